This is an optimization exercise on Yosys and OpenROAD, whose aim is small area, a short achievable clock period and few clock cycles, not a production implementation.
At most, simulation tests tie the RTL to the original design; equivalence was not proved.
The runs stand in the order in which they began. Some may have run side by side, so a run need not build on the results above it, and the first need not be the original design.
Some runs may be left out. An edit can pass the tests and still lose a function that they never use.
Function not checked in run 2: the RTL went through the layout flow alone.
Power and IR drop assume default switching activity.

--- design/flow/constraint.sdc ---
create_clock -name core_clock -period 10.0 [get_ports {clk}]
set_input_delay 2.0000 -clock core_clock [delete_from_list [all_inputs] [get_ports {clk}]]
set_output_delay 2.0000 -clock core_clock [all_outputs]
set_load 0.01 [all_outputs]
--- design/flow/design.v ---
module ege_rqcc (
    input  wire         clk,
    input  wire         rst,           
    input  wire         req_valid,
    input  wire         req_agent,     
    input  wire [127:0] req_word,
    output wire         req_ready,
    output wire         rsp_valid,
    output wire [127:0] rsp_word,
    output wire         fault_valid,
    output wire [3:0]   fault_cause,
    output wire         fault_agent,
    output wire [127:0] fault_req
);
    localparam OP_PUSH       = 4'h0;
    localparam OP_POP        = 4'h1;
    localparam OP_ENC_BEGIN  = 4'h2;
    localparam OP_PUSH_CLEAR = 4'h3;
    localparam OP_PUSH_RECT  = 4'h4;
    localparam OP_ENC_SEAL   = 4'h5;
    localparam OP_ENC_SIZE   = 4'h6;
    localparam OP_DECODE     = 4'h7;
    localparam OP_DECODE_N   = 4'h8;
    localparam OP_FB_READ    = 4'h9;
    localparam F_ILLEGAL    = 4'd1;
    localparam F_BAD_UNIT   = 4'd2;
    localparam F_PORT       = 4'd3;
    localparam F_NOT_WRITE  = 4'd5;
    localparam F_OVERFLOW   = 4'd6;
    localparam F_BAD_LENGTH = 4'd7;
    localparam F_FB_INDEX   = 4'd8;
    localparam F_UNWRITTEN  = 4'd9;
    integer i, j;
    reg          pend;            
    reg  [127:0] req_q;
    reg          agent_q;
    reg  [3:0]   scause_q;        
    reg          vhi_q;           
    reg          fault_q;
    reg  [3:0]   cause_q;
    wire [3:0]   in_op    = req_word[3:0];
    wire [7:0]   in_unit  = req_word[15:8];
    wire [7:0]   in_layer = req_word[23:16];
    wire [31:0]  in_val   = req_word[63:32];
    wire         in_rsv   = (req_word[7:4] != 4'd0) || (req_word[31:24] != 8'd0);
    wire         in_lnz   = (in_layer != 8'd0);
    wire         in_vnz   = (in_val != 32'd0);
    wire         in_xnz   = (req_word[127:64] != 64'd0);
    reg          in_illegal;
    always @(*) begin
        case (in_op)
            OP_PUSH:       in_illegal = in_lnz | in_xnz;
            OP_POP,
            OP_ENC_BEGIN,
            OP_ENC_SEAL,
            OP_ENC_SIZE,
            OP_DECODE:     in_illegal = in_lnz | in_vnz | in_xnz;
            OP_PUSH_CLEAR,
            OP_DECODE_N:   in_illegal = in_lnz | in_xnz;
            OP_PUSH_RECT:  in_illegal = 1'b0;
            OP_FB_READ:    in_illegal = (in_unit != 8'd0) | in_lnz | in_xnz;
            default:       in_illegal = 1'b1;
        endcase
        in_illegal = in_illegal | in_rsv;
    end
    wire         in_bad_unit = (in_op <= OP_DECODE_N) && (in_unit[7:1] != 7'd0);
    reg          in_port_bad;
    always @(*) begin
        case (in_op)
            OP_PUSH:       in_port_bad = (req_agent != in_unit[0]);
            OP_POP:        in_port_bad = (req_agent == in_unit[0]);
            OP_ENC_BEGIN,
            OP_PUSH_CLEAR,
            OP_PUSH_RECT,
            OP_ENC_SEAL:   in_port_bad = req_agent;
            OP_DECODE,
            OP_DECODE_N,
            OP_FB_READ:    in_port_bad = !req_agent;
            default:       in_port_bad = 1'b0;
        endcase
    end
    wire         in_bad_len = (in_op == OP_DECODE_N) && (in_val > 32'd64);
    wire [3:0]   in_scause = in_illegal  ? F_ILLEGAL  :
                             in_bad_unit ? F_BAD_UNIT :
                             in_port_bad ? F_PORT     :
                             in_bad_len  ? F_BAD_LENGTH : 4'd0;
    reg  [31:0]  q_slot [0:5];         
    reg  [1:0]   q_head [0:1];
    reg  [1:0]   q_cnt  [0:1];
    reg  [1023:0] mem;                 
    reg  [6:0]   cursor [0:1];
    reg  [6:0]   hw     [0:1];         
    reg  [3:0]   nrec   [0:1];         
    reg  [1:0]   writable;
    reg  [104:0] fb [0:7];
    reg  [3:0]   fb_count;
    reg          e_busy;
    reg          e_full;              
    reg          e_buf;
    reg  [6:0]   e_pos;
    reg  [6:0]   e_len;
    reg  [3:0]   e_n;
    reg          dn_done;             
    reg  [1:0]   dn_reason;
    wire [3:0]   op  = req_q[3:0];
    wire         ub  = req_q[8];
    wire [31:0]  val = req_q[63:32];
    wire is_push   = (op == OP_PUSH);
    wire is_pop    = (op == OP_POP);
    wire is_begin  = (op == OP_ENC_BEGIN);
    wire is_rec    = (op == OP_PUSH_CLEAR) || (op == OP_PUSH_RECT);
    wire is_rect   = (op == OP_PUSH_RECT);
    wire is_seal   = (op == OP_ENC_SEAL);
    wire is_size   = (op == OP_ENC_SIZE);
    wire is_dec    = (op == OP_DECODE);
    wire is_decn   = (op == OP_DECODE_N);
    wire is_fbr    = (op == OP_FB_READ);
    wire [6:0]   cur     = cursor[ub];
    wire [6:0]   rec_sz  = is_rect ? 7'd14 : 7'd5;
    wire [7:0]   cur_end = {1'b0, cur} + {1'b0, rec_sz};
    wire stall = e_busy && (is_dec || is_decn ||
                            (is_fbr && (val[2:0] >= e_n[2:0])) ||
                            ((is_begin || is_rec) && (ub == e_buf)));
    wire exec = pend && !stall;
    wire d_not_wr = is_rec && !writable[ub];
    wire d_ovf    = is_rec && (cur_end > 8'd64);
    wire d_fbidx  = is_fbr && (vhi_q || (val[3:0] >= fb_count));
    wire [3:0] cause_now = (scause_q != 4'd0) ? scause_q :
                           d_not_wr ? F_NOT_WRITE :
                           d_ovf    ? F_OVERFLOW  :
                           d_fbidx  ? F_FB_INDEX  : 4'd0;
    wire fault_now = (scause_q != 4'd0) || d_not_wr || d_ovf || d_fbidx;
    wire [1:0]   qh      = q_head[ub];
    wire [1:0]   qc      = q_cnt[ub];
    wire         q_full  = (qc == 2'd3);
    wire         q_empty = (qc == 2'd0);
    wire [1:0]   qh1     = (qh == 2'd2) ? 2'd0 : qh + 2'd1;
    wire [2:0]   q_wr_s  = (qh + qc >= 3'd3) ? qh + qc - 3'd3 : qh + qc;
    wire [31:0]  q_front = ub ? (qh == 2'd0 ? q_slot[3] : qh == 2'd1 ? q_slot[4] : q_slot[5])
                              : (qh == 2'd0 ? q_slot[0] : qh == 2'd1 ? q_slot[1] : q_slot[2]);
    wire [3:0]   nr       = nrec[ub];
    wire         dec_ff   = (nr > 4'd8);
    wire [3:0]   dec_n    = dec_ff ? 4'd8 : nr;
    wire [104:0] fb_sel   = fb[val[2:0]];
    wire [127:0] recv = is_rect ? {16'd0, req_q[127:64], req_q[63:32], req_q[23:16], 8'h01}
                                : {88'd0, req_q[63:32], 8'h00};
    wire [3:0]   c_lo = cur[3:0];
    wire [255:0] recv2 = {recv, recv} << (8 * c_lo);
    wire [127:0] lane_w = recv2[255:128];    
    reg  [15:0]  lane_on;                    
    reg  [3:0]   lane_row [0:15];            
    reg  [3:0]   kk;
    reg  [1:0]   rr;
    always @(*) begin
        for (i = 0; i < 16; i = i + 1) begin
            kk = i[3:0] - c_lo;
            lane_on[i] = ({3'd0, kk} < rec_sz);
            rr = cur[5:4] + ((i[3:0] < c_lo) ? 2'd1 : 2'd0);
            lane_row[i] = 4'b0001 << rr;
        end
    end
    wire wr_go = exec && is_rec;
    wire         e_start = exec && (is_dec || is_decn) && (scause_q == 4'd0) && !fault_q;
    wire         s_act   = e_start || (e_busy && !fault_q);
    wire         s_buf   = e_start ? ub : e_buf;
    wire [6:0]   s_pos   = e_start ? 7'd0 : e_pos;
    wire [6:0]   s_len   = e_start ? (is_dec ? cur : val[6:0]) : e_len;
    wire [3:0]   s_n     = e_start ? 4'd0 : e_n;
    wire         s_full  = e_start ? is_decn : e_full;
    wire [6:0]   s_hw    = hw[s_buf];
    reg  [127:0] bank;                       
    reg  [1:0]   rd_row;
    always @(*) begin
        for (i = 0; i < 16; i = i + 1) begin
            rd_row = s_pos[5:4] + ((i[3:0] < s_pos[3:0]) ? 2'd1 : 2'd0);
            bank[8*i +: 8] = mem[8*{s_buf, rd_row, i[3:0]} +: 8];
        end
    end
    wire [255:0] bank2 = {bank, bank} >> (8 * s_pos[3:0]);
    wire [111:0] win   = bank2[111:0];       
    wire [7:0]   w_op    = win[7:0];
    wire         w_rect  = w_op[0];
    wire [6:0]   w_sz    = w_rect ? 7'd14 : 7'd5;
    wire [7:0]   w_end   = {1'b0, s_pos} + {1'b0, w_sz};
    wire         t_exh   = (s_pos >= s_len);
    wire         t_unw0  = (s_pos >= s_hw);
    wire         t_bad   = (w_op[7:1] != 7'd0);
    wire         t_trunc = (w_end > {1'b0, s_len});
    wire         t_fbf   = s_n[3];
    wire         t_unw1  = (w_end > {1'b0, s_hw});
    wire         t_stop  = t_exh | t_unw0 | t_bad | t_trunc | t_fbf | t_unw1;
    wire         t_fault = !t_exh && (t_unw0 || (!t_bad && !t_trunc && !t_fbf && t_unw1));
    wire [1:0]   t_reason = t_exh ? 2'd0 : t_bad ? 2'd2 : t_trunc ? 2'd1 : 2'd3;
    wire [104:0] w_entry = w_rect ? {1'b1, win[15:8], win[47:16], win[111:48]}
                                  : {1'b0, 8'h00, win[39:8], 64'd0};
    reg  [127:0] rsp_x;
    always @(*) begin
        rsp_x = 128'd0;
        rsp_x[0] = 1'b1;
        if (is_push)
            rsp_x[0] = !q_full;
        if (is_pop) begin
            rsp_x[0] = !q_empty;
            rsp_x[63:32] = q_empty ? 32'd0 : q_front;
        end
        if (is_rec)
            rsp_x[38:32] = cur_end[6:0];
        if (is_seal || is_size)
            rsp_x[38:32] = cur;
        if (is_dec) begin
            rsp_x[5:4]   = dec_ff ? 2'd3 : 2'd0;
            rsp_x[35:32] = dec_n;
        end
        if (is_fbr) begin
            rsp_x[8]      = fb_sel[104];
            rsp_x[23:16]  = fb_sel[103:96];
            rsp_x[63:32]  = fb_sel[95:64];
            rsp_x[127:64] = fb_sel[63:0];
        end
    end
    assign rsp_valid = (exec && !fault_now && !is_decn) || dn_done;
    assign rsp_word  = dn_done ? {92'd0, fb_count, 26'd0, dn_reason, 4'b0001} : rsp_x;
    assign req_ready   = !fault_q && !(pend && stall) && !(e_busy && e_full);
    wire   accept      = req_valid && req_ready;
    assign fault_valid = fault_q;
    assign fault_cause = cause_q;
    assign fault_agent = fault_q & agent_q;
    assign fault_req   = {128{fault_q}} & req_q;
    always @(posedge clk) begin
        if (accept) begin
            req_q    <= req_word;
            agent_q  <= req_agent;
            scause_q <= in_scause;
            vhi_q    <= (in_val[31:4] != 28'd0);
        end
    end
    always @(posedge clk) begin
        for (j = 0; j < 128; j = j + 1)
            if (wr_go && (j / 64 == ub) && lane_on[j % 16] && lane_row[j % 16][(j / 16) % 4])
                mem[8*j +: 8] <= lane_w[8 * (j % 16) +: 8];
    end
    always @(posedge clk) begin
        if (exec && is_push && !q_full)
            q_slot[{1'b0, ub, 1'b0} + {1'b0, ub} + q_wr_s] <= val;
    end
    always @(posedge clk) begin
        if (s_act && !s_n[3])
            fb[s_n[2:0]] <= w_entry;
    end
    always @(posedge clk) begin
        if (rst) begin
            pend      <= 1'b0;
            fault_q   <= 1'b0;
            cause_q   <= 4'd0;
            q_head[0] <= 2'd0;
            q_head[1] <= 2'd0;
            q_cnt[0]  <= 2'd0;
            q_cnt[1]  <= 2'd0;
            cursor[0] <= 7'd0;
            cursor[1] <= 7'd0;
            hw[0]     <= 7'd0;
            hw[1]     <= 7'd0;
            nrec[0]   <= 4'd0;
            nrec[1]   <= 4'd0;
            writable  <= 2'b00;
            fb_count  <= 4'd0;
            e_busy    <= 1'b0;
            e_full    <= 1'b0;
            dn_done   <= 1'b0;
        end else begin
            dn_done <= 1'b0;
            if (exec)
                pend <= 1'b0;
            if (accept)
                pend <= 1'b1;
            if (exec && fault_now && !fault_q) begin
                fault_q <= 1'b1;
                cause_q <= cause_now;
            end
            if (exec) begin
                if (is_push && !q_full)
                    q_cnt[ub] <= qc + 2'd1;
                if (is_pop && !q_empty) begin
                    q_cnt[ub]  <= qc - 2'd1;
                    q_head[ub] <= qh1;
                end
                if (is_begin) begin
                    cursor[ub]   <= 7'd0;
                    writable[ub] <= 1'b1;
                    nrec[ub]     <= 4'd0;
                end
                if (is_rec) begin
                    cursor[ub] <= cur_end[6:0];
                    if (cur_end[6:0] > hw[ub])
                        hw[ub] <= cur_end[6:0];
                    nrec[ub]   <= nr + 4'd1;
                end
                if (is_seal)
                    writable[ub] <= 1'b0;
                if (is_dec)
                    fb_count <= dec_n;
            end
            if (s_act) begin
                e_buf  <= s_buf;
                e_len  <= s_len;
                e_full <= s_full;
                e_pos  <= w_end[6:0];
                e_n    <= s_n + 4'd1;
                e_busy <= 1'b1;
                if (s_full) begin
                    if (t_stop) begin
                        e_busy <= 1'b0;
                        if (t_fault) begin
                            fault_q <= 1'b1;
                            cause_q <= F_UNWRITTEN;
                        end else begin
                            dn_done   <= 1'b1;
                            dn_reason <= t_reason;
                            fb_count  <= s_n;
                        end
                    end
                end else begin
                    if (t_stop || (w_end >= {1'b0, s_len}) || (s_n == 4'd7))
                        e_busy <= 1'b0;
                end
            end
        end
    end
endmodule
--- design/flow/config.mk ---
export PLATFORM = sky130hd
export DESIGN_NAME = ege_rqcc
export DESIGN_NICKNAME = ege_rqcc
export VERILOG_FILES = /design/flow/design.v
export SDC_FILE = /design/flow/constraint.sdc
export NUM_CORES = 4
export LEC_CHECK = 0
export CAP_MARGIN = 20
export CORE_MARGIN = 2
export CORE_UTILIZATION = 40
export SLEW_MARGIN = 20
--- design/flow/run.sh ---
#!/bin/bash
# synth_recipe.tcl (not shown) runs the flow's synth.tcl, then flattens the netlist and writes it again
# the make line also repeats each setting of config.mk as NAME=value (left out here)
make -C /OpenROAD-flow-scripts/flow DESIGN_CONFIG=/design/flow/config.mk WORK_HOME=/design/flow/orfs CLKGATE_MAP_FILE= SYNTH_SCRIPT=/design/flow/synth_recipe.tcl finish
==> results.json, run 1 <==
{
  "slew_headroom_pct": 6.92,
  "maxcap_viol_count": 0,
  "max_stage_delay_ns": 0.72,
  "number_of_instances_in_the_synthesized_netlist": 7203,
  "ff2ff_setup_slack_ns": 1.11,
  "r2r-end": "dn_reason[1]$_SDFFCE_PP0P_",
  "r2r-start": "req_q[0]$_DFFE_PP_",
  "final_hold_viol_count": 0,
  "routed_wirelength_microns": 348000,
  "gp_routability_congestion": 0.983,
  "ffs_latches_synth": 2273,
  "number_of_antenna_violations_at_the_first_check_in_global_routing": 18,
  "synth_largest_area_cell": "edfxtp_1",
  "initial_cell_density_of_the_core_pct": 40.2,
  "total_leakage_power_uw": 0.0403,
  "cts_inserted_buffers": 224,
  "grt_pass1_vias": 63200,
  "layout-drive-gt1-share_pct": 15.0,
  "worst_skew_pair.late_latency_ns": 0.90,
  "ys_dominant_reg_cell": "edfxtp_1",
  "grt_start_max_net_pins": 142,
  "numClockSinks": 2273,
  "cts.path.max_buffers": 3,
  "cp_slowest_cell": "edfxtp_1",
  "outcome": "timing/DRC/antenna clean",
  "layout-area-overhead-vs-synth_pct": 14.9,
  "critical_path_required_ns": 10.57,
  "power.density_cell_area_nw_per_um2": 173,
  "timing.fmax_mhz": 112,
  "final_period_minus_worst_setup_slack_ns": 8.89,
  "post_cts_buffers": 0,
  "rsz0062_at_grt": "no",
  "synth_cell_types": 86,
  "synth_warnings": 2,
  "globalRouteOverflowTotal": 0,
  "detailedPlacementHpwl_microns": 252000,
  "total_power_uw": 20700,
  "top_level_ports": 396,
  "synth_edf_count": 2254,
  "h_tree_levels": 4,
  "ctsRootBufferMaster": "clkbuf_16",
  "synth-async-reset-ratio_pct": 0,
  "floorplan.die_area_sq_um": 265000,
  "drt_first_iter_violations": 9123,
  "post_drt_via_cell_ratio": 5.96,
  "cts_tree": "built",
  "clock_pin_slew_on_the_worst_setup_and_hold_paths_ns": 0.06,
  "fp.dieH_microns": 515,
  "worstPathArrival_ns": 9.47,
  "hold_path_depth": 2,
  "critical_path_class": "flop to flop",
  "finalSetupTns_ns": 0,
  "ant_nets_after_route": 0,
  "pins_over_slew_limit": 0,
  "post_synth_main_area_contributors": "edfxtp_1, mux4_2, mux2i_1",
  "path_max_fanout": 17,
  "die-width_microns": 515,
  "final-setup-viol-count": 0,
  "vdd_ir_drop_max_mv": 0.191,
  "via_count": 66400,
  "syn_area_per_cell_sq_um": 14.5,
  "cts_hold_buf": 0,
  "layout.core_utilization_pct": 46.2,
  "total_iterations_of_the_first_detailed_routing_run": 7,
  "number_of_design_rule_violations_left_after_detail_routing": 0,
  "crit_path_end_kind": "flop",
  "first_pass_grt_wire_length_microns": 485000,
  "yosysSeqAreaShare_pct": 65.2,
  "yosysTopAreaCellShare_pct": 64.9,
  "number_of_buffers_added_on_ports": 375,
  "hp-class": "flop to flop",
  "sequential_standard_cell_area_sq_um": 68100,
  "multi_input_area_sq_um": 34300,
  "worstRegToRegCells": 32,
  "cp-start-kind": "flop",
  "post_synth_instance_area_sq_um": 104000,
  "final_cycle_utilization_of_the_critical_path_pct": 88.9,
  "finalNetCount": 7804,
  "max_slew.worst_pin.slew_ns": 1.39,
  "routed_wire_length_per_instance_microns": 31.3,
  "fillers": 22500,
  "cpMostUsedCell": "nand2_1",
  "floorplan.core_area_sq_um": 259000,
  "core.rowCount": 187,
  "grt_usage_pct": 25.8,
  "postCtsResizedCells": 0,
  "worst_clk_skew_ns": 0.0477
}
[power breakdown]
group / internal, uW / switching (uW)
clock: 4680 / 3630
combinational: 570 / 1160
sequential: 10600 / 109
total: 15800 / 4890
[cells in the mapped netlist (all sizes together) (49+ instances only)]
| cell type | count |
|---|---|
| o211ai | 52 |
| a31oi | 117 |
| and2 | 137 |
| mux2i | 483 |
| nor2 | 728 |
| a22oi | 127 |
| mux4 | 491 |
| and3 | 76 |
| edfxtp | 2254 |
| o21ai | 234 |
| xnor2 | 49 |
| nand3 | 82 |
| ha | 114 |
| nor3 | 70 |
| clkbuf | 307 |
| inv | 145 |
| a21oi | 350 |
| buf | 182 |
| nand2b | 55 |
| nand2 | 796 |
[cells by family after synthesis]
logic type	share of synthesized area, %
compound gates	6.40
xor+xnor	0.462
fa+ha+maj	1.49
buf+inv	2.46
flops	65.2
mux	15.3
other cells	0.00359
simple gates	8.63
[critical path, delay by kind of cell (launching register included)]
| family | cells | cell delay [ns] |
|---|---|---|
| compound gates | 9 | 2.60 |
| xor+xnor | 1 | 0.41 |
| fa+ha+maj | 3 | 0.87 |
| buf+inv | 3 | 0.44 |
| flops | 1 | 0.72 |
| mux | 2 | 0.58 |
| simple gates | 14 | 2.92 |
[area by class of cell]
| cell class | count | area share (%) |
|---|---|---|
| Tap cell | 3402 | 3.55 |
| Sequential cell | 2273 | 56.8 |
| Antenna cell | 6 | 0.0125 |
| Clock buffer | 268 | 4.81 |
| Timing Repair Buffer | 593 | 4.63 |
| Inverter | 148 | 0.479 |
| Clock inverter | 138 | 1.19 |
| Multi-Input combinational cell | 4312 | 28.6 |
[sequential cells by signal, summed over array words and instances (netlist names), 2 cells and up, named ones only]
| register | count |
|---|---|
| mem | 1024 |
| fb | 840 |
| q_slot | 192 |
| req_q | 128 |
| cursor | 14 |
| hw | 14 |
| nrec | 8 |
| e_len | 7 |
| e_pos | 7 |
| cause_q | 4 |
| e_n | 4 |
| fb_count | 4 |
| q_cnt | 4 |
| q_head | 4 |
| scause_q | 3 |
| dn_reason | 2 |
[through the flow]
| stage | instance area [sq um] | hold slack (ns) | cells | setup WS (ns) |
|---|---|---|---|---|
| floorplan | 104000 | 0.466 | 7222 | 1.00 |
| global placement | 113000 | 0.486 | 10700 | 1.19 |
| detailed placement | 113000 | 0.510 | 10700 | 1.16 |
| CTS | 120000 | 0.518 | 11100 | 1.15 |
| global route | 120000 | 0.541 | 11100 | 0.563 |
| finish | 120000 | 0.530 | 11100 | 1.11 |
[cell usage in the layout (no fill, tap or decap), types with 108 or more instances in the layout]
cell	instances
nor2_1	702
mux2i_1	475
clkbuf_16	224
edfxtp_1	2254
clkdlybuf4s50_1	375
and2_1	135
ha_1	114
o21ai_0	207
mux4_2	491
buf_4	203
inv_1	135
nand2_1	794
a22oi_1	126
a21oi_1	341
a31oi_1	108
[metal layers]
layer | routed length (microns) | global-route usage [%]
met5 | 69 | 0
met4 | 15000 | 9.77
met3 | 34200 | 5.84
met2 | 156000 | 39.1
met1 | 143000 | 36.3
[worst max-delay path by stage]
stage                            endpoint  depth (start not counted)  slack (ns)                start
2_1_floorplan          fb[2][0]$_DFFE_PP_                          5        1.00  e_busy$_SDFFE_PP0N_
3_3_place_gp   dn_reason[1]$_SDFFCE_PP0P_                         32        1.19   req_q[0]$_DFFE_PP_
3_5_place_dp   dn_reason[0]$_SDFFCE_PP0P_                         32        1.16   req_q[0]$_DFFE_PP_
4_1_cts        dn_reason[1]$_SDFFCE_PP0P_                         32        1.15   req_q[0]$_DFFE_PP_
5_1_grt        dn_reason[1]$_SDFFCE_PP0P_                         32        0.56   req_q[0]$_DFFE_PP_
6_report       dn_reason[1]$_SDFFCE_PP0P_                         32        1.11   req_q[0]$_DFFE_PP_
Testbench counts, summed over its fixed seeds: cycles 8,638.
==> inputs of run 2 (changes only) <==
==> design/flow/design.v (replaced) <==
module ege_rqcc (
    input  wire         clk,
    input  wire         rst,           
    input  wire         req_valid,
    input  wire         req_agent,     
    input  wire [127:0] req_word,
    output wire         req_ready,
    output wire         rsp_valid,
    output wire [127:0] rsp_word,
    output wire         fault_valid,
    output wire [3:0]   fault_cause,
    output wire         fault_agent,
    output wire [127:0] fault_req
);
    localparam OP_PUSH       = 4'h0;
    localparam OP_POP        = 4'h1;
    localparam OP_ENC_BEGIN  = 4'h2;
    localparam OP_PUSH_CLEAR = 4'h3;
    localparam OP_PUSH_RECT  = 4'h4;
    localparam OP_ENC_SEAL   = 4'h5;
    localparam OP_ENC_SIZE   = 4'h6;
    localparam OP_DECODE     = 4'h7;
    localparam OP_DECODE_N   = 4'h8;
    localparam OP_FB_READ    = 4'h9;
    localparam F_ILLEGAL    = 4'd1;
    localparam F_BAD_UNIT   = 4'd2;
    localparam F_PORT       = 4'd3;
    localparam F_NOT_WRITE  = 4'd5;
    localparam F_OVERFLOW   = 4'd6;
    localparam F_BAD_LENGTH = 4'd7;
    localparam F_FB_INDEX   = 4'd8;
    localparam F_UNWRITTEN  = 4'd9;
    integer i, j;
    reg          ready_q;
    reg          rsp_valid_q;
    reg  [127:0] rsp_q;
    reg          fault_q;
    reg  [3:0]   cause_q;
    reg          fagent_q;
    reg  [127:0] freq_q;
    reg  [31:0]  q_slot [0:5];         
    reg  [1:0]   q_head [0:1];
    reg  [1:0]   q_cnt  [0:1];
    reg  [1023:0] mem;                 
    reg  [6:0]   cursor [0:1];
    reg  [6:0]   hw     [0:1];         
    reg  [3:0]   nrec   [0:1];         
    reg  [7:0]   rtype  [0:1];         
    reg  [1:0]   writable;
    reg  [1:0]   room_c;              
    reg  [1:0]   room_r;              
    reg  [104:0] fb [0:7];
    reg  [3:0]   fb_count;
    reg          e_busy;
    reg          e_full;              
    reg          e_hold;              
    reg          e_buf;
    reg  [6:0]   e_pos;
    reg  [6:0]   e_len;
    reg  [3:0]   e_n;                 
    reg  [3:0]   e_cnt;               
    reg  [6:0]   e_types;             
    reg          e_ph;                
    reg  [7:0]   k_op;                
    reg          k_exh, k_unw0, k_tr5, k_tr14, k_uw5, k_uw14;
    reg          r_wait;
    reg  [2:0]   r_idx;
    wire [3:0]   op     = req_word[3:0];
    wire [7:0]   unit   = req_word[15:8];
    wire [7:0]   layer  = req_word[23:16];
    wire [31:0]  val    = req_word[63:32];
    wire         ub     = unit[0];
    wire         accept = req_valid && ready_q;
    wire is_push   = (op == OP_PUSH);
    wire is_pop    = (op == OP_POP);
    wire is_begin  = (op == OP_ENC_BEGIN);
    wire is_rec    = (op == OP_PUSH_CLEAR) || (op == OP_PUSH_RECT);
    wire is_rect   = (op == OP_PUSH_RECT);
    wire is_seal   = (op == OP_ENC_SEAL);
    wire is_size   = (op == OP_ENC_SIZE);
    wire is_dec    = (op == OP_DECODE);
    wire is_decn   = (op == OP_DECODE_N);
    wire is_fbr    = (op == OP_FB_READ);
    wire         f_rsv  = (req_word[7:4] != 4'd0) || (req_word[31:24] != 8'd0);
    wire         f_lnz  = (layer != 8'd0);
    wire         f_vnz  = (val != 32'd0);
    wire         f_xnz  = (req_word[127:64] != 64'd0);
    reg          f_illegal;
    always @(*) begin
        case (op)
            OP_PUSH:       f_illegal = f_lnz | f_xnz;
            OP_POP,
            OP_ENC_BEGIN,
            OP_ENC_SEAL,
            OP_ENC_SIZE,
            OP_DECODE:     f_illegal = f_lnz | f_vnz | f_xnz;
            OP_PUSH_CLEAR,
            OP_DECODE_N:   f_illegal = f_lnz | f_xnz;
            OP_PUSH_RECT:  f_illegal = 1'b0;
            OP_FB_READ:    f_illegal = (unit != 8'd0) | f_lnz | f_xnz;
            default:       f_illegal = 1'b1;
        endcase
        f_illegal = f_illegal | f_rsv;
    end
    wire         f_unit = (op <= OP_DECODE_N) && (unit[7:1] != 7'd0);
    reg          f_port;
    always @(*) begin
        case (op)
            OP_PUSH:       f_port = (req_agent != ub);
            OP_POP:        f_port = (req_agent == ub);
            OP_ENC_BEGIN,
            OP_PUSH_CLEAR,
            OP_PUSH_RECT,
            OP_ENC_SEAL:   f_port = req_agent;
            OP_DECODE,
            OP_DECODE_N,
            OP_FB_READ:    f_port = !req_agent;
            default:       f_port = 1'b0;
        endcase
    end
    wire [6:0]   cur     = cursor[ub];
    wire [6:0]   rec_sz  = is_rect ? 7'd14 : 7'd5;
    wire [7:0]   cur_end = {1'b0, cur} + {1'b0, rec_sz};
    wire         f_nwr  = is_rec && !writable[ub];
    wire         f_ovf  = is_rec && !(is_rect ? room_r[ub] : room_c[ub]);
    wire         f_len  = is_decn && (val > 32'd64);
    wire         f_idx  = is_fbr && ((val[31:4] != 28'd0) || (val[3:0] >= fb_count));
    wire [3:0]   f_cause = f_illegal ? F_ILLEGAL    :
                           f_unit    ? F_BAD_UNIT   :
                           f_port    ? F_PORT       :
                           f_nwr     ? F_NOT_WRITE  :
                           f_ovf     ? F_OVERFLOW   :
                           f_len     ? F_BAD_LENGTH :
                           f_idx     ? F_FB_INDEX   : 4'd0;
    wire         f_any  = f_illegal | f_unit | f_port | f_nwr | f_ovf | f_len | f_idx;
    wire [1:0]   qh      = q_head[ub];
    wire [1:0]   qc      = q_cnt[ub];
    wire         q_full  = (qc == 2'd3);
    wire         q_empty = (qc == 2'd0);
    wire [1:0]   qh1     = (qh == 2'd2) ? 2'd0 : qh + 2'd1;
    wire [2:0]   q_wr_s  = (qh + qc >= 3'd3) ? qh + qc - 3'd3 : qh + qc;
    wire [31:0]  q_front = ub ? (qh == 2'd0 ? q_slot[3] : qh == 2'd1 ? q_slot[4] : q_slot[5])
                              : (qh == 2'd0 ? q_slot[0] : qh == 2'd1 ? q_slot[1] : q_slot[2]);
    wire [3:0]   nr      = nrec[ub];
    wire         dec_ff  = (nr > 4'd8);
    wire [3:0]   dec_n   = dec_ff ? 4'd8 : nr;
    wire         fbr_now = !e_busy || (e_full ? 1'b0 : (val[2:0] < e_n[2:0]));
    wire [2:0]   fb_ri   = r_wait ? r_idx : val[2:0];
    wire [104:0] fb_sel  = fb[fb_ri];
    wire         r_done  = r_wait && (!e_busy || (r_idx < e_n[2:0]));
    wire [127:0] recv = is_rect ? {16'd0, req_word[127:64], val, layer, 8'h01}
                                : {88'd0, val, 8'h00};
    wire [3:0]   c_lo = cur[3:0];
    wire [255:0] recv2 = {recv, recv} << (8 * c_lo);
    wire [127:0] lane_w = recv2[255:128];    
    reg  [15:0]  lane_on;                    
    reg  [3:0]   lane_row [0:15];            
    reg  [3:0]   kk;
    reg  [1:0]   rr;
    always @(*) begin
        for (i = 0; i < 16; i = i + 1) begin
            kk = i[3:0] - c_lo;
            lane_on[i] = ({3'd0, kk} < rec_sz);
            rr = cur[5:4] + ((i[3:0] < c_lo) ? 2'd1 : 2'd0);
            lane_row[i] = 4'b0001 << rr;
        end
    end
    wire wr_go = accept && is_rec;
    wire [111:0] win0   = ub ? mem[512 +: 112] : mem[0 +: 112];
    wire         w0_rect = win0[0];
    wire [104:0] w0_entry = w0_rect ? {1'b1, win0[15:8], win0[47:16], win0[111:48]}
                                    : {1'b0, 8'h00, win0[39:8], 64'd0};
    wire         dec_go  = accept && is_dec;
    wire         decn_go = accept && is_decn && !f_any;
    wire         s_act = e_busy && !fault_q && !dec_go && !decn_go;
    reg  [127:0] bank;                       
    reg  [1:0]   rd_row;
    always @(*) begin
        for (i = 0; i < 16; i = i + 1) begin
            rd_row = e_pos[5:4] + ((i[3:0] < e_pos[3:0]) ? 2'd1 : 2'd0);
            bank[8*i +: 8] = mem[8*{e_buf, rd_row, i[3:0]} +: 8];
        end
    end
    wire [255:0] bank2 = {bank, bank} >> (8 * e_pos[3:0]);
    wire [111:0] win   = bank2[111:0];       
    wire [7:0]   w_op    = win[7:0];
    wire [6:0]   e_hw    = hw[e_buf];
    wire         k_rect  = k_op[0];
    wire         t_exh   = k_exh;
    wire         t_unw0  = k_unw0;
    wire         t_bad   = (k_op[7:1] != 7'd0);
    wire         t_trunc = k_rect ? k_tr14 : k_tr5;
    wire         t_fbf   = e_n[3];
    wire         t_unw1  = k_rect ? k_uw14 : k_uw5;
    wire         t_stop  = t_exh | t_unw0 | t_bad | t_trunc | t_fbf | t_unw1;
    wire         t_fault = !t_exh && (t_unw0 || (!t_bad && !t_trunc && !t_fbf && t_unw1));
    wire [1:0]   t_reason = t_exh ? 2'd0 : t_bad ? 2'd2 : t_trunc ? 2'd1 : 2'd3;
    wire         c_rect  = e_full ? k_rect : e_types[0];
    wire [104:0] w_entry = c_rect ? {1'b1, win[15:8], win[47:16], win[111:48]}
                                  : {1'b0, 8'h00, win[39:8], 64'd0};
    wire [6:0]   c_end   = e_pos + (c_rect ? 7'd14 : 7'd5);
    wire         s_copy  = s_act && (!e_full || (e_ph && !t_stop));
    wire         s_last  = e_full ? (e_ph && t_stop) : (e_n + 4'd1 == e_cnt);
    wire         s_fault = s_act && e_full && e_ph && t_stop && t_fault;
    wire         s_answer = s_act && e_full && e_ph && t_stop && !t_fault;
    reg  [127:0] rsp_x;
    always @(*) begin
        rsp_x = 128'd0;
        rsp_x[0] = 1'b1;
        if (r_wait || is_fbr) begin
            rsp_x[8]      = fb_sel[104];
            rsp_x[23:16]  = fb_sel[103:96];
            rsp_x[63:32]  = fb_sel[95:64];
            rsp_x[127:64] = fb_sel[63:0];
        end else if (is_push)
            rsp_x[0] = !q_full;
        else if (is_pop) begin
            rsp_x[0] = !q_empty;
            rsp_x[63:32] = q_empty ? 32'd0 : q_front;
        end else if (is_rec)
            rsp_x[38:32] = cur_end[6:0];
        else if (is_seal || is_size)
            rsp_x[38:32] = cur;
        else if (is_dec) begin
            rsp_x[5:4]   = dec_ff ? 2'd3 : 2'd0;
            rsp_x[35:32] = dec_n;
        end
    end
    assign req_ready   = ready_q;
    assign rsp_valid   = rsp_valid_q;
    assign rsp_word    = rsp_q;
    assign fault_valid = fault_q;
    assign fault_cause = cause_q;
    assign fault_agent = fagent_q;
    assign fault_req   = freq_q;
    wire         acc_fault = accept && f_any;
    wire         fault_n   = fault_q || acc_fault || s_fault;
    wire         r_wait_n  = r_wait ? !r_done : (accept && is_fbr && !f_any && !fbr_now);
    wire         busy_n    = dec_go  ? (nr > 4'd1) :
                             decn_go ? 1'b1 :
                             s_act   ? !s_last : e_busy;
    wire         full_n    = dec_go ? 1'b0 : decn_go ? 1'b1 : e_full;
    wire         hold_n    = (dec_go || decn_go) ? 1'b0 :
                             (e_hold || (accept && is_begin && ub == e_buf));
    wire         ready_n   = !fault_n && !r_wait_n && !(busy_n && (full_n || hold_n));
    always @(posedge clk) begin
        for (j = 0; j < 128; j = j + 1)
            if (wr_go && (j / 64 == ub) && lane_on[j % 16] && lane_row[j % 16][(j / 16) % 4])
                mem[8*j +: 8] <= lane_w[8 * (j % 16) +: 8];
    end
    always @(posedge clk) begin
        if (accept && is_push && !q_full)
            q_slot[{1'b0, ub, 1'b0} + {1'b0, ub} + q_wr_s] <= val;
    end
    always @(posedge clk) begin
        if (dec_go)
            fb[0] <= w0_entry;
        else if (s_copy)
            fb[e_n[2:0]] <= w_entry;
    end
    always @(posedge clk) begin
        if (s_answer)
            rsp_q <= {92'd0, e_n, 26'd0, t_reason, 4'b0001};
        else
            rsp_q <= rsp_x;
    end
    always @(posedge clk) begin
        if (rst) begin
            ready_q     <= 1'b1;
            rsp_valid_q <= 1'b0;
            fault_q     <= 1'b0;
            cause_q     <= 4'd0;
            fagent_q    <= 1'b0;
            freq_q      <= 128'd0;
            q_head[0]   <= 2'd0;
            q_head[1]   <= 2'd0;
            q_cnt[0]    <= 2'd0;
            q_cnt[1]    <= 2'd0;
            cursor[0]   <= 7'd0;
            cursor[1]   <= 7'd0;
            hw[0]       <= 7'd0;
            hw[1]       <= 7'd0;
            nrec[0]     <= 4'd0;
            nrec[1]     <= 4'd0;
            writable    <= 2'b00;
            room_c      <= 2'b11;
            room_r      <= 2'b11;
            fb_count    <= 4'd0;
            e_busy      <= 1'b0;
            e_full      <= 1'b0;
            e_hold      <= 1'b0;
            r_wait      <= 1'b0;
        end else begin
            ready_q     <= ready_n;
            rsp_valid_q <= (accept && !f_any && !is_decn && !(is_fbr && !fbr_now)) ||
                           r_done || s_answer;
            e_busy      <= busy_n;
            e_full      <= full_n;
            e_hold      <= hold_n;
            r_wait      <= r_wait_n;
            if (!fault_q) begin
                if (acc_fault) begin
                    fault_q  <= 1'b1;
                    cause_q  <= f_cause;
                    fagent_q <= req_agent;
                    freq_q   <= req_word;
                end else if (s_fault) begin
                    fault_q  <= 1'b1;
                    cause_q  <= F_UNWRITTEN;
                    fagent_q <= 1'b1;
                    freq_q   <= {64'd0, 25'd0, e_len, 16'd0, 7'd0, e_buf, 4'd0, OP_DECODE_N};
                end
            end
            if (accept) begin
                if (is_push && !q_full)
                    q_cnt[ub] <= qc + 2'd1;
                if (is_pop && !q_empty) begin
                    q_cnt[ub]  <= qc - 2'd1;
                    q_head[ub] <= qh1;
                end
                if (is_begin) begin
                    cursor[ub]   <= 7'd0;
                    writable[ub] <= 1'b1;
                    room_c[ub]   <= 1'b1;
                    room_r[ub]   <= 1'b1;
                    nrec[ub]     <= 4'd0;
                    rtype[ub]    <= 8'd0;
                end
                if (is_rec) begin
                    cursor[ub] <= cur_end[6:0];
                    room_c[ub] <= (cur_end <= 8'd59);
                    room_r[ub] <= (cur_end <= 8'd50);
                    if (cur_end[6:0] > hw[ub])
                        hw[ub] <= cur_end[6:0];
                    nrec[ub]   <= nr + 4'd1;
                    if (!nr[3])
                        rtype[ub][nr[2:0]] <= is_rect;
                end
                if (is_seal)
                    writable[ub] <= 1'b0;
                if (is_fbr)
                    r_idx <= val[2:0];
            end
            if (dec_go) begin
                fb_count <= dec_n;
                e_buf    <= ub;
                e_pos    <= w0_rect ? 7'd14 : 7'd5;
                e_n      <= 4'd1;
                e_cnt    <= dec_n;
                e_types  <= rtype[ub][7:1];
            end else if (decn_go) begin
                e_buf    <= ub;
                e_pos    <= 7'd0;
                e_len    <= val[6:0];
                e_n      <= 4'd0;
                e_ph     <= 1'b0;
            end else if (s_act) begin
                e_ph     <= !e_ph;
                k_op     <= w_op;
                k_exh    <= (e_pos >= e_len);
                k_unw0   <= (e_pos >= e_hw);
                k_tr5    <= ({1'b0, e_pos} + 8'd5  > {1'b0, e_len});
                k_tr14   <= ({1'b0, e_pos} + 8'd14 > {1'b0, e_len});
                k_uw5    <= ({1'b0, e_pos} + 8'd5  > {1'b0, e_hw});
                k_uw14   <= ({1'b0, e_pos} + 8'd14 > {1'b0, e_hw});
                if (s_copy) begin
                    e_pos    <= c_end;
                    e_n      <= e_n + 4'd1;
                    e_types  <= e_types >> 1;
                end
                if (s_answer)
                    fb_count <= e_n;
            end
        end
    end
endmodule
--- a/design/flow/config.mk
+++ b/design/flow/config.mk
@@ -8,4 +8,5 @@
 export CAP_MARGIN = 20
 export CORE_MARGIN = 2
-export CORE_UTILIZATION = 40
+export CORE_UTILIZATION = 60
+export SETUP_SLACK_MARGIN = 5
 export SLEW_MARGIN = 20
==> run 2 against run 1 <==
Net effect: worst hold slack got worse by 0.046 ns; routed wire length increased by 8.9%; critical endpoint is now fb[5][79]$_DFFE_PP_; largest power group unchanged; first-iteration DRC count increased by 20%; critical path depth decreased by 18; clock skew decreased by 0.0052 ns; non-clock buffer count increased by 146; utilization increased by 25 points; cell area increased by 8.0%.
==> results.json, run 2 <==
{
  "outcome": "timing/DRC/antenna clean",
  "power_report.internal_total_uw": 16700,
  "synthTopCellsByCount": "edfxtp_1, mux2i_1, nor2_1",
  "critical_path_class": "flop to flop",
  "final_hold_viol_count": 0,
  "final-setup-viol-count": 0,
  "synth_edf_count": 2162,
  "critical_path.n_buffers_inverters": 3,
  "fp.dieH_microns": 433,
  "initial_cell_density_of_the_core_pct": 60.3,
  "yosysTopAreaCellShare_pct": 58.8,
  "critical_path_required_ns": 10.51,
  "number_of_buffers_added_on_ports": 375,
  "floorplan.die_area_sq_um": 187000,
  "number_of_design_rule_violations_left_after_detail_routing": 0,
  "clock_pin_slew_on_the_worst_setup_and_hold_paths_ns": 0.06,
  "globalRouteOverflowTotal": 0,
  "finalSetupTns_ns": 0,
  "layout-area-overhead-vs-synth_pct": 17.4,
  "ff2ff_setup_slack_ns": 4.86,
  "final_period_minus_worst_setup_slack_ns": 5.14,
  "most_common_cell_after_layout_fill_and_taps_aside": "edfxtp_1",
  "pins_over_slew_limit": 0,
  "cpMostUsedCell": "mux4_2",
  "hp-class": "flop to flop",
  "cp_slowest_cell": "mux4_2",
  "worst-path-stages": 14,
  "final_cycle_utilization_of_the_critical_path_pct": 51.4,
  "yosys.area_share.xor_xnor_pct": 0.853,
  "total_leakage_power_uw": 0.0446,
  "total_iterations_of_the_first_detailed_routing_run": 6,
  "number_of_instances_in_the_synthesized_netlist": 7519,
  "net-switching-power_uw": 5130,
  "largest_register_ffs": 1024,
  "synth-async-reset-ratio_pct": 0,
  "yosysMostFrequentCell": "edfxtp_1",
  "combinational_family_with_the_most_area_after_synthesis": "multiplexers",
  "syn_area_per_cell_sq_um": 14.7,
  "ys_dominant_reg_cell": "edfxtp_1",
  "top_level_ports": 396,
  "floorplan.core_area_sq_um": 183000,
  "layout-drive-gt1-share_pct": 20.6,
  "yosysSeqAreaShare_pct": 63.5,
  "critPathLaunch": "e_pos[1]$_DFFE_PP_",
  "post_synth_instance_area_sq_um": 110000,
  "layout.core_utilization_pct": 70.8,
  "synth_warnings": 2,
  "post_drt_via_cell_ratio": 6.95,
  "yosys.area_share.simple_pct": 6.79,
  "synth_largest_area_cell": "edfxtp_1",
  "rsz0062_at_grt": "yes",
  "max_stage_delay_ns": 0.53,
  "path_max_fanout": 35,
  "synth-compound-area-share_pct": 7.92,
  "routed_wire_length_per_instance_microns": 35.7,
  "first_pass_grt_wire_length_microns": 525000,
  "ffs_latches_synth": 2421,
  "slew_headroom_pct": 17.7,
  "r2r-start": "e_pos[1]$_DFFE_PP_",
  "numClockSinks": 2421,
  "routed_wirelength_microns": 380000,
  "synth_cell_types": 85,
  "max_flop_register": "mem",
  "gp_routability_congestion": 1.05,
  "max_slew.worst_pin.slew_ns": 1.20,
  "setup.worst_path.end": "fb[5][79]$_DFFE_PP_",
  "h_tree_levels": 4,
  "maxcap_viol_count": 0,
  "ant_nets_after_route": 0,
  "ctsRootBufferMaster": "clkbuf_16",
  "post_synth_fa_ha_maj_area_fraction_pct": 1.71,
  "r2r-end": "fb[5][79]$_DFFE_PP_",
  "via_count": 74000,
  "grt_usage_pct": 40.1,
  "post_synth_main_area_contributors": "edfxtp_1, mux4_2, mux2i_1",
  "crit_family": "compound AO/OA/AOI/OAI gates",
  "drt_first_iter_violations": 10900,
  "power.share.clock_pct": 39.8,
  "cts_tree": "built",
  "power.density_cell_area_nw_per_um2": 168,
  "finalNetCount": 8254,
  "timing.critical_path.cells": "buf_8, inv_12, ha_2, a21oi_4, ha_4, xor2_4, buf_12, mux4_2, nor2_1, a221o_1, mux2i_1, mux4_2, a21oi_2, o221ai_2",
  "number_of_antenna_violations_at_the_first_check_in_global_routing": 18,
  "worstPathArrival_ns": 5.64,
  "power_frac_seq_pct": 51.2,
  "cts_hold_buf": 0,
  "vdd_ir_drop_max_mv": 0.168,
  "detailedPlacementHpwl_microns": 256000,
  "worstRegToRegCells": 14,
  "cp-start-kind": "flop",
  "crit_path_end_kind": "flop",
  "core.rowCount": 157,
  "die-width_microns": 433,
  "cts.path.max_buffers": 3,
  "cts_inserted_buffers": 232,
  "final_cell_mix": "edfxtp_1, mux2i_1, nor2_1, nand2_1, mux4_2",
  "timing.fmax_mhz": 195,
  "grt_start_max_net_pins": 136,
  "grt_pass1_vias": 69900,
  "worst_skew_pair.late_latency_ns": 0.89,
  "synthMuxAreaShare_pct": 16.8,
  "share_comb_of_total_power_pct": 9.0,
  "netSwitchingFraction_pct": 23.5,
  "worst_clk_skew_ns": 0.0426
}
-- run 2: changes by cell type after synthesis, sizes merged, moves of 89 or more --
| cell | previous run | this run |
|---|---|---|
| and2 | 137 | 17 |
| nand2 | 796 | 588 |
| a32o | 0 | 119 |
| dfxtp | 19 | 259 |
| mux2i | 483 | 729 |
| edfxtp | 2254 | 2162 |
| o22ai | 26 | 179 |
| a31oi | 117 | 28 |
-- run 2: logic make-up after synthesis --
group                      Yosys count
other                                1
and+or+nand+nor                   1708
buffers and inverters              622
muxes                             1265
AOI/OAI and AO/OA                 1269
xor gates and xnor gates            86
adders and majority gates          147
DFF                               2421
-- run 2: worst reg2reg max path, cell delays in order, from the launching register on --
cell	delay [ns]
edfxtp_1	0.43
buf_8	0.32
inv_12	0.21
ha_2	0.29
a21oi_4	0.32
ha_4	0.26
xor2_4	0.18
buf_12	0.17
mux4_2	0.29
nor2_1	0.31
a221o_1	0.43
mux2i_1	0.16
mux4_2	0.53
a21oi_2	0.49
o221ai_2	0.38
-- run 2: how the worst min path moves through the flow --
| stage | startpoint | end | slack [ns] | cells after the start |
|---|---|---|---|---|
| 2_1_floorplan | room_c[0]$_SDFFE_PP1P_ | room_c[0]$_SDFFE_PP1P_ | 0.44 | 2 |
| 3_3_place_gp | cause_q[2]$_SDFFE_PP0P_ | cause_q[2]$_SDFFE_PP0P_ | 0.45 | 2 |
| 3_5_place_dp | freq_q[8]$_SDFFE_PP0P_ | freq_q[8]$_SDFFE_PP0P_ | 0.46 | 2 |
| 4_1_cts | freq_q[8]$_SDFFE_PP0P_ | freq_q[8]$_SDFFE_PP0P_ | 0.48 | 2 |
| 5_1_grt | freq_q[8]$_SDFFE_PP0P_ | freq_q[8]$_SDFFE_PP0P_ | 0.50 | 2 |
| 6_report | freq_q[8]$_SDFFE_PP0P_ | freq_q[8]$_SDFFE_PP0P_ | 0.48 | 2 |
-- run 2: per-layer routing --
metal  global-route usage, %  vias to the layer above  part of all wire [%]
met5                       0                        -                 0.017
met4                    21.3                       10                   6.6
met1                    53.8                    37500                    37
met2                    58.9                     4932                    44
met3                    12.7                     1016                    13
li1                        -                    30600                     -
-- run 2: layout make-up --
type / count / area, sq um
Clock buffer: 320 / 6350
Clock inverter: 110 / 1130
Fill cell: 12100 / 53300
Inverter: 76 / 329
Timing Repair Buffer: 739 / 7790
Sequential cell: 2421 / 70100
Tap cell: 2464 / 3080
Antenna cell: 7 / 17.5
Multi-Input combinational cell: 4505 / 40700
-- run 2: repair_timing --
action                                 in CTS  in global routing
setup buffers                              83                 37
endpoints found under the hold margin       0                  0
setup endpoints to repair                4216               2272
gates cloned                               24                  5
gates resized for setup                   400                172
pin swaps                                  40                 21
-- run 2: power groups by stage --
stage | clock (uW) | sequential [uW] | combinational (uW)
final | 8670 | 11200 | 1960
after floorplan | 0 | 11400 | 943
after global placement | 0 | 11400 | 1730
after detailed placement | 0 | 11400 | 1760
after global routing | 9110 | 11200 | 2030
after CTS | 8710 | 11200 | 1860
-- run 2: stage by stage --
| stage | hold slack (ns) | instance area (sq um) | worst slack [ns] | instances | power [uW] |
|---|---|---|---|---|---|
| detailed placement | 0.459 | 117000 | 2.18 | 10100 | 13200 |
| floorplan | 0.436 | 111000 | 2.37 | 7538 | 12300 |
| global placement | 0.450 | 117000 | 2.29 | 10100 | 13100 |
| finish | 0.484 | 130000 | 4.86 | 10600 | 21800 |
| CTS | 0.478 | 128000 | 4.86 | 10600 | 21700 |
| global route | 0.503 | 130000 | 4.90 | 10600 | 22300 |
==> inputs of run 3 (changes only) <==
--- a/design/flow/design.v
+++ b/design/flow/design.v
@@ -39,9 +39,17 @@
     reg          fagent_q;
     reg  [127:0] freq_q;
+    reg          pf_q;
+    reg  [3:0]   pcause_q;
+    reg          pagent_q;
+    reg  [127:0] lreq_q;               
     reg  [31:0]  q_slot [0:5];         
-    reg  [1:0]   q_head [0:1];
-    reg  [1:0]   q_cnt  [0:1];
+    reg  [2:0]   q_rd   [0:1];
+    reg  [2:0]   q_wr   [0:1];
+    reg  [1:0]   q_fl;                 
+    reg  [1:0]   q_em;                 
     reg  [1023:0] mem;                 
     reg  [6:0]   cursor [0:1];
+    reg  [15:0]  c_hot  [0:1];         
+    reg  [3:0]   r_hot  [0:1];         
     reg  [6:0]   hw     [0:1];         
     reg  [3:0]   nrec   [0:1];         
@@ -86,21 +94,10 @@
     wire         f_vnz  = (val != 32'd0);
     wire         f_xnz  = (req_word[127:64] != 64'd0);
-    reg          f_illegal;
-    always @(*) begin
-        case (op)
-            OP_PUSH:       f_illegal = f_lnz | f_xnz;
-            OP_POP,
-            OP_ENC_BEGIN,
-            OP_ENC_SEAL,
-            OP_ENC_SIZE,
-            OP_DECODE:     f_illegal = f_lnz | f_vnz | f_xnz;
-            OP_PUSH_CLEAR,
-            OP_DECODE_N:   f_illegal = f_lnz | f_xnz;
-            OP_PUSH_RECT:  f_illegal = 1'b0;
-            OP_FB_READ:    f_illegal = (unit != 8'd0) | f_lnz | f_xnz;
-            default:       f_illegal = 1'b1;
-        endcase
-        f_illegal = f_illegal | f_rsv;
-    end
+    wire         f_opbad = (op > OP_FB_READ);
+    wire         f_v0    = is_pop || is_begin || is_seal || is_size || is_dec;
+    wire         f_illegal = f_rsv || f_opbad ||
+                             (!is_rect && (f_lnz || f_xnz)) ||
+                             (f_v0 && f_vnz) ||
+                             (is_fbr && (unit != 8'd0));
     wire         f_unit = (op <= OP_DECODE_N) && (unit[7:1] != 7'd0);
     reg          f_port;
@@ -134,12 +131,12 @@
                            f_idx     ? F_FB_INDEX   : 4'd0;
     wire         f_any  = f_illegal | f_unit | f_port | f_nwr | f_ovf | f_len | f_idx;
-    wire [1:0]   qh      = q_head[ub];
-    wire [1:0]   qc      = q_cnt[ub];
-    wire         q_full  = (qc == 2'd3);
-    wire         q_empty = (qc == 2'd0);
-    wire [1:0]   qh1     = (qh == 2'd2) ? 2'd0 : qh + 2'd1;
-    wire [2:0]   q_wr_s  = (qh + qc >= 3'd3) ? qh + qc - 3'd3 : qh + qc;
-    wire [31:0]  q_front = ub ? (qh == 2'd0 ? q_slot[3] : qh == 2'd1 ? q_slot[4] : q_slot[5])
-                              : (qh == 2'd0 ? q_slot[0] : qh == 2'd1 ? q_slot[1] : q_slot[2]);
+    wire [2:0]   qr      = q_rd[ub];
+    wire [2:0]   qw      = q_wr[ub];
+    wire         q_full  = q_fl[ub];
+    wire         q_empty = q_em[ub];
+    wire [2:0]   qr1     = {qr[1:0], qr[2]};
+    wire [2:0]   qw1     = {qw[1:0], qw[2]};
+    wire [31:0]  q_front = ub ? (({32{qr[0]}} & q_slot[3]) | ({32{qr[1]}} & q_slot[4]) | ({32{qr[2]}} & q_slot[5]))
+                              : (({32{qr[0]}} & q_slot[0]) | ({32{qr[1]}} & q_slot[1]) | ({32{qr[2]}} & q_slot[2]));
     wire [3:0]   nr      = nrec[ub];
     wire         dec_ff  = (nr > 4'd8);
@@ -154,14 +151,24 @@
     wire [255:0] recv2 = {recv, recv} << (8 * c_lo);
     wire [127:0] lane_w = recv2[255:128];    
+    wire [15:0]  ch = c_hot[ub];
+    wire [3:0]   rh = r_hot[ub];
     reg  [15:0]  lane_on;                    
     reg  [3:0]   lane_row [0:15];            
-    reg  [3:0]   kk;
-    reg  [1:0]   rr;
+    reg          on5, on14, wrap;
+    integer      li, lj;
     always @(*) begin
-        for (i = 0; i < 16; i = i + 1) begin
-            kk = i[3:0] - c_lo;
-            lane_on[i] = ({3'd0, kk} < rec_sz);
-            rr = cur[5:4] + ((i[3:0] < c_lo) ? 2'd1 : 2'd0);
-            lane_row[i] = 4'b0001 << rr;
+        for (li = 0; li < 16; li = li + 1) begin
+            on5 = 1'b0;
+            on14 = 1'b0;
+            for (lj = 0; lj < 14; lj = lj + 1) begin
+                if (lj < 5)
+                    on5 = on5 | ch[(li - lj + 16) % 16];
+                on14 = on14 | ch[(li - lj + 16) % 16];
+            end
+            lane_on[li] = is_rect ? on14 : on5;
+            wrap = 1'b0;                     
+            for (lj = li + 1; lj < 16; lj = lj + 1)
+                wrap = wrap | ch[lj];
+            lane_row[li] = wrap ? {rh[2:0], rh[3]} : rh;
         end
     end
@@ -172,5 +179,5 @@
                                     : {1'b0, 8'h00, win0[39:8], 64'd0};
     wire         dec_go  = accept && is_dec;
-    wire         decn_go = accept && is_decn && !f_any;
+    wire         decn_go = accept && is_decn;    
     wire         s_act = e_busy && !fault_q && !dec_go && !decn_go;
     reg  [127:0] bank;                       
@@ -185,5 +192,5 @@
     wire [111:0] win   = bank2[111:0];       
     wire [7:0]   w_op    = win[7:0];
-    wire [6:0]   e_hw    = hw[e_buf];
+    wire [6:0]   e_hw    = (cursor[e_buf] > hw[e_buf]) ? cursor[e_buf] : hw[e_buf];
     wire         k_rect  = k_op[0];
     wire         t_exh   = k_exh;
@@ -204,27 +211,24 @@
     wire         s_fault = s_act && e_full && e_ph && t_stop && t_fault;
     wire         s_answer = s_act && e_full && e_ph && t_stop && !t_fault;
-    reg  [127:0] rsp_x;
-    always @(*) begin
-        rsp_x = 128'd0;
-        rsp_x[0] = 1'b1;
-        if (r_wait || is_fbr) begin
-            rsp_x[8]      = fb_sel[104];
-            rsp_x[23:16]  = fb_sel[103:96];
-            rsp_x[63:32]  = fb_sel[95:64];
-            rsp_x[127:64] = fb_sel[63:0];
-        end else if (is_push)
-            rsp_x[0] = !q_full;
-        else if (is_pop) begin
-            rsp_x[0] = !q_empty;
-            rsp_x[63:32] = q_empty ? 32'd0 : q_front;
-        end else if (is_rec)
-            rsp_x[38:32] = cur_end[6:0];
-        else if (is_seal || is_size)
-            rsp_x[38:32] = cur;
-        else if (is_dec) begin
-            rsp_x[5:4]   = dec_ff ? 2'd3 : 2'd0;
-            rsp_x[35:32] = dec_n;
-        end
-    end
+    wire         x_fb  = r_wait || is_fbr;
+    wire         x_pop = !r_wait && is_pop && !q_empty;
+    wire         x_rec = !r_wait && is_rec;
+    wire         x_cur = !r_wait && (is_seal || is_size);
+    wire         x_dec = !r_wait && is_dec;
+    wire [127:0] rsp_x;
+    assign rsp_x[0]      = r_wait || !((is_push && q_full) || (is_pop && q_empty));
+    assign rsp_x[3:1]    = 3'd0;
+    assign rsp_x[5:4]    = {2{x_dec && dec_ff}};
+    assign rsp_x[7:6]    = 2'd0;
+    assign rsp_x[8]      = x_fb && fb_sel[104];
+    assign rsp_x[15:9]   = 7'd0;
+    assign rsp_x[23:16]  = {8{x_fb}} & fb_sel[103:96];
+    assign rsp_x[31:24]  = 8'd0;
+    assign rsp_x[63:32]  = ({32{x_fb}}  & fb_sel[95:64]) |
+                           ({32{x_pop}} & q_front) |
+                           ({32{x_rec}} & {25'd0, cur_end[6:0]}) |
+                           ({32{x_cur}} & {25'd0, cur}) |
+                           ({32{x_dec}} & {28'd0, dec_n});
+    assign rsp_x[127:64] = {64{x_fb}} & fb_sel[63:0];
     assign req_ready   = ready_q;
     assign rsp_valid   = rsp_valid_q;
@@ -235,10 +239,10 @@
     assign fault_req   = freq_q;
     wire         acc_fault = accept && f_any;
-    wire         fault_n   = fault_q || acc_fault || s_fault;
+    wire         fault_n   = fault_q || acc_fault || pf_q || s_fault;
     wire         r_wait_n  = r_wait ? !r_done : (accept && is_fbr && !f_any && !fbr_now);
     wire         busy_n    = dec_go  ? (nr > 4'd1) :
                              decn_go ? 1'b1 :
                              s_act   ? !s_last : e_busy;
-    wire         full_n    = dec_go ? 1'b0 : decn_go ? 1'b1 : e_full;
+    wire         full_n    = dec_go ? 1'b0 : decn_go ? 1'b1 : (s_act && s_last) ? 1'b0 : e_full;
     wire         hold_n    = (dec_go || decn_go) ? 1'b0 :
                              (e_hold || (accept && is_begin && ub == e_buf));
@@ -250,12 +254,14 @@
     end
     always @(posedge clk) begin
-        if (accept && is_push && !q_full)
-            q_slot[{1'b0, ub, 1'b0} + {1'b0, ub} + q_wr_s] <= val;
+        for (j = 0; j < 6; j = j + 1)
+            if (accept && is_push && !q_full && (j / 3 == ub) && qw[j % 3])
+                q_slot[j] <= val;
     end
     always @(posedge clk) begin
-        if (dec_go)
-            fb[0] <= w0_entry;
-        else if (s_copy)
-            fb[e_n[2:0]] <= w_entry;
+        if (dec_go || (s_copy && e_n[2:0] == 3'd0))
+            fb[0] <= e_full ? w_entry : w0_entry;
+        for (j = 1; j < 8; j = j + 1)
+            if (s_copy && e_n[2:0] == j)
+                fb[j] <= w_entry;
     end
     always @(posedge clk) begin
@@ -268,4 +274,5 @@
         if (rst) begin
             ready_q     <= 1'b1;
+            pf_q        <= 1'b0;
             rsp_valid_q <= 1'b0;
             fault_q     <= 1'b0;
@@ -273,8 +280,14 @@
             fagent_q    <= 1'b0;
             freq_q      <= 128'd0;
-            q_head[0]   <= 2'd0;
-            q_head[1]   <= 2'd0;
-            q_cnt[0]    <= 2'd0;
-            q_cnt[1]    <= 2'd0;
+            q_rd[0]     <= 3'b001;
+            q_rd[1]     <= 3'b001;
+            q_wr[0]     <= 3'b001;
+            q_wr[1]     <= 3'b001;
+            q_fl        <= 2'b00;
+            q_em        <= 2'b11;
+            c_hot[0]    <= 16'd1;
+            c_hot[1]    <= 16'd1;
+            r_hot[0]    <= 4'd1;
+            r_hot[1]    <= 4'd1;
             cursor[0]   <= 7'd0;
             cursor[1]   <= 7'd0;
@@ -299,10 +312,11 @@
             e_hold      <= hold_n;
             r_wait      <= r_wait_n;
+            pf_q <= acc_fault;
             if (!fault_q) begin
-                if (acc_fault) begin
+                if (pf_q) begin
                     fault_q  <= 1'b1;
-                    cause_q  <= f_cause;
-                    fagent_q <= req_agent;
-                    freq_q   <= req_word;
+                    cause_q  <= pcause_q;
+                    fagent_q <= pagent_q;
+                    freq_q   <= lreq_q;
                 end else if (s_fault) begin
                     fault_q  <= 1'b1;
@@ -313,15 +327,26 @@
             end
             if (accept) begin
-                if (is_push && !q_full)
-                    q_cnt[ub] <= qc + 2'd1;
+                lreq_q   <= req_word;
+                pcause_q <= f_cause;
+                pagent_q <= req_agent;
+                if (is_push && !q_full) begin
+                    q_wr[ub] <= qw1;
+                    q_em[ub] <= 1'b0;
+                    q_fl[ub] <= (qw1 == qr);
+                end
                 if (is_pop && !q_empty) begin
-                    q_cnt[ub]  <= qc - 2'd1;
-                    q_head[ub] <= qh1;
+                    q_rd[ub] <= qr1;
+                    q_fl[ub] <= 1'b0;
+                    q_em[ub] <= (qr1 == qw);
                 end
                 if (is_begin) begin
                     cursor[ub]   <= 7'd0;
+                    if (cur > hw[ub])
+                        hw[ub]   <= cur;
                     writable[ub] <= 1'b1;
                     room_c[ub]   <= 1'b1;
                     room_r[ub]   <= 1'b1;
+                    c_hot[ub]    <= 16'd1;
+                    r_hot[ub]    <= 4'd1;
                     nrec[ub]     <= 4'd0;
                     rtype[ub]    <= 8'd0;
@@ -330,7 +355,7 @@
                     cursor[ub] <= cur_end[6:0];
                     room_c[ub] <= (cur_end <= 8'd59);
+                    c_hot[ub]  <= 16'd1 << cur_end[3:0];
+                    r_hot[ub]  <= 4'd1 << cur_end[5:4];
                     room_r[ub] <= (cur_end <= 8'd50);
-                    if (cur_end[6:0] > hw[ub])
-                        hw[ub] <= cur_end[6:0];
                     nrec[ub]   <= nr + 4'd1;
                     if (!nr[3])
==> run 3 against run 2 <==
Net effect: die area increased by 6.8%; cell area increased by 5.3%; clock skew increased by 0.029 ns; sequential power increased by 8%; sequential share of layout area increased by 1.3 points; area after synthesis increased by 6.8%; still clean; count of clock-buffer cells in the layout increased by 44.
==> results.json, run 3 <==
{
  "post_synth_fa_ha_maj_area_fraction_pct": 1.12,
  "grt_pass1_vias": 81000,
  "gp_routability_congestion": 1.04,
  "total_leakage_power_uw": 0.0467,
  "power.density_cell_area_nw_per_um2": 181,
  "yosysSeqAreaShare_pct": 64.1,
  "clock_pin_slew_on_the_worst_setup_and_hold_paths_ns": 0.06,
  "critical_path.n_buffers_inverters": 4,
  "layout.core_utilization_pct": 70.0,
  "synth-compound-area-share_pct": 10.4,
  "post_drt_via_cell_ratio": 7.09,
  "finalSetupTns_ns": 0,
  "critical_path_required_ns": 10.64,
  "grt_start_max_net_pins": 135,
  "die-width_microns": 447,
  "post_synth_main_area_contributors": "edfxtp_1, mux2i_1, dfxtp_1",
  "ctsRootBufferMaster": "clkbuf_16",
  "crit_path_end_kind": "flop",
  "number_of_antenna_violations_at_the_first_check_in_global_routing": 37,
  "crit_family": "buffers and inverters",
  "cp-start-kind": "primary input",
  "layout-area-overhead-vs-synth_pct": 15.7,
  "ant_nets_after_route": 0,
  "cts.path.max_buffers": 4,
  "layout-drive-gt1-share_pct": 14.8,
  "synthTopCellsByCount": "edfxtp_1, nor2_1, nand2_1",
  "number_of_instances_in_the_synthesized_netlist": 9213,
  "synth_edf_count": 2339,
  "worstPathArrival_ns": 5.82,
  "synth_cell_types": 78,
  "ys_dominant_reg_cell": "edfxtp_1",
  "number_of_design_rule_violations_left_after_detail_routing": 0,
  "routed_wirelength_microns": 449000,
  "cp_slowest_cell": "mux2i_1",
  "yosys.area_share.xor_xnor_pct": 0.489,
  "critical_path_class": "primary input to flop",
  "numClockSinks": 2603,
  "routed_wire_length_per_instance_microns": 36.4,
  "max_stage_delay_ns": 0.93,
  "ffs_latches_synth": 2603,
  "r2r-end": "fb[1][73]$_DFFE_PP_",
  "outcome": "timing/DRC/antenna clean",
  "worst_skew_pair.late_latency_ns": 0.98,
  "globalRouteOverflowTotal": 0,
  "worst_clk_skew_ns": 0.0711,
  "pins_over_slew_limit": 0,
  "max_flop_register": "mem",
  "final-setup-viol-count": 0,
  "max_slew.worst_pin.slew_ns": 1.29,
  "most_common_cell_after_layout_fill_and_taps_aside": "edfxtp_1",
  "number_of_buffers_added_on_ports": 375,
  "synth_warnings": 4,
  "final_cycle_utilization_of_the_critical_path_pct": 51.8,
  "yosysTopAreaCellShare_pct": 59.6,
  "cts_tree": "built",
  "fp.dieH_microns": 447,
  "drt_first_iter_violations": 15500,
  "final_hold_viol_count": 0,
  "maxcap_viol_count": 0,
  "via_count": 87500,
  "combinational_family_with_the_most_area_after_synthesis": "simple AND/OR/NAND/NOR gates",
  "final_cell_mix": "edfxtp_1, nand2_1, nor2_1, mux2i_1, clkdlybuf4s50_1",
  "worstRegToRegCells": 14,
  "hold_path.startpoint": "fb_count[3]$_SDFFE_PP0P_",
  "yosysMostFrequentCell": "edfxtp_1",
  "vdd_ir_drop_max_mv": 0.216,
  "multi_input_area_sq_um": 42300,
  "grt_usage_pct": 44.3,
  "h_tree_levels": 5,
  "initial_cell_density_of_the_core_pct": 60.5,
  "largest_register_ffs": 1024,
  "timing.fmax_mhz": 193,
  "post_synth_instance_area_sq_um": 118000,
  "synthMuxAreaShare_pct": 10.5,
  "floorplan.core_area_sq_um": 195000,
  "top_level_ports": 396,
  "slew_headroom_pct": 11.3,
  "whs_endpoint": "fb_count[3]$_SDFFE_PP0P_",
  "syn_area_per_cell_sq_um": 12.8,
  "sequential_standard_cell_area_sq_um": 75500,
  "finalNetCount": 9732,
  "synth-async-reset-ratio_pct": 0,
  "fin_ws_ns": 4.82,
  "timing.critical_path.cells": "buf_12, buf_4, buf_4, buf_6, mux2i_1, o22ai_1",
  "cpMostUsedCell": "buf_4",
  "rsz0062_at_grt": "yes",
  "hp-class": "flop to flop",
  "detailedPlace.worstSlack_ns": 2.83,
  "core.rowCount": 162,
  "r2r-start": "e_pos[2]$_SDFFCE_PP1P_",
  "detailedPlacementHpwl_microns": 311000,
  "cts_inserted_buffers": 283,
  "final_period_minus_worst_setup_slack_ns": 5.18,
  "fillers": 13500,
  "hold_path_depth": 2,
  "first_pass_grt_wire_length_microns": 615000,
  "floorplan.die_area_sq_um": 200000,
  "synth_largest_area_cell": "edfxtp_1",
  "total_iterations_of_the_first_detailed_routing_run": 10,
  "yosys.area_share.simple_pct": 10.9,
  "path_max_fanout": 88,
  "ff2ff_setup_slack_ns": 4.89
}
## run 3: power breakdown
| group | total, uW | internal, uW | switching [uW] | leakage, uW |
|---|---|---|---|---|
| combinational | 2350 | 679 | 1670 | 0.0186 |
| sequential | 12100 | 12000 | 56.3 | 0.0237 |
| clock | 10300 | 6030 | 4230 | 0.00436 |
| total | 24700 | 18700 | 5960 | 0.0467 |
## run 3: timing repair
item,CTS,global route
pin swaps,14,8
resized for setup,344,177
setup buffers,16,7
gates cloned,14,0
setup endpoints to repair,3597,1734
hold buffers,0,0
## run 3: kinds of logic after synthesis
family,after synthesis
fa+ha+maj,104
buf+inv,726
simple gates,2992
compound gates,1761
xor+xnor,50
mux,976
flops,2603
other cells,1
## run 3: worst max-delay path by stage
stage               slack, ns        start                     end  depth (start not counted)
finish                   4.82  req_word[8]     fb[0][22]$_DFFE_PP_                          6
global route             4.85  req_word[8]      mem[922]$_DFFE_PP_                          9
CTS                      5.00  req_word[8]      mem[489]$_DFFE_PP_                         10
detailed placement       2.83  req_word[3]      mem[611]$_DFFE_PP_                          8
global placement         2.97  req_word[3]      mem[355]$_DFFE_PP_                          8
floorplan                4.21    req_valid  hw[0][0]$_SDFFCE_PN0P_                         10
## run 3: metal layers
metal	part of all wire [%]	track usage, %	vias up
li1	-	-	35900
met1	35	57.7	43300
met2	43	63.0	6867
met3	15	16.8	1338
met4	7.2	26.8	34
met5	0.10	0.195	-
## run 3: layout make-up
cell class | instances | share of cell area [%]
clock buffers | 364 | 5.60
clock inverters | 125 | 0.935
diodes | 14 | 0.0257
flip-flops and latches | 2603 | 55.4
multi-input cells | 5917 | 31.0
well taps | 2624 | 2.41
repair buffers | 642 | 4.46
inverters | 49 | 0.175
## run 3: worst register-to-register path, cell delays in order, from the launching register on
cell and delay (ns):
edfxtp_1 0.37, buf_12 0.29, clkinv_4 0.25, buf_6 0.28, a21oi_2 0.33, ha_2 0.37
xnor2_4 0.16, buf_12 0.18, mux2i_1 0.10, a22o_1 0.29, o32ai_2 0.57, mux2i_1 0.24
mux2i_2 0.68, a22oi_1 0.40, o21ai_2 0.33
## run 3: metrics by stage
stage                     cells  area [sq um]  hold WS [ns]  total power (uW)
after floorplan            9232        118000         0.440             13400
after global placement    11800        125000         0.459             14400
after detailed placement  11800        125000         0.462             14500
after CTS                 12300        135000         0.470             24600
after global routing      12300        136000         0.497             25200
final                     12300        136000         0.471             24700
Testbench counts for the RTL of run 3, summed over its fixed seeds: cycles 8,638.
==> inputs of run 4 (changes only) <==
--- a/design/flow/design.v
+++ b/design/flow/design.v
@@ -38,5 +38,4 @@
     reg  [3:0]   cause_q;
     reg          fagent_q;
-    reg  [127:0] freq_q;
     reg          pf_q;
     reg  [3:0]   pcause_q;
@@ -58,20 +57,16 @@
     reg  [1:0]   room_c;              
     reg  [1:0]   room_r;              
-    reg  [104:0] fb [0:7];
+    reg  [511:0] snap;                
+    reg  [7:0]   fb_rect;             
+    reg  [5:0]   fb_pos [1:7];
     reg  [3:0]   fb_count;
     reg          e_busy;
-    reg          e_full;              
-    reg          e_hold;              
     reg          e_buf;
     reg  [6:0]   e_pos;
     reg  [6:0]   e_len;
     reg  [3:0]   e_n;                 
-    reg  [3:0]   e_cnt;               
-    reg  [6:0]   e_types;             
-    reg          e_ph;                
+    reg          e_ph;
     reg  [7:0]   k_op;                
     reg          k_exh, k_unw0, k_tr5, k_tr14, k_uw5, k_uw14;
-    reg          r_wait;
-    reg  [2:0]   r_idx;
     wire [3:0]   op     = req_word[3:0];
     wire [7:0]   unit   = req_word[15:8];
@@ -142,8 +137,14 @@
     wire         dec_ff  = (nr > 4'd8);
     wire [3:0]   dec_n   = dec_ff ? 4'd8 : nr;
-    wire         fbr_now = !e_busy || (e_full ? 1'b0 : (val[2:0] < e_n[2:0]));
-    wire [2:0]   fb_ri   = r_wait ? r_idx : val[2:0];
-    wire [104:0] fb_sel  = fb[fb_ri];
-    wire         r_done  = r_wait && (!e_busy || (r_idx < e_n[2:0]));
+    wire [7:0]   rt      = rtype[ub];
+    reg  [5:0]   dpos [1:7];
+    reg  [7:0]   pc8;
+    always @(*) begin
+        pc8 = 8'd0;
+        for (i = 1; i < 8; i = i + 1) begin
+            pc8 = pc8 + {7'd0, rt[i - 1]};
+            dpos[i] = 6'd5 * i[5:0] + 6'd9 * pc8[5:0];    
+        end
+    end
     wire [127:0] recv = is_rect ? {16'd0, req_word[127:64], val, layer, 8'h01}
                                 : {88'd0, val, 8'h00};
@@ -174,22 +175,28 @@
     end
     wire wr_go = accept && is_rec;
-    wire [111:0] win0   = ub ? mem[512 +: 112] : mem[0 +: 112];
-    wire         w0_rect = win0[0];
-    wire [104:0] w0_entry = w0_rect ? {1'b1, win0[15:8], win0[47:16], win0[111:48]}
-                                    : {1'b0, 8'h00, win0[39:8], 64'd0};
     wire         dec_go  = accept && is_dec;
     wire         decn_go = accept && is_decn;    
-    wire         s_act = e_busy && !fault_q && !dec_go && !decn_go;
-    reg  [127:0] bank;                       
+    wire         cp_go   = dec_go || decn_go;
+    wire [2:0]   fi      = val[2:0];
+    reg  [5:0]   fpos;
+    always @(*) begin
+        fpos = 6'd0;
+        for (i = 1; i < 8; i = i + 1)
+            if (fi == i)
+                fpos = fb_pos[i];
+    end
+    wire         frect   = fb_rect[fi];
+    wire [5:0]   wp      = e_busy ? e_pos[5:0] : fpos;    
+    reg  [127:0] sbank;                      
     reg  [1:0]   rd_row;
     always @(*) begin
         for (i = 0; i < 16; i = i + 1) begin
-            rd_row = e_pos[5:4] + ((i[3:0] < e_pos[3:0]) ? 2'd1 : 2'd0);
-            bank[8*i +: 8] = mem[8*{e_buf, rd_row, i[3:0]} +: 8];
+            rd_row = wp[5:4] + ((i[3:0] < wp[3:0]) ? 2'd1 : 2'd0);
+            sbank[8*i +: 8] = snap[8*{rd_row, i[3:0]} +: 8];
         end
     end
-    wire [255:0] bank2 = {bank, bank} >> (8 * e_pos[3:0]);
-    wire [111:0] win   = bank2[111:0];       
-    wire [7:0]   w_op    = win[7:0];
+    wire [255:0] sbank2 = {sbank, sbank} >> (8 * wp[3:0]);
+    wire [111:0] win    = sbank2[111:0];     
+    wire         s_act = e_busy && !fault_q;
     wire [6:0]   e_hw    = (cursor[e_buf] > hw[e_buf]) ? cursor[e_buf] : hw[e_buf];
     wire         k_rect  = k_op[0];
@@ -203,32 +210,29 @@
     wire         t_fault = !t_exh && (t_unw0 || (!t_bad && !t_trunc && !t_fbf && t_unw1));
     wire [1:0]   t_reason = t_exh ? 2'd0 : t_bad ? 2'd2 : t_trunc ? 2'd1 : 2'd3;
-    wire         c_rect  = e_full ? k_rect : e_types[0];
-    wire [104:0] w_entry = c_rect ? {1'b1, win[15:8], win[47:16], win[111:48]}
-                                  : {1'b0, 8'h00, win[39:8], 64'd0};
-    wire [6:0]   c_end   = e_pos + (c_rect ? 7'd14 : 7'd5);
-    wire         s_copy  = s_act && (!e_full || (e_ph && !t_stop));
-    wire         s_last  = e_full ? (e_ph && t_stop) : (e_n + 4'd1 == e_cnt);
-    wire         s_fault = s_act && e_full && e_ph && t_stop && t_fault;
-    wire         s_answer = s_act && e_full && e_ph && t_stop && !t_fault;
-    wire         x_fb  = r_wait || is_fbr;
-    wire         x_pop = !r_wait && is_pop && !q_empty;
-    wire         x_rec = !r_wait && is_rec;
-    wire         x_cur = !r_wait && (is_seal || is_size);
-    wire         x_dec = !r_wait && is_dec;
+    wire         s_take   = s_act && e_ph && !t_stop;
+    wire         s_last   = e_ph && t_stop;
+    wire         s_fault  = s_act && e_ph && t_stop && t_fault;
+    wire         s_answer = s_act && e_ph && t_stop && !t_fault;
+    wire         x_fb  = is_fbr;
+    wire         x_pop = is_pop && !q_empty;
+    wire         x_rec = is_rec;
+    wire         x_cur = is_seal || is_size;
+    wire         x_dec = is_dec;
     wire [127:0] rsp_x;
-    assign rsp_x[0]      = r_wait || !((is_push && q_full) || (is_pop && q_empty));
+    assign rsp_x[0]      = !((is_push && q_full) || (is_pop && q_empty));
     assign rsp_x[3:1]    = 3'd0;
     assign rsp_x[5:4]    = {2{x_dec && dec_ff}};
     assign rsp_x[7:6]    = 2'd0;
-    assign rsp_x[8]      = x_fb && fb_sel[104];
+    assign rsp_x[8]      = x_fb && frect;
     assign rsp_x[15:9]   = 7'd0;
-    assign rsp_x[23:16]  = {8{x_fb}} & fb_sel[103:96];
+    assign rsp_x[23:16]  = {8{x_fb && frect}} & win[15:8];
     assign rsp_x[31:24]  = 8'd0;
-    assign rsp_x[63:32]  = ({32{x_fb}}  & fb_sel[95:64]) |
+    assign rsp_x[63:32]  = ({32{x_fb && frect}}  & win[47:16]) |
+                           ({32{x_fb && !frect}} & win[39:8]) |
                            ({32{x_pop}} & q_front) |
                            ({32{x_rec}} & {25'd0, cur_end[6:0]}) |
                            ({32{x_cur}} & {25'd0, cur}) |
                            ({32{x_dec}} & {28'd0, dec_n});
-    assign rsp_x[127:64] = {64{x_fb}} & fb_sel[63:0];
+    assign rsp_x[127:64] = {64{x_fb && frect}} & win[111:48];
     assign req_ready   = ready_q;
     assign rsp_valid   = rsp_valid_q;
@@ -237,15 +241,9 @@
     assign fault_cause = cause_q;
     assign fault_agent = fagent_q;
-    assign fault_req   = freq_q;
+    assign fault_req   = {128{fault_q}} & lreq_q;    
     wire         acc_fault = accept && f_any;
     wire         fault_n   = fault_q || acc_fault || pf_q || s_fault;
-    wire         r_wait_n  = r_wait ? !r_done : (accept && is_fbr && !f_any && !fbr_now);
-    wire         busy_n    = dec_go  ? (nr > 4'd1) :
-                             decn_go ? 1'b1 :
-                             s_act   ? !s_last : e_busy;
-    wire         full_n    = dec_go ? 1'b0 : decn_go ? 1'b1 : (s_act && s_last) ? 1'b0 : e_full;
-    wire         hold_n    = (dec_go || decn_go) ? 1'b0 :
-                             (e_hold || (accept && is_begin && ub == e_buf));
-    wire         ready_n   = !fault_n && !r_wait_n && !(busy_n && (full_n || hold_n));
+    wire         busy_n    = decn_go ? 1'b1 : (s_act && s_last) ? 1'b0 : e_busy;
+    wire         ready_n   = !fault_n && !busy_n;
     always @(posedge clk) begin
         for (j = 0; j < 128; j = j + 1)
@@ -259,9 +257,17 @@
     end
     always @(posedge clk) begin
-        if (dec_go || (s_copy && e_n[2:0] == 3'd0))
-            fb[0] <= e_full ? w_entry : w0_entry;
-        for (j = 1; j < 8; j = j + 1)
-            if (s_copy && e_n[2:0] == j)
-                fb[j] <= w_entry;
+        if (cp_go)
+            snap <= ub ? mem[1023:512] : mem[511:0];
+        if (dec_go) begin
+            fb_rect <= rt;
+            for (j = 1; j < 8; j = j + 1)
+                fb_pos[j] <= dpos[j];
+        end
+        if (s_take) begin
+            fb_rect[e_n[2:0]] <= k_rect;
+            for (j = 1; j < 8; j = j + 1)
+                if (e_n[2:0] == j)
+                    fb_pos[j] <= e_pos[5:0];
+        end
     end
     always @(posedge clk) begin
@@ -279,5 +285,4 @@
             cause_q     <= 4'd0;
             fagent_q    <= 1'b0;
-            freq_q      <= 128'd0;
             q_rd[0]     <= 3'b001;
             q_rd[1]     <= 3'b001;
@@ -301,15 +306,8 @@
             fb_count    <= 4'd0;
             e_busy      <= 1'b0;
-            e_full      <= 1'b0;
-            e_hold      <= 1'b0;
-            r_wait      <= 1'b0;
         end else begin
             ready_q     <= ready_n;
-            rsp_valid_q <= (accept && !f_any && !is_decn && !(is_fbr && !fbr_now)) ||
-                           r_done || s_answer;
+            rsp_valid_q <= (accept && !f_any && !is_decn) || s_answer;
             e_busy      <= busy_n;
-            e_full      <= full_n;
-            e_hold      <= hold_n;
-            r_wait      <= r_wait_n;
             pf_q <= acc_fault;
             if (!fault_q) begin
@@ -318,10 +316,8 @@
                     cause_q  <= pcause_q;
                     fagent_q <= pagent_q;
-                    freq_q   <= lreq_q;
                 end else if (s_fault) begin
                     fault_q  <= 1'b1;
                     cause_q  <= F_UNWRITTEN;
                     fagent_q <= 1'b1;
-                    freq_q   <= {64'd0, 25'd0, e_len, 16'd0, 7'd0, e_buf, 4'd0, OP_DECODE_N};
                 end
             end
@@ -364,15 +360,8 @@
                 if (is_seal)
                     writable[ub] <= 1'b0;
-                if (is_fbr)
-                    r_idx <= val[2:0];
             end
-            if (dec_go) begin
+            if (dec_go)
                 fb_count <= dec_n;
-                e_buf    <= ub;
-                e_pos    <= w0_rect ? 7'd14 : 7'd5;
-                e_n      <= 4'd1;
-                e_cnt    <= dec_n;
-                e_types  <= rtype[ub][7:1];
-            end else if (decn_go) begin
+            if (decn_go) begin
                 e_buf    <= ub;
                 e_pos    <= 7'd0;
@@ -382,5 +371,5 @@
             end else if (s_act) begin
                 e_ph     <= !e_ph;
-                k_op     <= w_op;
+                k_op     <= win[7:0];
                 k_exh    <= (e_pos >= e_len);
                 k_unw0   <= (e_pos >= e_hw);
@@ -389,8 +378,7 @@
                 k_uw5    <= ({1'b0, e_pos} + 8'd5  > {1'b0, e_hw});
                 k_uw14   <= ({1'b0, e_pos} + 8'd14 > {1'b0, e_hw});
-                if (s_copy) begin
-                    e_pos    <= c_end;
+                if (s_take) begin
+                    e_pos    <= e_pos + (k_rect ? 7'd14 : 7'd5);
                     e_n      <= e_n + 4'd1;
-                    e_types  <= e_types >> 1;
                 end
                 if (s_answer)
==> design/flow/flow/run.sh (new file) <==
#!/bin/bash
set -euo pipefail
bash standard.sh "BUFFER_PORTS_ARGS=-buffer_cell sky130_fd_sc_hd__buf_2" finish > standard.log 2>&1
==> design/flow/standard.sh (new file) <==
#!/bin/bash
# synth_recipe.tcl (not shown) runs the flow's synth.tcl, then flattens the netlist and writes it again
# the make line also repeats each setting of config.mk as NAME=value (left out here)
make -C /OpenROAD-flow-scripts/flow DESIGN_CONFIG=/design/flow/config.mk WORK_HOME=/design/flow/orfs CLKGATE_MAP_FILE= SYNTH_SCRIPT=/design/flow/synth_recipe.tcl "${@:-finish}"
--- a/design/flow/config.mk
+++ b/design/flow/config.mk
@@ -9,4 +9,5 @@
 export CORE_MARGIN = 2
 export CORE_UTILIZATION = 60
+export CTS_BUF_LIST = sky130_fd_sc_hd__clkbuf_4 sky130_fd_sc_hd__clkbuf_8
 export SETUP_SLACK_MARGIN = 5
 export SLEW_MARGIN = 20
removed: design/flow/run.sh
==> run 4 against run 3 <==
Net effect: largest cell class unchanged; combinational power grew to 2.6 times the previous value; utilization increased by 1.1 points; sequential share of layout area down 0.37 points; final cell count decreased by 17%.
==> results.json, run 4 <==
{
  "worstPathArrival_ns": 6.52,
  "critPathLaunch": "req_word[8]",
  "vdd_ir_drop_max_mv": 0.195,
  "via_count": 66900,
  "final_period_minus_worst_setup_slack_ns": 5.57,
  "synth_cell_types": 100,
  "max_stage_delay_ns": 0.61,
  "max_flop_register": "mem",
  "dpl_cell_area_sq_um": 103000,
  "max_slew.worst_pin.slew_ns": 1.23,
  "cp_slowest_cell": "fa_2",
  "grt_usage_pct": 39.9,
  "post_drt_via_cell_ratio": 6.53,
  "final_cycle_utilization_of_the_critical_path_pct": 55.7,
  "synth_warnings": 5,
  "ctsRootBufferMaster": "clkbuf_8",
  "layout-drive-gt1-share_pct": 32.8,
  "ant_nets_after_route": 0,
  "hp-class": "flop to flop",
  "core.rowCount": 148,
  "total_iterations_of_the_first_detailed_routing_run": 10,
  "first_pass_grt_wire_length_microns": 469000,
  "cp-start-kind": "primary input",
  "fin_area_sq_um": 116000,
  "cts.path.max_buffers": 4,
  "hold_path_depth": 2,
  "number_of_instances_in_the_synthesized_netlist": 7104,
  "synth_edf_count": 1999,
  "critical_path_required_ns": 10.95,
  "synth-async-reset-ratio_pct": 0,
  "hold_path.startpoint": "fb_pos[1][5]$_DFF_P_",
  "final_cell_mix": "edfxtp_1, nor2_1, mux2_2, mux2i_1, nand2_1",
  "power.density_cell_area_nw_per_um2": 206,
  "number_of_buffers_added_on_ports": 375,
  "cts_hold_buf": 0,
  "h_tree_levels": 5,
  "layout-area-overhead-vs-synth_pct": 17.5,
  "grt_pass1_vias": 63100,
  "yosysSeqAreaShare_pct": 64.6,
  "fp.dieH_microns": 409,
  "number_of_design_rule_violations_left_after_detail_routing": 0,
  "post_synth_instance_area_sq_um": 98500,
  "pins_over_slew_limit": 0,
  "multi_input_area_sq_um": 36600,
  "largest_register_ffs": 1024,
  "top_level_ports": 396,
  "maxcap_viol_count": 0,
  "rsz0062_at_grt": "yes",
  "floorplan.die_area_sq_um": 167000,
  "holdWs_ns": 0.460,
  "cts_tree": "built",
  "r2r-end": "k_uw5$_DFFE_PP_",
  "cpMostUsedCell": "xnor2_1",
  "path_max_fanout": 5,
  "numClockSinks": 2182,
  "initial_cell_density_of_the_core_pct": 60.5,
  "detailedPlacementHpwl_microns": 239000,
  "total_power_uw": 23900,
  "worst_skew_pair.late_latency_ns": 1.08,
  "slew_headroom_pct": 17.2,
  "synth_largest_area_cell": "edfxtp_1",
  "most_common_cell_after_layout_fill_and_taps_aside": "edfxtp_1",
  "synthTopCellsByCount": "edfxtp_1, mux2i_1, nor2_1",
  "outcome": "timing/DRC/antenna clean",
  "grt_start_max_net_pins": 171,
  "sequential_standard_cell_area_sq_um": 63700,
  "drt_first_iter_violations": 9574,
  "clock_pin_slew_on_the_worst_setup_and_hold_paths_ns": 0.07,
  "routed_wire_length_per_instance_microns": 33.4,
  "worst_clk_skew_ns": 0.0817,
  "ffs_latches_synth": 2182,
  "worstRegToRegCells": 18,
  "floorplan.core_area_sq_um": 163000,
  "yosysMostFrequentCell": "edfxtp_1",
  "syn_area_per_cell_sq_um": 13.9,
  "critical_path_class": "primary input to flop",
  "post_synth_main_area_contributors": "edfxtp_1, mux2_2, mux2i_1",
  "final_hold_viol_count": 0,
  "final-setup-viol-count": 0,
  "ff2ff_setup_slack_ns": 5.25,
  "timing.critical_path.cells": "buf_16, mux2i_4, fa_2, inv_2, ha_4, fa_2, ha_4, xor2_4, buf_6, xor2_4, nand3_2, xnor2_2, ha_1, ha_4, nand2_2, nor2_2, xnor2_1, xnor2_1, xnor2_1, xnor2_1, o21ai_1, mux2_4",
  "total_leakage_power_uw": 0.0417,
  "number_of_antenna_violations_at_the_first_check_in_global_routing": 33,
  "globalRouteOverflowTotal": 0,
  "finalNetCount": 8061,
  "whs_endpoint": "fb_pos[1][5]$_DFF_P_",
  "fillers": 11000,
  "routed_wirelength_microns": 342000,
  "crit_path_end_kind": "flop",
  "gp_routability_congestion": 0.996,
  "die-width_microns": 409,
  "cts_inserted_buffers": 363,
  "yosysTopAreaCellShare_pct": 60.9,
  "timing.fmax_mhz": 180,
  "ys_dominant_reg_cell": "edfxtp_1"
}
-- run 4: changes by cell type after synthesis, sizes merged, moves of 239 or more --
cell,before,now
nand2,1043,465
nor2,1052,695
edfxtp,2339,1999
clkbuf,498,242
mux2,97,661
nand3,317,78
-- run 4: stage by stage --
| stage | util, % | instances | worst slack (ns) | setup TNS [ns] |
|---|---|---|---|---|
| 3_5_place_dp | 63.5 | 9390 | 1.90 | 0 |
| 5_1_grt | 71.1 | 10200 | 4.33 | 0 |
| 3_3_place_gp | 63.4 | 9386 | 2.02 | 0 |
| 6_report | 71.1 | 10200 | 4.43 | 0 |
| 2_1_floorplan | - | 7123 | -1.42 | -728.61 |
| 4_1_cts | 69.4 | 10100 | 4.47 | 0 |
-- run 4: critical path: cells and delay by family --
kind            cells  cell delay [ns]
xor+xnor            7             1.18
compound gates      1             0.07
buf+inv             3             0.36
mux                 2             0.49
fa+ha+maj           6             2.14
simple gates        3             0.26
-- run 4: worst max path at each step --
stage	to	depth (start not counted)
2_1_floorplan	snap[0]$_DFFE_PP_	4
3_3_place_gp	rsp_q[122]$_SDFF_PP0_	15
3_5_place_dp	rsp_q[34]$_DFF_P_	15
4_1_cts	fb_pos[7][5]$_DFF_P_	23
5_1_grt	fb_pos[7][5]$_DFF_P_	23
6_report	fb_pos[7][5]$_DFF_P_	22
-- run 4: kinds of logic (layout without fill, tap and decap cells) --
kind of cell,after synthesis,count (layout),synth area share (%)
other,1,30,0.00381
xor gates and xnor gates,57,57,0.507
buffers and inverters,518,1441,2.32
adders and majority gates,141,141,1.84
and+or+nand+nor,1808,1808,8.49
DFF,2182,2182,64.6
AOI/OAI and AO/OA,989,989,6.54
muxes,1408,1410,15.7
-- run 4: timing repair --
action	in CTS	in global routing
setup buffers	120	75
pin swaps	61	90
gates resized for setup	357	424
cloned	6	5
setup endpoints to repair	2287	1539
-- run 4: report_power, final --
part / internal [uW] / switching, uW
clock network: 4030 / 3500
registers: 10200 / 119
logic: 2350 / 3670
-- run 4: final cells by class --
class / count / share of cell area (%)
Clock buffer: 508 / 5.33
Antenna cell: 10 / 0.0216
Sequential cell: 2182 / 55.0
Timing Repair Buffer: 740 / 4.89
Timing Repair inverter: 1 / 0.00432
Inverter: 75 / 0.283
Clock inverter: 117 / 0.509
Multi-Input combinational cell: 4425 / 31.6
Tap cell: 2175 / 2.35
-- run 4: per-layer routing --
layer | wire length (microns) | vias up | GRT usage, %
li1 | - | 28300 | -
met5 | 157 | - | 0
met4 | 22200 | 12 | 22.3
met3 | 44300 | 820 | 11.4
met2 | 148000 | 4223 | 57.9
met1 | 127000 | 33500 | 54.4
Testbench counts for the RTL of run 4, summed over its fixed seeds: cycles 8,638.
==> inputs of run 5 (changes only) <==
--- a/design/flow/design.v
+++ b/design/flow/design.v
@@ -38,8 +38,4 @@
     reg  [3:0]   cause_q;
     reg          fagent_q;
-    reg          pf_q;
-    reg  [3:0]   pcause_q;
-    reg          pagent_q;
-    reg  [127:0] lreq_q;               
     reg  [31:0]  q_slot [0:5];         
     reg  [2:0]   q_rd   [0:1];
@@ -112,6 +108,10 @@
     end
     wire [6:0]   cur     = cursor[ub];
-    wire [6:0]   rec_sz  = is_rect ? 7'd14 : 7'd5;
-    wire [7:0]   cur_end = {1'b0, cur} + {1'b0, rec_sz};
+    wire [7:0]   c5_0    = {1'b0, cursor[0]} + 8'd5;
+    wire [7:0]   c5_1    = {1'b0, cursor[1]} + 8'd5;
+    wire [7:0]   c14_0   = {1'b0, cursor[0]} + 8'd14;
+    wire [7:0]   c14_1   = {1'b0, cursor[1]} + 8'd14;
+    wire [7:0]   cur_end = is_rect ? (ub ? c14_1 : c14_0) : (ub ? c5_1 : c5_0);
+    wire [1:0]   hw_up   = {cursor[1] > hw[1], cursor[0] > hw[0]};
     wire         f_nwr  = is_rec && !writable[ub];
     wire         f_ovf  = is_rec && !(is_rect ? room_r[ub] : room_c[ub]);
@@ -138,11 +138,15 @@
     wire [3:0]   dec_n   = dec_ff ? 4'd8 : nr;
     wire [7:0]   rt      = rtype[ub];
-    reg  [5:0]   dpos [1:7];
-    reg  [7:0]   pc8;
+    reg  [5:0]   dpos0 [1:7];
+    reg  [5:0]   dpos1 [1:7];
+    reg  [7:0]   pc0, pc1;
     always @(*) begin
-        pc8 = 8'd0;
+        pc0 = 8'd0;
+        pc1 = 8'd0;
         for (i = 1; i < 8; i = i + 1) begin
-            pc8 = pc8 + {7'd0, rt[i - 1]};
-            dpos[i] = 6'd5 * i[5:0] + 6'd9 * pc8[5:0];    
+            pc0 = pc0 + {7'd0, rtype[0][i - 1]};
+            pc1 = pc1 + {7'd0, rtype[1][i - 1]};
+            dpos0[i] = 6'd5 * i[5:0] + 6'd9 * pc0[5:0];    
+            dpos1[i] = 6'd5 * i[5:0] + 6'd9 * pc1[5:0];
         end
     end
@@ -241,7 +245,7 @@
     assign fault_cause = cause_q;
     assign fault_agent = fagent_q;
-    assign fault_req   = {128{fault_q}} & lreq_q;    
+    assign fault_req   = {128{fault_q}} & snap[127:0];    
     wire         acc_fault = accept && f_any;
-    wire         fault_n   = fault_q || acc_fault || pf_q || s_fault;
+    wire         fault_n   = fault_q || acc_fault || s_fault;
     wire         busy_n    = decn_go ? 1'b1 : (s_act && s_last) ? 1'b0 : e_busy;
     wire         ready_n   = !fault_n && !busy_n;
@@ -257,10 +261,15 @@
     end
     always @(posedge clk) begin
+        if (!fault_q && (acc_fault || s_fault))
+            snap[127:0] <= acc_fault ? req_word
+                         : {64'd0, 25'd0, e_len, 16'd0, 7'd0, e_buf, 4'd0, OP_DECODE_N};
+        else if (cp_go)
+            snap[127:0] <= ub ? mem[639:512] : mem[127:0];
         if (cp_go)
-            snap <= ub ? mem[1023:512] : mem[511:0];
+            snap[511:128] <= ub ? mem[1023:640] : mem[511:128];
         if (dec_go) begin
             fb_rect <= rt;
             for (j = 1; j < 8; j = j + 1)
-                fb_pos[j] <= dpos[j];
+                fb_pos[j] <= ub ? dpos1[j] : dpos0[j];
         end
         if (s_take) begin
@@ -280,5 +289,4 @@
         if (rst) begin
             ready_q     <= 1'b1;
-            pf_q        <= 1'b0;
             rsp_valid_q <= 1'b0;
             fault_q     <= 1'b0;
@@ -310,10 +318,9 @@
             rsp_valid_q <= (accept && !f_any && !is_decn) || s_answer;
             e_busy      <= busy_n;
-            pf_q <= acc_fault;
             if (!fault_q) begin
-                if (pf_q) begin
+                if (acc_fault) begin
                     fault_q  <= 1'b1;
-                    cause_q  <= pcause_q;
-                    fagent_q <= pagent_q;
+                    cause_q  <= f_cause;
+                    fagent_q <= req_agent;
                 end else if (s_fault) begin
                     fault_q  <= 1'b1;
@@ -323,7 +330,4 @@
             end
             if (accept) begin
-                lreq_q   <= req_word;
-                pcause_q <= f_cause;
-                pagent_q <= req_agent;
                 if (is_push && !q_full) begin
                     q_wr[ub] <= qw1;
@@ -338,5 +342,5 @@
                 if (is_begin) begin
                     cursor[ub]   <= 7'd0;
-                    if (cur > hw[ub])
+                    if (hw_up[ub])
                         hw[ub]   <= cur;
                     writable[ub] <= 1'b1;
==> run 5 against run 4 <==
Net effect: still clean on timing, DRC and antenna; clock skew increased by 0.034 ns; power decreased by 4.0%; sequential power decreased by 5%; critical endpoint is now mem[515]$_DFFE_PP_; maximum frequency increased by 2.9%; non-clock buffer count increased by 42; die area decreased by 2.7%; highest routed layer unchanged; cell area decreased by 2.5%.
==> results.json, run 5 <==
{
  "globalRouteMet2Util_pct": 64.2,
  "max_slew.worst_pin.slew_ns": 1.43,
  "max_stage_delay_ns": 1.03,
  "largest_register_ffs": 1024,
  "grt_start_max_net_pins": 139,
  "synth-async-reset-ratio_pct": 0,
  "critical_path.n_buffers_inverters": 3,
  "gp_routability_congestion": 1.06,
  "number_of_design_rule_violations_left_after_detail_routing": 0,
  "timing.fmax_mhz": 185,
  "finalSetupTns_ns": 0,
  "layout-drive-gt1-share_pct": 31.1,
  "globalRouteOverflowTotal": 0,
  "power_frac_seq_pct": 42.8,
  "fin_cells": 10200,
  "ant_nets_after_route": 0,
  "timing.critical_path.cells": "buf_12, mux2_2, clkinv_2, buf_4, mux2i_2, nand2_1, nand3_1, nor2_1, a31oi_1, o21ai_0",
  "synthTopCellsByCount": "edfxtp_1, nand2_1, nor2_1",
  "first_pass_grt_wire_length_microns": 514000,
  "hp-class": "flop to flop",
  "clock_pin_slew_on_the_worst_setup_and_hold_paths_ns": 0.06,
  "grt_usage_pct": 45.9,
  "power_report.internal_total_uw": 15600,
  "cp_slowest_cell": "a31oi_1",
  "initial_cell_density_of_the_core_pct": 60.4,
  "detailedPlacementHpwl_microns": 269000,
  "detailedPlace.worstSlack_ns": 2.26,
  "global_routing_s_busiest_layer": "met2",
  "worstPathArrival_ns": 6.07,
  "ys_dominant_reg_cell": "edfxtp_1",
  "maxcap_viol_count": 0,
  "total_power_uw": 22900,
  "power.share.clock_pct": 31.2,
  "die-width_microns": 404,
  "final-setup-viol-count": 0,
  "final_hold_viol_count": 0,
  "outcome": "timing/DRC/antenna clean",
  "floorplan.die_area_sq_um": 163000,
  "h_tree_levels": 5,
  "worst_skew_pair.late_latency_ns": 1.14,
  "power.density_cell_area_nw_per_um2": 203,
  "drt_first_iter_violations": 11900,
  "finalNetCount": 8201,
  "critical_path_required_ns": 10.66,
  "numClockSinks": 2048,
  "slew_headroom_pct": 4.24,
  "crit_family": "compound AO/OA/AOI/OAI gates",
  "vdd_ir_drop_max_mv": 0.161,
  "net-switching-power_uw": 7330,
  "core.rowCount": 146,
  "layout-area-overhead-vs-synth_pct": 17.8,
  "post_synth_main_area_contributors": "edfxtp_1, mux2_2, mux2i_1",
  "yosysTopAreaCellShare_pct": 58.5,
  "cts_inserted_buffers": 340,
  "netSwitchingFraction_pct": 32.0,
  "fin_ws_ns": 4.59,
  "top_level_ports": 396,
  "critical_path_class": "primary input to flop",
  "final_cell_mix": "edfxtp_1, nand2_1, nor2_1, mux2_2, mux2i_1",
  "total_iterations_of_the_first_detailed_routing_run": 7,
  "max_flop_register": "mem",
  "fp.dieH_microns": 404,
  "final_period_minus_worst_setup_slack_ns": 5.41,
  "ffs_latches_synth": 2048,
  "cts_hold_buf": 0,
  "yosysMostFrequentCell": "edfxtp_1",
  "place.detailed.instances": 9365,
  "synth_edf_count": 1866,
  "synth_cell_types": 106,
  "holdWs_ns": 0.452,
  "grt_util_met1_pct": 59.2,
  "worst_clk_skew_ns": 0.116,
  "floorplan.core_area_sq_um": 159000,
  "via_count": 71000,
  "post_synth_instance_area_sq_um": 95800,
  "syn_area_per_cell_sq_um": 13.3,
  "routed_wirelength_microns": 379000,
  "routed_wire_length_per_instance_microns": 37.0,
  "grt_pass1_vias": 65900,
  "post_drt_via_cell_ratio": 6.93,
  "crit_path_end_kind": "flop",
  "rsz0062_at_grt": "yes",
  "ctsRootBufferMaster": "clkbuf_8",
  "pins_over_slew_limit": 0,
  "most_common_cell_after_layout_fill_and_taps_aside": "edfxtp_1",
  "synth_largest_area_cell": "edfxtp_1",
  "synth_warnings": 6,
  "globalRouteMet3Util_pct": 17.1,
  "final_cycle_utilization_of_the_critical_path_pct": 54.1,
  "cp-start-kind": "primary input",
  "path_max_fanout": 68,
  "total_leakage_power_uw": 0.0408,
  "number_of_buffers_added_on_ports": 375,
  "number_of_antenna_violations_at_the_first_check_in_global_routing": 57,
  "cts.path.max_buffers": 4,
  "cts_tree": "built",
  "number_of_instances_in_the_synthesized_netlist": 7214,
  "share_comb_of_total_power_pct": 26.0,
  "yosysSeqAreaShare_pct": 62.3
}
[run 5: cell types whose count changed after synthesis, moves of 43 or more]
cell,before,now
mux2_2,643,434
nor2_1,679,627
o21ai_0,201,281
nand2_1,464,637
nor3_1,119,50
mux2i_1,708,464
buf_2,111,58
clkbuf_1,242,331
a21oi_1,240,362
mux4_2,37,147
edfxtp_1,1999,1866
ha_1,134,177
a22oi_1,70,196
[run 5: repair_timing]
action,CTS,global route
endpoints found under the setup margin,2571,1613
pin swaps,114,113
resized for setup,442,325
gates cloned,12,1
setup buffers,139,93
[run 5: per-stage QoR]
step	instance area (sq um)	utilization, %
after floorplan	96800	-
after global placement	100000	63.3
after detailed placement	101000	63.4
after CTS	110000	69.6
after global routing	113000	71.2
final	113000	71.2
[run 5: final cells by class]
type | count | area (sq um)
diodes | 35 | 87.6
clock buffers | 459 | 5670
clock inverters | 134 | 691
fillers | 10800 | 45700
inverters | 109 | 497
multi-input cells | 4597 | 37500
flip-flops and latches | 2048 | 59700
well taps | 2072 | 2590
repair buffers | 782 | 6080
repair inverters | 3 | 41.3
[run 5: power by group through the flow]
| stage | clock network (uW) | registers [uW] | logic (uW) |
|---|---|---|---|
| 5_1_grt | 7520 | 9810 | 6080 |
| 4_1_cts | 7150 | 9800 | 5190 |
| 6_report | 7150 | 9820 | 5970 |
| 2_1_floorplan | 0 | 9850 | 2780 |
| 3_5_place_dp | 0 | 9980 | 4540 |
| 3_3_place_gp | 0 | 9980 | 4500 |
[run 5: worst paths after layout]
check / end / slack, ns / start / cells after the start
max reg2reg: fb_pos[7][5]$_DFF_P_ / 4.98 / rtype[0][1]$_DFFE_PP_ / 24
min reg2reg: snap[469]$_DFFE_PP_ / 0.45 / mem[469]$_DFFE_PP_ / 1
min: snap[469]$_DFFE_PP_ / 0.45 / mem[469]$_DFFE_PP_ / 1
max: mem[515]$_DFFE_PP_ / 4.59 / req_word[8] / 10
[run 5: kinds of logic (layout without fill, tap and decap cells)]
logic type | after synthesis | after routing | share of synthesized area (%)
AND/OR/NAND/NOR | 1882 | 1884 | 8.95
flip-flops | 2048 | 2048 | 62.3
adder cells (fa/ha/maj) | 188 | 188 | 2.54
buffers and inverters | 590 | 1487 | 2.55
AO/OA/AOI/OAI | 1372 | 1372 | 9.46
multiplexers | 1048 | 1048 | 13.5
XOR/XNOR | 85 | 85 | 0.777
other | 1 | 55 | 0.00391
[run 5: metal layers]
layer	wire, microns	share of wire, %
met1	132000	35
met2	157000	42
met3	57200	15
met4	32200	8.5
met5	258	0.068
Testbench counts for the RTL of run 5, summed over its fixed seeds: cycles 8,638.
==> inputs of run 6 (changes only) <==
--- a/design/flow/design.v
+++ b/design/flow/design.v
@@ -50,4 +50,5 @@
     reg  [3:0]   nrec   [0:1];         
     reg  [7:0]   rtype  [0:1];         
+    reg  [5:0]   rpos   [0:13];        
     reg  [1:0]   writable;
     reg  [1:0]   room_c;              
@@ -138,17 +139,4 @@
     wire [3:0]   dec_n   = dec_ff ? 4'd8 : nr;
     wire [7:0]   rt      = rtype[ub];
-    reg  [5:0]   dpos0 [1:7];
-    reg  [5:0]   dpos1 [1:7];
-    reg  [7:0]   pc0, pc1;
-    always @(*) begin
-        pc0 = 8'd0;
-        pc1 = 8'd0;
-        for (i = 1; i < 8; i = i + 1) begin
-            pc0 = pc0 + {7'd0, rtype[0][i - 1]};
-            pc1 = pc1 + {7'd0, rtype[1][i - 1]};
-            dpos0[i] = 6'd5 * i[5:0] + 6'd9 * pc0[5:0];    
-            dpos1[i] = 6'd5 * i[5:0] + 6'd9 * pc1[5:0];
-        end
-    end
     wire [127:0] recv = is_rect ? {16'd0, req_word[127:64], val, layer, 8'h01}
                                 : {88'd0, val, 8'h00};
@@ -183,22 +171,29 @@
     wire         cp_go   = dec_go || decn_go;
     wire [2:0]   fi      = val[2:0];
-    reg  [5:0]   fpos;
+    wire         frect   = fb_rect[fi];
+    reg  [5:0]   ep;
+    integer      wi, wj;
+    reg  [15:0]  ewrap [0:8];
+    reg  [5:0]   epos  [0:8];
     always @(*) begin
-        fpos = 6'd0;
-        for (i = 1; i < 8; i = i + 1)
-            if (fi == i)
-                fpos = fb_pos[i];
+        for (wi = 0; wi < 9; wi = wi + 1) begin
+            ep = (wi == 8) ? e_pos[5:0] : (wi == 0) ? 6'd0 : fb_pos[wi];
+            epos[wi] = ep;
+            for (wj = 0; wj < 16; wj = wj + 1)
+                ewrap[wi][wj] = (wj < ep[3:0]);
+        end
     end
-    wire         frect   = fb_rect[fi];
-    wire [5:0]   wp      = e_busy ? e_pos[5:0] : fpos;    
+    wire [3:0]   wsel    = e_busy ? 4'd8 : {1'b0, fi};    
+    wire [5:0]   wpos    = epos[wsel];
+    wire [15:0]  wwrap   = ewrap[wsel];
+    wire [1:0]   wr0     = wpos[5:4];
+    wire [1:0]   wr1     = wpos[5:4] + 2'd1;
+    wire [3:0]   wrot    = wpos[3:0];
     reg  [127:0] sbank;                      
-    reg  [1:0]   rd_row;
     always @(*) begin
-        for (i = 0; i < 16; i = i + 1) begin
-            rd_row = wp[5:4] + ((i[3:0] < wp[3:0]) ? 2'd1 : 2'd0);
-            sbank[8*i +: 8] = snap[8*{rd_row, i[3:0]} +: 8];
-        end
+        for (i = 0; i < 16; i = i + 1)
+            sbank[8*i +: 8] = snap[8*{(wwrap[i] ? wr1 : wr0), i[3:0]} +: 8];
     end
-    wire [255:0] sbank2 = {sbank, sbank} >> (8 * wp[3:0]);
+    wire [255:0] sbank2 = {sbank, sbank} >> (8 * wrot);
     wire [111:0] win    = sbank2[111:0];     
     wire         s_act = e_busy && !fault_q;
@@ -271,5 +266,5 @@
             fb_rect <= rt;
             for (j = 1; j < 8; j = j + 1)
-                fb_pos[j] <= ub ? dpos1[j] : dpos0[j];
+                fb_pos[j] <= rpos[7 * ub + j - 1];
         end
         if (s_take) begin
@@ -361,4 +356,7 @@
                     if (!nr[3])
                         rtype[ub][nr[2:0]] <= is_rect;
+                    for (j = 1; j < 8; j = j + 1)
+                        if (nr == j - 1)
+                            rpos[7 * ub + j - 1] <= cur_end[5:0];
                 end
                 if (is_seal)
==> design/flow/flow/run.sh (replaced) <==
#!/bin/bash
set -euo pipefail
bash standard.sh SETUP_SLACK_MARGIN=5.5 "BUFFER_PORTS_ARGS=-buffer_cell sky130_fd_sc_hd__buf_2" finish > standard.log 2>&1
--- a/design/flow/config.mk
+++ b/design/flow/config.mk
@@ -10,4 +10,3 @@
 export CORE_UTILIZATION = 60
 export CTS_BUF_LIST = sky130_fd_sc_hd__clkbuf_4 sky130_fd_sc_hd__clkbuf_8
-export SETUP_SLACK_MARGIN = 5
 export SLEW_MARGIN = 20
==> run 6 against run 5 <==
Net effect: worst hold slack better by 0.046 ns; utilization is 3.1 points higher; critical endpoint is now rsp_q[90]$_SDFF_PP0_; critical path type unchanged; largest cell class unchanged; via count is 18% higher; still clean on timing, DRC and antenna; maximum frequency is 6.5% higher.
==> results.json, run 6 <==
{
  "outcome": "timing/DRC/antenna clean",
  "max_flop_register": "mem",
  "ffs_latches_synth": 2132,
  "globalRouteMet2Util_pct": 68.8,
  "critical_path_required_ns": 10.94,
  "number_of_instances_in_the_synthesized_netlist": 8110,
  "final_period_minus_worst_setup_slack_ns": 5.08,
  "synthTopCellsByCount": "edfxtp_1, nor2_1, nand2_1",
  "routed_wirelength_microns": 458000,
  "detailedPlacementHpwl_microns": 305000,
  "cts_tree": "built",
  "final_cycle_utilization_of_the_critical_path_pct": 50.8,
  "final_hold_viol_count": 0,
  "grt_usage_pct": 52.0,
  "number_of_buffers_added_on_ports": 375,
  "detailedPlace.worstSlack_ns": 2.11,
  "layout.core_utilization_pct": 74.3,
  "synth-async-reset-ratio_pct": 0,
  "synth_largest_area_cell": "edfxtp_1",
  "cp_slowest_cell": "nand4_1",
  "grt_util_met1_pct": 64.2,
  "most_common_cell_after_layout_fill_and_taps_aside": "edfxtp_1",
  "floorplan.die_area_sq_um": 169000,
  "worst_clk_skew_ns": 0.0867,
  "cts_hold_buf": 0,
  "number_of_design_rule_violations_left_after_detail_routing": 0,
  "final_cell_mix": "edfxtp_1, nor2_1, nand2_1, mux2_2, buf_4",
  "synth_edf_count": 1950,
  "critical_path_class": "primary input to flop",
  "synth_cell_types": 116,
  "crit_path_end_kind": "flop",
  "gp_routability_congestion": 1.18,
  "largest_register_ffs": 1024,
  "top_level_ports": 396,
  "final-setup-viol-count": 0,
  "slew_headroom_pct": 16.8,
  "post_drt_via_cell_ratio": 7.30,
  "global_routing_s_busiest_layer": "met2",
  "worstPathArrival_ns": 6.02,
  "ys_dominant_reg_cell": "edfxtp_1",
  "worst_skew_pair.late_latency_ns": 1.10,
  "fin_ws_ns": 4.92,
  "yosysMostFrequentCell": "edfxtp_1",
  "yosysTopAreaCellShare_pct": 58.7,
  "globalRouteOverflowTotal": 0,
  "via_count": 83700,
  "initial_cell_density_of_the_core_pct": 60.4,
  "cts.path.max_buffers": 4,
  "timing.critical_path.cells": "buf_16, buf_12, nor4b_4, buf_4, a221oi_4, and2_4, buf_12, buf_16, nor2_4, buf_4, a22oi_2, nand4_1, o21ai_2, mux2i_4, mux2i_1, nor2_1, nor3_1",
  "finalSetupTns_ns": 0,
  "max_slew.worst_pin.slew_ns": 1.25,
  "path_max_fanout": 8,
  "grt_pass1_vias": 74500,
  "syn_area_per_cell_sq_um": 12.3,
  "power.density_cell_area_nw_per_um2": 215,
  "die-width_microns": 412,
  "routed_wire_length_per_instance_microns": 40.0,
  "maxcap_viol_count": 0,
  "vdd_ir_drop_max_mv": 0.179,
  "ctsRootBufferMaster": "clkbuf_8",
  "total_iterations_of_the_first_detailed_routing_run": 17,
  "fp.dieH_microns": 412,
  "finalNetCount": 9198,
  "hp-class": "flop to flop",
  "core.rowCount": 149,
  "layout-area-overhead-vs-synth_pct": 22.9,
  "post_synth_instance_area_sq_um": 99700,
  "cp-start-kind": "primary input",
  "synth_warnings": 6,
  "cts_inserted_buffers": 354,
  "max_stage_delay_ns": 0.74,
  "crit_family": "simple AND/OR/NAND/NOR gates",
  "h_tree_levels": 5,
  "first_pass_grt_wire_length_microns": 601000,
  "total_power_uw": 26300,
  "layout-drive-gt1-share_pct": 31.7,
  "numClockSinks": 2132,
  "floorplan.core_area_sq_um": 165000,
  "ant_nets_after_route": 0,
  "yosysSeqAreaShare_pct": 62.4,
  "clock_pin_slew_on_the_worst_setup_and_hold_paths_ns": 0.06,
  "pins_over_slew_limit": 0,
  "rsz0062_at_grt": "yes",
  "timing.fmax_mhz": 197,
  "drt_first_iter_violations": 17600,
  "total_leakage_power_uw": 0.0440,
  "globalRouteMet3Util_pct": 26.6,
  "number_of_antenna_violations_at_the_first_check_in_global_routing": 53,
  "critical_path.n_buffers_inverters": 6,
  "post_synth_main_area_contributors": "edfxtp_1, mux2i_1, mux2_2",
  "grt_start_max_net_pins": 138
}
[run 6: cell count changes in the layout (fill, tap and decap cells not counted), sizes merged, moves of 43 or more]
cell / before / now
nor2: 629 / 971
buf: 771 / 987
nand2: 637 / 785
a22oi: 196 / 54
o21ai: 283 / 422
mux4: 147 / 11
nor3: 50 / 186
o22ai: 65 / 183
o221ai: 11 / 112
edfxtp: 1866 / 1950
mux2i: 466 / 549
ha: 177 / 95
xnor2: 62 / 16
a222oi: 24 / 67
[run 6: through the flow]
step,hold WS (ns),cells,instance area (sq um)
floorplan,0.440,8129,100000
detailed placement,0.470,10300,104000
global placement,0.458,10300,104000
finish,0.497,11500,123000
CTS,0.490,11300,119000
global route,0.522,11400,122000
[run 6: power breakdown]
group | internal, uW | switching [uW]
clock | 4020 | 3540
sequential | 10000 | 377
combinational | 2940 | 5380
[run 6: metal layers]
| layer | part of all wire, % | wire length (microns) |
|---|---|---|
| met1 | 32 | 148000 |
| met2 | 39 | 179000 |
| met3 | 19 | 85000 |
| met4 | 9.9 | 45300 |
| met5 | 0.21 | 941 |
[run 6: timing repair]
action / CTS / global route
pin swaps: 152 / 124
gates resized for setup: 780 / 394
endpoints found under the setup margin: 2812 / 1854
cloned: 46 / 9
setup buffers: 270 / 144
[run 6: final cells by class]
class                      instances  area, sq um
clock inverter                   137          858
timing repair buffer            1016         9410
clock buffer                     475         5860
inverter                          85          349
antenna                           46          115
tap                             2189         2740
sequential                      2132        62200
multi-input combinational       5381        41000
fill                           10600        42500
[run 6: path summary, 6_finish.rpt]
path	startpoint	to	slack (ns)	cells after the start
max	req_word[33]	rsp_q[90]$_SDFF_PP0_	4.92	17
min	cause_q[2]$_SDFFE_PP0N_	cause_q[2]$_SDFFE_PP0N_	0.50	2
max reg2reg	e_pos[1]$_SDFFCE_PP0P_	rsp_q[51]$_SDFF_PP0_	5.27	14
min reg2reg	cause_q[2]$_SDFFE_PP0N_	cause_q[2]$_SDFFE_PP0N_	0.50	2
[run 6: cells by family after synthesis]
family / Yosys count / share of synthesized area, %
other cells: 1 / 0.00376
compound gates: 1649 / 10.8
fa+ha+maj: 96 / 1.21
buf+inv: 634 / 2.76
xor+xnor: 29 / 0.277
simple gates: 2545 / 11.5
flops: 2132 / 62.4
mux: 1024 / 11.1
[run 6: worst min-delay path, cell delays in order, from the launching register on]
cell,delay (ns)
dfxtp_1,0.33
mux2i_1,0.06
nor2_1,0.07
Testbench counts for the RTL of run 6, summed over its fixed seeds: cycles 8,638.
==> inputs of run 7 (changes only) <==
--- a/design/flow/design.v
+++ b/design/flow/design.v
@@ -50,5 +50,4 @@
     reg  [3:0]   nrec   [0:1];         
     reg  [7:0]   rtype  [0:1];         
-    reg  [5:0]   rpos   [0:13];        
     reg  [1:0]   writable;
     reg  [1:0]   room_c;              
@@ -139,4 +138,17 @@
     wire [3:0]   dec_n   = dec_ff ? 4'd8 : nr;
     wire [7:0]   rt      = rtype[ub];
+    reg  [5:0]   dpos0 [1:7];
+    reg  [5:0]   dpos1 [1:7];
+    reg  [7:0]   pc0, pc1;
+    always @(*) begin
+        pc0 = 8'd0;
+        pc1 = 8'd0;
+        for (i = 1; i < 8; i = i + 1) begin
+            pc0 = pc0 + {7'd0, rtype[0][i - 1]};
+            pc1 = pc1 + {7'd0, rtype[1][i - 1]};
+            dpos0[i] = 6'd5 * i[5:0] + 6'd9 * pc0[5:0];    
+            dpos1[i] = 6'd5 * i[5:0] + 6'd9 * pc1[5:0];
+        end
+    end
     wire [127:0] recv = is_rect ? {16'd0, req_word[127:64], val, layer, 8'h01}
                                 : {88'd0, val, 8'h00};
@@ -266,5 +278,5 @@
             fb_rect <= rt;
             for (j = 1; j < 8; j = j + 1)
-                fb_pos[j] <= rpos[7 * ub + j - 1];
+                fb_pos[j] <= ub ? dpos1[j] : dpos0[j];
         end
         if (s_take) begin
@@ -356,7 +368,4 @@
                     if (!nr[3])
                         rtype[ub][nr[2:0]] <= is_rect;
-                    for (j = 1; j < 8; j = j + 1)
-                        if (nr == j - 1)
-                            rpos[7 * ub + j - 1] <= cur_end[5:0];
                 end
                 if (is_seal)
==> design/flow/flow/run.sh (replaced) <==
#!/bin/bash
set -euo pipefail
bash standard.sh SETUP_SLACK_MARGIN=5.25 "BUFFER_PORTS_ARGS=-buffer_cell sky130_fd_sc_hd__buf_2" finish > standard.log 2>&1
--- a/design/flow/config.mk
+++ b/design/flow/config.mk
@@ -8,5 +8,5 @@
 export CAP_MARGIN = 20
 export CORE_MARGIN = 2
-export CORE_UTILIZATION = 60
+export CORE_UTILIZATION = 55
 export CTS_BUF_LIST = sky130_fd_sc_hd__clkbuf_4 sky130_fd_sc_hd__clkbuf_8
 export SLEW_MARGIN = 20
==> run 7 against run 6 <==
Net effect: still clean on timing, DRC and antenna; sequential cell count down 84; worst hold slack worse by 0.020 ns; clock skew up 0.028 ns; critical path type unchanged.
==> results.json, run 7 <==
{
  "number_of_buffers_added_on_ports": 375,
  "fin_ws_ns": 5.02,
  "final-setup-viol-count": 0,
  "critical_path_class": "primary input to flop",
  "max_slew.worst_pin.slew_ns": 1.12,
  "share_comb_of_total_power_pct": 26.9,
  "cts.path.max_buffers": 4,
  "fp.dieH_microns": 428,
  "final_cycle_utilization_of_the_critical_path_pct": 49.8,
  "core.rowCount": 155,
  "grt_pass1_vias": 74000,
  "detailedPlacementHpwl_microns": 330000,
  "ctsRootBufferMaster": "clkbuf_8",
  "hp-class": "flop to flop",
  "synth_largest_area_cell": "edfxtp_1",
  "synth-async-reset-ratio_pct": 0,
  "layout.core_utilization_pct": 65.6,
  "finalSetupTns_ns": 0,
  "power_report.internal_total_uw": 15800,
  "total_leakage_power_uw": 0.0426,
  "final_cell_mix": "edfxtp_1, nor2_1, nand2_1, mux2i_1, mux2_2",
  "largest_register_ffs": 1024,
  "ffs_latches_synth": 2048,
  "floorplan.die_area_sq_um": 183000,
  "routed_wire_length_per_instance_microns": 39.9,
  "routed_wirelength_microns": 459000,
  "crit_path_end_kind": "flop",
  "timing.fmax_mhz": 201,
  "cts_inserted_buffers": 344,
  "max_flop_register": "mem",
  "outcome": "timing/DRC/antenna clean",
  "ys_dominant_reg_cell": "edfxtp_1",
  "gp_routability_congestion": 1.09,
  "clock_pin_slew_on_the_worst_setup_and_hold_paths_ns": 0.06,
  "pins_over_slew_limit": 0,
  "power.share.clock_pct": 31.6,
  "net-switching-power_uw": 8250,
  "via_count": 80300,
  "grt_start_max_net_pins": 155,
  "first_pass_grt_wire_length_microns": 609000,
  "initial_cell_density_of_the_core_pct": 55.4,
  "worst_skew_pair.late_latency_ns": 1.17,
  "path_max_fanout": 57,
  "number_of_design_rule_violations_left_after_detail_routing": 0,
  "drt_first_iter_violations": 13500,
  "final_hold_viol_count": 0,
  "yosysMostFrequentCell": "edfxtp_1",
  "top_level_ports": 396,
  "yosysSeqAreaShare_pct": 60.3,
  "syn_area_per_cell_sq_um": 12.1,
  "synthTopCellsByCount": "edfxtp_1, nor2_1, nand2_1",
  "number_of_antenna_violations_at_the_first_check_in_global_routing": 74,
  "globalRouteOverflowTotal": 0,
  "floorplan.core_area_sq_um": 179000,
  "fin_area_sq_um": 117000,
  "h_tree_levels": 5,
  "maxcap_viol_count": 0,
  "power.density_cell_area_nw_per_um2": 205,
  "synth_edf_count": 1866,
  "layout-area-overhead-vs-synth_pct": 18.4,
  "rsz0062_at_grt": "yes",
  "critical_path_required_ns": 10.90,
  "layout-drive-gt1-share_pct": 27.3,
  "post_drt_via_cell_ratio": 6.98,
  "detailedPlace.worstSlack_ns": 1.90,
  "worst_clk_skew_ns": 0.115,
  "most_common_cell_after_layout_fill_and_taps_aside": "edfxtp_1",
  "synth_cell_types": 103,
  "grt_usage_pct": 48.5,
  "post_synth_instance_area_sq_um": 99000,
  "slew_headroom_pct": 24.7,
  "total_iterations_of_the_first_detailed_routing_run": 10,
  "die-width_microns": 428,
  "worstPathArrival_ns": 5.89,
  "finalNetCount": 9153,
  "cp-start-kind": "primary input",
  "numClockSinks": 2048,
  "number_of_instances_in_the_synthesized_netlist": 8215,
  "synth_warnings": 8,
  "yosysTopAreaCellShare_pct": 56.6,
  "final_period_minus_worst_setup_slack_ns": 4.98,
  "cts_tree": "built",
  "dpl_cell_area_sq_um": 104000,
  "power_frac_seq_pct": 41.5,
  "netSwitchingFraction_pct": 34.3,
  "post_synth_main_area_contributors": "edfxtp_1, mux2i_1, mux2_2",
  "vdd_ir_drop_max_mv": 0.158,
  "ant_nets_after_route": 0
}
==> run 7: cell count changes in the layout (fill, tap and decap cells not counted), moves of 52 or more <==
| cell | before | now |
|---|---|---|
| inv_1 | 73 | 138 |
| ha_1 | 91 | 153 |
| buf_4 | 423 | 344 |
| nor2_1 | 826 | 774 |
| edfxtp_1 | 1950 | 1866 |
| mux2i_1 | 410 | 468 |
| buf_12 | 95 | 34 |
==> run 7: cell type report <==
cell class | count | area, sq um
Antenna cell | 53 | 133
Clock buffer | 457 | 5650
Clock inverter | 141 | 1140
Fill cell | 13200 | 61400
Inverter | 152 | 597
Multi-Input combinational cell | 5499 | 41000
Sequential cell | 2048 | 59700
Tap cell | 2355 | 2950
Timing Repair Buffer | 803 | 6100
==> run 7: path summary, 6_finish.rpt <==
| check | end | slack [ns] | depth (start not counted) | from |
|---|---|---|---|---|
| max | snap[17]$_DFFE_PP_ | 5.02 | 12 | req_word[0] |
| min | cause_q[1]$_SDFFE_PP0N_ | 0.48 | 2 | cause_q[1]$_SDFFE_PP0N_ |
| max reg2reg | rsp_q[35]$_DFF_P_ | 5.18 | 14 | e_busy$_SDFF_PP0_ |
| min reg2reg | cause_q[1]$_SDFFE_PP0N_ | 0.48 | 2 | cause_q[1]$_SDFFE_PP0N_ |
==> run 7: layer usage <==
layer  GRT usage (%)  routed length, microns  up-vias  share of wire, %
met5               0                     223        -             0.049
met4            37.4                   44900       30               9.8
met3            18.2                   69000     1715                15
met2            68.4                  187000     6820                41
met1            60.4                  157000    39400                34
li1                -                       -    32400                 -
==> run 7: critical path: stages <==
cell and delay (ns):
buf_2 0.21, nor2_2 0.44, nand2_2 0.28, inv_4 0.33, mux4_2 0.55, o21a_1 0.19
and2_1 0.22, a41oi_4 0.38, and2_4 0.40, buf_12 0.32, nand2_1 0.30, o21ai_0 0.19
==> run 7: cell families after synthesis <==
kind of cell             after synthesis  share of synthesized area (%)
flip-flops                          2048                           60.3
AO/OA/AOI/OAI                       1756                           11.8
AND/OR/NAND/NOR                     2430                           10.9
other                                  1                        0.00379
buffers and inverters                695                           2.84
XOR/XNOR                              97                          0.866
multiplexers                        1013                           11.0
adder cells (fa/ha/maj)              175                           2.27
==> run 7: what timing repair did <==
action / CTS / global route
resized for setup: 573 / 268
setup buffers: 116 / 68
setup endpoints to repair: 2694 / 905
cloned: 15 / 8
hold buffers: 0 / 0
pin swaps: 66 / 58
==> run 7: through the flow <==
step / power [uW] / hold slack, ns / std cells
final: 24100 / 0.477 / 11500
after global routing: 24400 / 0.499 / 11500
after global placement: 15200 / 0.448 / 10600
after CTS: 23300 / 0.482 / 11400
after detailed placement: 15200 / 0.462 / 10700
after floorplan: 12700 / 0.435 / 8234
==> run 7: power groups by stage <==
stage	registers, uW	clock network, uW	logic, uW
after floorplan	9880	0	2780
after global placement	10100	0	5070
after detailed placement	10100	0	5090
after CTS	9940	7570	5750
after global routing	9970	7930	6480
final	9990	7610	6470
Testbench counts for the RTL of run 7, summed over its fixed seeds: cycles 8,638.
==> inputs of run 8 (changes only) <==
==> design/flow/flow/run.sh (replaced) <==
#!/bin/bash
set -euo pipefail
bash standard.sh "BUFFER_PORTS_ARGS=-buffer_cell sky130_fd_sc_hd__buf_2" finish > standard.log 2>&1
--- a/design/flow/config.mk
+++ b/design/flow/config.mk
@@ -8,5 +8,6 @@
 export CAP_MARGIN = 20
 export CORE_MARGIN = 2
-export CORE_UTILIZATION = 55
+export CORE_UTILIZATION = 50
 export CTS_BUF_LIST = sky130_fd_sc_hd__clkbuf_4 sky130_fd_sc_hd__clkbuf_8
+export SETUP_SLACK_MARGIN = 5
 export SLEW_MARGIN = 20
==> run 8 against run 7 <==
Net effect: sequential cell count unchanged; sequential share of layout area is 0.53 points higher; power down 1.2%; clock skew is 0.0027 ns lower; combinational power shrank 2%; routed wire length rose by 2.5%; maximum frequency down 3.9%; clock power is 2% lower; first-iteration DRC count down 5.3%; critical endpoint is now snap[33]$_DFFE_PP_.
==> results.json, run 8 <==
{
  "ctsRootBufferMaster": "clkbuf_8",
  "vdd_ir_drop_max_mv": 0.168,
  "routed_wire_length_per_instance_microns": 40.0,
  "maxcap_viol_count": 0,
  "yosysSeqAreaShare_pct": 60.3,
  "hold_path.startpoint": "cause_q[2]$_SDFFE_PP0N_",
  "cts_inserted_buffers": 354,
  "initial_cell_density_of_the_core_pct": 50.3,
  "hp-class": "flop to flop",
  "timing.fmax_mhz": 193,
  "clock_pin_slew_on_the_worst_setup_and_hold_paths_ns": 0.06,
  "fillers": 16200,
  "slew_headroom_pct": 13.7,
  "outcome": "timing/DRC/antenna clean",
  "post_synth_instance_area_sq_um": 99000,
  "finalSetupTns_ns": 0,
  "synthTopCellsByCount": "edfxtp_1, nor2_1, nand2_1",
  "cts.path.max_buffers": 4,
  "synth_largest_area_cell": "edfxtp_1",
  "h_tree_levels": 5,
  "total_iterations_of_the_first_detailed_routing_run": 11,
  "max_flop_register": "mem",
  "number_of_antenna_violations_at_the_first_check_in_global_routing": 61,
  "worst_skew_pair.late_latency_ns": 1.13,
  "numClockSinks": 2048,
  "rsz0062_at_grt": "yes",
  "cp-start-kind": "primary input",
  "yosysTopAreaCellShare_pct": 56.6,
  "most_common_cell_after_layout_fill_and_taps_aside": "edfxtp_1",
  "synth_cell_types": 103,
  "max_slew.worst_pin.slew_ns": 1.29,
  "floorplan.core_area_sq_um": 197000,
  "r2r-end": "fb_pos[7][5]$_DFF_P_",
  "final_hold_viol_count": 0,
  "cts_tree": "built",
  "final_period_minus_worst_setup_slack_ns": 5.19,
  "total_power_uw": 23800,
  "cts_hold_buf": 0,
  "layout-area-overhead-vs-synth_pct": 17.2,
  "grt_start_max_net_pins": 150,
  "worstRegToRegCells": 22,
  "number_of_instances_in_the_synthesized_netlist": 8215,
  "fin_area_sq_um": 116000,
  "hold_path_depth": 2,
  "worst_clk_skew_ns": 0.112,
  "synth_edf_count": 1866,
  "crit_path_end_kind": "flop",
  "finalNetCount": 9140,
  "final_cycle_utilization_of_the_critical_path_pct": 51.9,
  "final-setup-viol-count": 0,
  "fp.dieH_microns": 449,
  "number_of_buffers_added_on_ports": 375,
  "whs_endpoint": "cause_q[2]$_SDFFE_PP0N_",
  "r2r-start": "rtype[1][2]$_DFFE_PP_",
  "worstPathArrival_ns": 5.96,
  "post_drt_via_cell_ratio": 6.74,
  "yosysMostFrequentCell": "edfxtp_1",
  "grt_pass1_vias": 72900,
  "total_leakage_power_uw": 0.0422,
  "largest_register_ffs": 1024,
  "path_max_fanout": 14,
  "sequential_standard_cell_area_sq_um": 59700,
  "grt_usage_pct": 45.0,
  "multi_input_area_sq_um": 39800,
  "ffs_latches_synth": 2048,
  "post_synth_main_area_contributors": "edfxtp_1, mux2i_1, mux2_2",
  "ys_dominant_reg_cell": "edfxtp_1",
  "holdWs_ns": 0.479,
  "globalRouteOverflowTotal": 0,
  "layout.core_utilization_pct": 58.9,
  "drt_first_iter_violations": 12800,
  "critical_path_class": "primary input to flop",
  "core.rowCount": 163,
  "ff2ff_setup_slack_ns": 5.01,
  "ant_nets_after_route": 0,
  "via_count": 79400,
  "dpl_cell_area_sq_um": 105000,
  "final_cell_mix": "edfxtp_1, nor2_1, nand2_1, mux2i_1, mux2_2",
  "floorplan.die_area_sq_um": 202000,
  "gp_routability_congestion": 1.09,
  "layout-drive-gt1-share_pct": 25.6,
  "syn_area_per_cell_sq_um": 12.1,
  "detailedPlacementHpwl_microns": 337000,
  "pins_over_slew_limit": 0,
  "synth_warnings": 8,
  "number_of_design_rule_violations_left_after_detail_routing": 0,
  "power.density_cell_area_nw_per_um2": 205,
  "synth-async-reset-ratio_pct": 0,
  "first_pass_grt_wire_length_microns": 619000,
  "top_level_ports": 396,
  "routed_wirelength_microns": 471000,
  "die-width_microns": 449,
  "critical_path_required_ns": 10.78
}
[run 8: cell types whose count changed in the layout (fill, tap and decap cells not counted), moves of 9 or more]
| cell | previous run | this run |
|---|---|---|
| a21oi_2 | 17 | 26 |
| buf_4 | 344 | 321 |
| bufinv_16 | 20 | 6 |
| clkbuf_4 | 103 | 117 |
| clkbuf_8 | 355 | 369 |
| diode_2 | 53 | 40 |
| mux2i_1 | 468 | 487 |
| mux2i_4 | 42 | 23 |
| nand2_1 | 767 | 777 |
| nand2_2 | 22 | 12 |
| nor2_1 | 774 | 799 |
| nor2_4 | 47 | 28 |
| o22ai_1 | 125 | 135 |
| o22ai_2 | 13 | 4 |
[run 8: cell type report]
type / instances / area share, %
Tap cell: 2640 / 2.85
Sequential cell: 2048 / 51.4
Clock buffer: 485 / 5.12
Antenna cell: 40 / 0.0863
Inverter: 152 / 0.516
Multi-Input combinational cell: 5501 / 34.3
Timing Repair Buffer: 778 / 5.04
Clock inverter: 132 / 0.651
[run 8: per-layer routing]
layer	global-route usage, %	part of all wire [%]	routed length [microns]	vias up
met3	13.3	13	61300	1429
li1	-	-	-	32400
met1	57.6	36	169000	39500
met5	0	0.012	58	-
met4	38.9	11	51000	8
met2	62.2	40	189000	6106
[run 8: how the worst max path moves through the flow]
stage,from,end,slack [ns],cells past startpoint
after floorplan,req_word[3],snap[0]$_DFFE_PP_,3.37,7
after global placement,req_word[34],rsp_q[38]$_SDFF_PP0_,1.30,14
after detailed placement,req_word[34],rsp_q[34]$_DFF_P_,1.52,14
after CTS,req_word[34],rsp_q[34]$_DFF_P_,4.91,16
after global routing,rtype[0][1]$_DFFE_PP_,fb_pos[7][5]$_DFF_P_,4.70,22
final,req_word[21],snap[33]$_DFFE_PP_,4.81,10
[run 8: per-stage QoR]
| step | worst slack, ns | std cells |
|---|---|---|
| global route | 4.70 | 11800 |
| CTS | 4.91 | 11700 |
| global placement | 1.30 | 10900 |
| detailed placement | 1.52 | 11000 |
| finish | 4.81 | 11800 |
| floorplan | 3.37 | 8234 |
[run 8: what timing repair did]
item / 4_1_cts / 5_1_grt
resized for setup: 392 / 187
setup buffers: 99 / 44
endpoints found under the setup margin: 1805 / 1314
gates cloned: 10 / 13
pin swaps: 54 / 26
[run 8: kinds of logic after synthesis]
family	share of synthesized area (%)
and+or+nand+nor	10.9
DFF	60.3
AOI/OAI and AO/OA	11.8
muxes	11.0
buffers and inverters	2.84
adders and majority gates	2.27
xor gates and xnor gates	0.866
other	0.00379
[run 8: worst max-delay path: stages]
cell and delay (ns):
buf_2 0.24, nor4_4 0.52, and4_1 0.26, nand3_1 0.19
or4_4 0.69, a221oi_4 0.37, a41oi_2 0.24, buf_8 0.25
mux2i_1 0.95, a21oi_1 0.19
[run 8: report_power, final]
group          leakage [uW]  switching (uW)  internal (uW)
clock               0.00353            3480           3980
combinational        0.0199            4400           1920
sequential           0.0187             374           9620
total                0.0422            8250          15500

-- afterwards: timing with drivers on the ports --
No port has a modelled driver above. Below, the same layouts with a new extraction and two added sets of constraints. Step 1 (the two cells are an assumption about what drives the block):
set clk [get_ports {clk}]
set_driving_cell -lib_cell sky130_fd_sc_hd__clkbuf_16 $clk
set_driving_cell -lib_cell sky130_fd_sc_hd__buf_2 [delete_from_list [all_inputs] $clk]
Step 2 adds t to the input delays and takes it off the output delays; t is the mean of the earliest and latest rising clock arrival at the registers after step 1. Input paths then give back, and output paths get back, about the clock's delay inside the block. Three values: no drivers, after step 1, after step 2; two values: the first two.
run	shift t [ns]	setup WS [ns]	latest minus earliest clock arrival (ns)
run 1	0.963	1.107 / 1.107 / 1.107	0.048 / 0.048
run 2	0.971	4.863 / 4.807 / 3.836	0.044 / 0.044
run 3	1.037	4.816 / 4.840 / 3.803	0.073 / 0.074
run 4	1.133	4.432 / 4.313 / 3.180	0.082 / 0.082
run 5	1.167	4.587 / 4.609 / 3.443	0.115 / 0.115
run 6	1.155	4.919 / 4.799 / 3.643	0.093 / 0.093
run 7	1.200	5.016 / 4.890 / 3.690	0.115 / 0.115
run 8	1.176	4.814 / 4.742 / 3.566	0.116 / 0.116
After both steps setup and hold are still met in every run listed. For run 7, which loses most, drivers alone change the setup slack by -0.126 ns; drivers and shift together by -1.326 ns.
